This design comes from an exercise in tuning for small area on the open sky130 flow, not from production work.
In this exercise RTL edits were held to simulation tests only and were not proved equivalent to the original.
Runs are listed by start time; runs that overlapped did not see each other's results, and the first one shown may already differ from the original design.
The series may have gaps, and a smaller design here may also do less where the tests do not look.
No activity file was given, so power comes from the tool's default toggle rates.

## flow/design.v

```verilog
module fl_sine_rom (
    input  wire [9:0] a,
    output reg  [9:0] v
);
    always @* begin
        case (a)
            10'd0: v = 10'd189;
            10'd1: v = 10'd251;
            10'd2: v = 10'd189;
            10'd3: v = 10'd253;
            10'd4: v = 10'd256;
            10'd5: v = 10'd189;
            10'd6: v = 10'd257;
            10'd7: v = 10'd190;
            10'd8: v = 10'd258;
            10'd9: v = 10'd256;
            10'd10: v = 10'd192;
            10'd11: v = 10'd258;
            10'd12: v = 10'd195;
            10'd13: v = 10'd259;
            10'd14: v = 10'd260;
            10'd15: v = 10'd194;
            10'd16: v = 10'd262;
            10'd17: v = 10'd196;
            10'd18: v = 10'd262;
            10'd19: v = 10'd261;
            10'd20: v = 10'd199;
            10'd21: v = 10'd263;
            10'd22: v = 10'd197;
            10'd23: v = 10'd264;
            10'd24: v = 10'd265;
            10'd25: v = 10'd199;
            10'd26: v = 10'd266;
            10'd27: v = 10'd198;
            10'd28: v = 10'd267;
            10'd29: v = 10'd266;
            10'd30: v = 10'd199;
            10'd31: v = 10'd266;
            10'd32: v = 10'd200;
            10'd33: v = 10'd269;
            10'd34: v = 10'd268;
            10'd35: v = 10'd202;
            10'd36: v = 10'd267;
            10'd37: v = 10'd202;
            10'd38: v = 10'd269;
            10'd39: v = 10'd270;
            10'd40: v = 10'd201;
            10'd41: v = 10'd268;
            10'd42: v = 10'd202;
            10'd43: v = 10'd269;
            10'd44: v = 10'd270;
            10'd45: v = 10'd201;
            10'd46: v = 10'd271;
            10'd47: v = 10'd202;
            10'd48: v = 10'd270;
            10'd49: v = 10'd270;
            10'd50: v = 10'd201;
            10'd51: v = 10'd272;
            10'd52: v = 10'd201;
            10'd53: v = 10'd270;
            10'd54: v = 10'd271;
            10'd55: v = 10'd203;
            10'd56: v = 10'd269;
            10'd57: v = 10'd202;
            10'd58: v = 10'd270;
            10'd59: v = 10'd267;
            10'd60: v = 10'd204;
            10'd61: v = 10'd269;
            10'd62: v = 10'd201;
            10'd63: v = 10'd270;
            10'd64: v = 10'd269;
            10'd65: v = 10'd201;
            10'd66: v = 10'd267;
            10'd67: v = 10'd201;
            10'd68: v = 10'd268;
            10'd69: v = 10'd268;
            10'd70: v = 10'd199;
            10'd71: v = 10'd269;
            10'd72: v = 10'd199;
            10'd73: v = 10'd265;
            10'd74: v = 10'd266;
            10'd75: v = 10'd201;
            10'd76: v = 10'd264;
            10'd77: v = 10'd198;
            10'd78: v = 10'd265;
            10'd79: v = 10'd263;
            10'd80: v = 10'd198;
            10'd81: v = 10'd263;
            10'd82: v = 10'd195;
            10'd83: v = 10'd262;
            10'd84: v = 10'd262;
            10'd85: v = 10'd197;
            10'd86: v = 10'd260;
            10'd87: v = 10'd194;
            10'd88: v = 10'd258;
            10'd89: v = 10'd261;
            10'd90: v = 10'd191;
            10'd91: v = 10'd258;
            10'd92: v = 10'd193;
            10'd93: v = 10'd256;
            10'd94: v = 10'd255;
            10'd95: v = 10'd192;
            10'd96: v = 10'd254;
            10'd97: v = 10'd188;
            10'd98: v = 10'd255;
            10'd99: v = 10'd251;
            10'd100: v = 10'd189;
            10'd101: v = 10'd247;
            10'd102: v = 10'd189;
            10'd103: v = 10'd248;
            10'd104: v = 10'd249;
            10'd105: v = 10'd186;
            10'd106: v = 10'd244;
            10'd107: v = 10'd184;
            10'd108: v = 10'd245;
            10'd109: v = 10'd244;
            10'd110: v = 10'd183;
            10'd111: v = 10'd239;
            10'd112: v = 10'd181;
            10'd113: v = 10'd240;
            10'd114: v = 10'd238;
            10'd115: v = 10'd178;
            10'd116: v = 10'd236;
            10'd117: v = 10'd178;
            10'd118: v = 10'd234;
            10'd119: v = 10'd235;
            10'd120: v = 10'd174;
            10'd121: v = 10'd231;
            10'd122: v = 10'd172;
            10'd123: v = 10'd229;
            10'd124: v = 10'd227;
            10'd125: v = 10'd172;
            10'd126: v = 10'd226;
            10'd127: v = 10'd168;
            10'd128: v = 10'd223;
            10'd129: v = 10'd220;
            10'd130: v = 10'd167;
            10'd131: v = 10'd222;
            10'd132: v = 10'd160;
            10'd133: v = 10'd219;
            10'd134: v = 10'd216;
            10'd135: v = 10'd159;
            10'd136: v = 10'd214;
            10'd137: v = 10'd160;
            10'd138: v = 10'd211;
            10'd139: v = 10'd209;
            10'd140: v = 10'd157;
            10'd141: v = 10'd206;
            10'd142: v = 10'd152;
            10'd143: v = 10'd204;
            10'd144: v = 10'd203;
            10'd145: v = 10'd149;
            10'd146: v = 10'd202;
            10'd147: v = 10'd147;
            10'd148: v = 10'd195;
            10'd149: v = 10'd197;
            10'd150: v = 10'd145;
            10'd151: v = 10'd194;
            10'd152: v = 10'd142;
            10'd153: v = 10'd187;
            10'd154: v = 10'd189;
            10'd155: v = 10'd139;
            10'd156: v = 10'd184;
            10'd157: v = 10'd139;
            10'd158: v = 10'd181;
            10'd159: v = 10'd176;
            10'd160: v = 10'd136;
            10'd161: v = 10'd177;
            10'd162: v = 10'd131;
            10'd163: v = 10'd173;
            10'd164: v = 10'd170;
            10'd165: v = 10'd128;
            10'd166: v = 10'd168;
            10'd167: v = 10'd125;
            10'd168: v = 10'd165;
            10'd169: v = 10'd162;
            10'd170: v = 10'd123;
            10'd171: v = 10'd159;
            10'd172: v = 10'd117;
            10'd173: v = 10'd156;
            10'd174: v = 10'd154;
            10'd175: v = 10'd115;
            10'd176: v = 10'd150;
            10'd177: v = 10'd114;
            10'd178: v = 10'd147;
            10'd179: v = 10'd145;
            10'd180: v = 10'd106;
            10'd181: v = 10'd143;
            10'd182: v = 10'd103;
            10'd183: v = 10'd139;
            10'd184: v = 10'd134;
            10'd185: v = 10'd72;
            10'd186: v = 10'd0;
            10'd187: v = 10'd0;
            10'd188: v = 10'd0;
            10'd189: v = 10'd0;
            10'd190: v = 10'd0;
            10'd191: v = 10'd0;
            10'd192: v = 10'd0;
            10'd193: v = 10'd0;
            10'd194: v = 10'd0;
            10'd195: v = 10'd0;
            10'd196: v = 10'd0;
            10'd197: v = 10'd0;
            10'd198: v = 10'd0;
            10'd199: v = 10'd0;
            10'd200: v = 10'd0;
            10'd201: v = 10'd0;
            10'd202: v = 10'd0;
            10'd203: v = 10'd0;
            10'd204: v = 10'd0;
            10'd205: v = 10'd0;
            10'd206: v = 10'd0;
            10'd207: v = 10'd0;
            10'd208: v = 10'd0;
            10'd209: v = 10'd0;
            10'd210: v = 10'd0;
            10'd211: v = 10'd0;
            10'd212: v = 10'd0;
            10'd213: v = 10'd0;
            10'd214: v = 10'd0;
            10'd215: v = 10'd0;
            10'd216: v = 10'd0;
            10'd217: v = 10'd0;
            10'd218: v = 10'd0;
            10'd219: v = 10'd0;
            10'd220: v = 10'd0;
            10'd221: v = 10'd0;
            10'd222: v = 10'd0;
            10'd223: v = 10'd0;
            10'd224: v = 10'd0;
            10'd225: v = 10'd0;
            10'd226: v = 10'd0;
            10'd227: v = 10'd0;
            10'd228: v = 10'd0;
            10'd229: v = 10'd0;
            10'd230: v = 10'd0;
            10'd231: v = 10'd0;
            10'd232: v = 10'd0;
            10'd233: v = 10'd0;
            10'd234: v = 10'd0;
            10'd235: v = 10'd0;
            10'd236: v = 10'd0;
            10'd237: v = 10'd0;
            10'd238: v = 10'd0;
            10'd239: v = 10'd0;
            10'd240: v = 10'd0;
            10'd241: v = 10'd0;
            10'd242: v = 10'd0;
            10'd243: v = 10'd0;
            10'd244: v = 10'd0;
            10'd245: v = 10'd0;
            10'd246: v = 10'd0;
            10'd247: v = 10'd0;
            10'd248: v = 10'd0;
            10'd249: v = 10'd0;
            10'd250: v = 10'd0;
            10'd251: v = 10'd0;
            10'd252: v = 10'd0;
            10'd253: v = 10'd0;
            10'd254: v = 10'd0;
            10'd255: v = 10'd0;
            10'd256: v = 10'd0;
            10'd257: v = 10'd0;
            10'd258: v = 10'd0;
            10'd259: v = 10'd0;
            10'd260: v = 10'd0;
            10'd261: v = 10'd0;
            10'd262: v = 10'd0;
            10'd263: v = 10'd0;
            10'd264: v = 10'd0;
            10'd265: v = 10'd0;
            10'd266: v = 10'd0;
            10'd267: v = 10'd0;
            10'd268: v = 10'd0;
            10'd269: v = 10'd0;
            10'd270: v = 10'd0;
            10'd271: v = 10'd0;
            10'd272: v = 10'd0;
            10'd273: v = 10'd0;
            10'd274: v = 10'd0;
            10'd275: v = 10'd0;
            10'd276: v = 10'd0;
            10'd277: v = 10'd0;
            10'd278: v = 10'd0;
            10'd279: v = 10'd0;
            10'd280: v = 10'd0;
            10'd281: v = 10'd0;
            10'd282: v = 10'd0;
            10'd283: v = 10'd0;
            10'd284: v = 10'd0;
            10'd285: v = 10'd0;
            10'd286: v = 10'd0;
            10'd287: v = 10'd0;
            10'd288: v = 10'd0;
            10'd289: v = 10'd0;
            10'd290: v = 10'd0;
            10'd291: v = 10'd0;
            10'd292: v = 10'd0;
            10'd293: v = 10'd0;
            10'd294: v = 10'd0;
            10'd295: v = 10'd0;
            10'd296: v = 10'd0;
            10'd297: v = 10'd0;
            10'd298: v = 10'd0;
            10'd299: v = 10'd0;
            10'd300: v = 10'd0;
            10'd301: v = 10'd0;
            10'd302: v = 10'd0;
            10'd303: v = 10'd0;
            10'd304: v = 10'd0;
            10'd305: v = 10'd0;
            10'd306: v = 10'd0;
            10'd307: v = 10'd0;
            10'd308: v = 10'd0;
            10'd309: v = 10'd0;
            10'd310: v = 10'd0;
            10'd311: v = 10'd0;
            10'd312: v = 10'd0;
            10'd313: v = 10'd0;
            10'd314: v = 10'd952;
            10'd315: v = 10'd923;
            10'd316: v = 10'd888;
            10'd317: v = 10'd920;
            10'd318: v = 10'd882;
            10'd319: v = 10'd882;
            10'd320: v = 10'd914;
            10'd321: v = 10'd876;
            10'd322: v = 10'd915;
            10'd323: v = 10'd873;
            10'd324: v = 10'd871;
            10'd325: v = 10'd909;
            10'd326: v = 10'd868;
            10'd327: v = 10'd906;
            10'd328: v = 10'd865;
            10'd329: v = 10'd863;
            10'd330: v = 10'd903;
            10'd331: v = 10'd860;
            10'd332: v = 10'd898;
            10'd333: v = 10'd857;
            10'd334: v = 10'd854;
            10'd335: v = 10'd898;
            10'd336: v = 10'd848;
            10'd337: v = 10'd896;
            10'd338: v = 10'd846;
            10'd339: v = 10'd845;
            10'd340: v = 10'd891;
            10'd341: v = 10'd844;
            10'd342: v = 10'd888;
            10'd343: v = 10'd840;
            10'd344: v = 10'd838;
            10'd345: v = 10'd882;
            10'd346: v = 10'd835;
            10'd347: v = 10'd882;
            10'd348: v = 10'd834;
            10'd349: v = 10'd830;
            10'd350: v = 10'd877;
            10'd351: v = 10'd827;
            10'd352: v = 10'd877;
            10'd353: v = 10'd827;
            10'd354: v = 10'd822;
            10'd355: v = 10'd872;
            10'd356: v = 10'd821;
            10'd357: v = 10'd872;
            10'd358: v = 10'd817;
            10'd359: v = 10'd816;
            10'd360: v = 10'd866;
            10'd361: v = 10'd815;
            10'd362: v = 10'd865;
            10'd363: v = 10'd811;
            10'd364: v = 10'd810;
            10'd365: v = 10'd861;
            10'd366: v = 10'd809;
            10'd367: v = 10'd860;
            10'd368: v = 10'd803;
            10'd369: v = 10'd803;
            10'd370: v = 10'd860;
            10'd371: v = 10'd802;
            10'd372: v = 10'd854;
            10'd373: v = 10'd799;
            10'd374: v = 10'd796;
            10'd375: v = 10'd854;
            10'd376: v = 10'd796;
            10'd377: v = 10'd851;
            10'd378: v = 10'd794;
            10'd379: v = 10'd792;
            10'd380: v = 10'd848;
            10'd381: v = 10'd790;
            10'd382: v = 10'd846;
            10'd383: v = 10'd788;
            10'd384: v = 10'd787;
            10'd385: v = 10'd845;
            10'd386: v = 10'd785;
            10'd387: v = 10'd845;
            10'd388: v = 10'd780;
            10'd389: v = 10'd784;
            10'd390: v = 10'd841;
            10'd391: v = 10'd781;
            10'd392: v = 10'd841;
            10'd393: v = 10'd776;
            10'd394: v = 10'd778;
            10'd395: v = 10'd839;
            10'd396: v = 10'd774;
            10'd397: v = 10'd837;
            10'd398: v = 10'd776;
            10'd399: v = 10'd772;
            10'd400: v = 10'd836;
            10'd401: v = 10'd772;
            10'd402: v = 10'd831;
            10'd403: v = 10'd773;
            10'd404: v = 10'd768;
            10'd405: v = 10'd832;
            10'd406: v = 10'd769;
            10'd407: v = 10'd832;
            10'd408: v = 10'd766;
            10'd409: v = 10'd768;
            10'd410: v = 10'd828;
            10'd411: v = 10'd765;
            10'd412: v = 10'd829;
            10'd413: v = 10'd764;
            10'd414: v = 10'd764;
            10'd415: v = 10'd828;
            10'd416: v = 10'd763;
            10'd417: v = 10'd827;
            10'd418: v = 10'd761;
            10'd419: v = 10'd761;
            10'd420: v = 10'd827;
            10'd421: v = 10'd759;
            10'd422: v = 10'd825;
            10'd423: v = 10'd760;
            10'd424: v = 10'd758;
            10'd425: v = 10'd826;
            10'd426: v = 10'd757;
            10'd427: v = 10'd823;
            10'd428: v = 10'd757;
            10'd429: v = 10'd759;
            10'd430: v = 10'd822;
            10'd431: v = 10'd756;
            10'd432: v = 10'd825;
            10'd433: v = 10'd757;
            10'd434: v = 10'd755;
            10'd435: v = 10'd822;
            10'd436: v = 10'd756;
            10'd437: v = 10'd820;
            10'd438: v = 10'd757;
            10'd439: v = 10'd752;
            10'd440: v = 10'd825;
            10'd441: v = 10'd754;
            10'd442: v = 10'd822;
            10'd443: v = 10'd753;
            10'd444: v = 10'd755;
            10'd445: v = 10'd821;
            10'd446: v = 10'd754;
            10'd447: v = 10'd821;
            10'd448: v = 10'd756;
            10'd449: v = 10'd753;
            10'd450: v = 10'd820;
            10'd451: v = 10'd756;
            10'd452: v = 10'd820;
            10'd453: v = 10'd756;
            10'd454: v = 10'd754;
            10'd455: v = 10'd822;
            10'd456: v = 10'd753;
            10'd457: v = 10'd824;
            10'd458: v = 10'd753;
            10'd459: v = 10'd758;
            10'd460: v = 10'd819;
            10'd461: v = 10'd755;
            10'd462: v = 10'd824;
            10'd463: v = 10'd756;
            10'd464: v = 10'd756;
            10'd465: v = 10'd822;
            10'd466: v = 10'd756;
            10'd467: v = 10'd824;
            10'd468: v = 10'd757;
            10'd469: v = 10'd759;
            10'd470: v = 10'd824;
            10'd471: v = 10'd758;
            10'd472: v = 10'd825;
            10'd473: v = 10'd759;
            10'd474: v = 10'd758;
            10'd475: v = 10'd824;
            10'd476: v = 10'd761;
            10'd477: v = 10'd826;
            10'd478: v = 10'd762;
            10'd479: v = 10'd759;
            10'd480: v = 10'd828;
            10'd481: v = 10'd763;
            10'd482: v = 10'd827;
            10'd483: v = 10'd764;
            10'd484: v = 10'd763;
            10'd485: v = 10'd828;
            10'd486: v = 10'd765;
            10'd487: v = 10'd831;
            10'd488: v = 10'd765;
            10'd489: v = 10'd767;
            10'd490: v = 10'd830;
            10'd491: v = 10'd768;
            10'd492: v = 10'd832;
            10'd493: v = 10'd769;
            10'd494: v = 10'd771;
            10'd495: v = 10'd832;
            10'd496: v = 10'd772;
            10'd497: v = 10'd833;
            10'd498: v = 10'd772;
            10'd499: v = 10'd773;
            10'd512: v = 10'd836;
            10'd513: v = 10'd775;
            10'd514: v = 10'd837;
            10'd515: v = 10'd776;
            10'd516: v = 10'd775;
            10'd517: v = 10'd841;
            10'd518: v = 10'd776;
            10'd519: v = 10'd842;
            10'd520: v = 10'd777;
            10'd521: v = 10'd782;
            10'd522: v = 10'd842;
            10'd523: v = 10'd784;
            10'd524: v = 10'd841;
            10'd525: v = 10'd784;
            10'd526: v = 10'd785;
            10'd527: v = 10'd846;
            10'd528: v = 10'd786;
            10'd529: v = 10'd846;
            10'd530: v = 10'd788;
            10'd531: v = 10'd790;
            10'd532: v = 10'd847;
            10'd533: v = 10'd792;
            10'd534: v = 10'd850;
            10'd535: v = 10'd793;
            10'd536: v = 10'd794;
            10'd537: v = 10'd852;
            10'd538: v = 10'd795;
            10'd539: v = 10'd855;
            10'd540: v = 10'd797;
            10'd541: v = 10'd800;
            10'd542: v = 10'd856;
            10'd543: v = 10'd802;
            10'd544: v = 10'd857;
            10'd545: v = 10'd803;
            10'd546: v = 10'd804;
            10'd547: v = 10'd859;
            10'd548: v = 10'd807;
            10'd549: v = 10'd861;
            10'd550: v = 10'd808;
            10'd551: v = 10'd809;
            10'd552: v = 10'd865;
            10'd553: v = 10'd813;
            10'd554: v = 10'd865;
            10'd555: v = 10'd814;
            10'd556: v = 10'd815;
            10'd557: v = 10'd869;
            10'd558: v = 10'd817;
            10'd559: v = 10'd870;
            10'd560: v = 10'd820;
            10'd561: v = 10'd821;
            10'd562: v = 10'd874;
            10'd563: v = 10'd822;
            10'd564: v = 10'd875;
            10'd565: v = 10'd826;
            10'd566: v = 10'd826;
            10'd567: v = 10'd877;
            10'd568: v = 10'd830;
            10'd569: v = 10'd878;
            10'd570: v = 10'd832;
            10'd571: v = 10'd834;
            10'd572: v = 10'd881;
            10'd573: v = 10'd835;
            10'd574: v = 10'd885;
            10'd575: v = 10'd836;
            10'd576: v = 10'd840;
            10'd577: v = 10'd886;
            10'd578: v = 10'd843;
            10'd579: v = 10'd888;
            10'd580: v = 10'd844;
            10'd581: v = 10'd845;
            10'd582: v = 10'd892;
            10'd583: v = 10'd847;
            10'd584: v = 10'd893;
            10'd585: v = 10'd851;
            10'd586: v = 10'd852;
            10'd587: v = 10'd895;
            10'd588: v = 10'd855;
            10'd589: v = 10'd898;
            10'd590: v = 10'd857;
            10'd591: v = 10'd859;
            10'd592: v = 10'd900;
            10'd593: v = 10'd861;
            10'd594: v = 10'd904;
            10'd595: v = 10'd864;
            10'd596: v = 10'd864;
            10'd597: v = 10'd905;
            10'd598: v = 10'd867;
            10'd599: v = 10'd909;
            10'd600: v = 10'd870;
            10'd601: v = 10'd871;
            10'd602: v = 10'd911;
            10'd603: v = 10'd874;
            10'd604: v = 10'd912;
            10'd605: v = 10'd877;
            10'd606: v = 10'd878;
            10'd607: v = 10'd915;
            10'd608: v = 10'd881;
            10'd609: v = 10'd919;
            10'd610: v = 10'd882;
            10'd611: v = 10'd885;
            10'd612: v = 10'd920;
            10'd613: v = 10'd889;
            10'd614: v = 10'd921;
            10'd615: v = 10'd891;
            10'd616: v = 10'd890;
            10'd617: v = 10'd925;
            10'd618: v = 10'd895;
            10'd619: v = 10'd927;
            10'd620: v = 10'd897;
            10'd621: v = 10'd897;
            10'd622: v = 10'd930;
            10'd623: v = 10'd901;
            10'd624: v = 10'd933;
            10'd625: v = 10'd902;
            10'd626: v = 10'd905;
            10'd627: v = 10'd935;
            10'd628: v = 10'd908;
            10'd629: v = 10'd936;
            10'd630: v = 10'd910;
            10'd631: v = 10'd910;
            10'd632: v = 10'd940;
            10'd633: v = 10'd913;
            10'd634: v = 10'd943;
            10'd635: v = 10'd916;
            10'd636: v = 10'd917;
            10'd637: v = 10'd944;
            10'd638: v = 10'd920;
            10'd639: v = 10'd947;
            10'd640: v = 10'd922;
            10'd641: v = 10'd924;
            10'd642: v = 10'd949;
            10'd643: v = 10'd925;
            10'd644: v = 10'd953;
            10'd645: v = 10'd928;
            10'd646: v = 10'd930;
            10'd647: v = 10'd954;
            10'd648: v = 10'd932;
            10'd649: v = 10'd955;
            10'd650: v = 10'd935;
            10'd651: v = 10'd936;
            10'd652: v = 10'd958;
            10'd653: v = 10'd938;
            10'd654: v = 10'd962;
            10'd655: v = 10'd940;
            10'd656: v = 10'd941;
            10'd657: v = 10'd964;
            10'd658: v = 10'd943;
            10'd659: v = 10'd965;
            10'd660: v = 10'd947;
            10'd661: v = 10'd946;
            10'd662: v = 10'd968;
            10'd663: v = 10'd949;
            10'd664: v = 10'd970;
            10'd665: v = 10'd952;
            10'd666: v = 10'd953;
            10'd667: v = 10'd971;
            10'd668: v = 10'd956;
            10'd669: v = 10'd972;
            10'd670: v = 10'd958;
            10'd671: v = 10'd959;
            10'd672: v = 10'd975;
            10'd673: v = 10'd961;
            10'd674: v = 10'd977;
            10'd675: v = 10'd963;
            10'd676: v = 10'd964;
            10'd677: v = 10'd979;
            10'd678: v = 10'd966;
            10'd679: v = 10'd981;
            10'd680: v = 10'd968;
            10'd681: v = 10'd969;
            10'd682: v = 10'd982;
            10'd683: v = 10'd971;
            10'd684: v = 10'd986;
            10'd685: v = 10'd972;
            10'd686: v = 10'd974;
            10'd687: v = 10'd987;
            10'd688: v = 10'd976;
            10'd689: v = 10'd987;
            10'd690: v = 10'd978;
            10'd691: v = 10'd978;
            10'd692: v = 10'd991;
            10'd693: v = 10'd980;
            10'd694: v = 10'd992;
            10'd695: v = 10'd982;
            10'd696: v = 10'd984;
            10'd697: v = 10'd993;
            10'd698: v = 10'd984;
            10'd699: v = 10'd995;
            10'd700: v = 10'd987;
            10'd701: v = 10'd987;
            10'd702: v = 10'd996;
            10'd703: v = 10'd989;
            10'd704: v = 10'd999;
            10'd705: v = 10'd990;
            10'd706: v = 10'd991;
            10'd707: v = 10'd1000;
            10'd708: v = 10'd992;
            10'd709: v = 10'd1001;
            10'd710: v = 10'd995;
            10'd711: v = 10'd995;
            10'd712: v = 10'd1003;
            10'd713: v = 10'd996;
            10'd714: v = 10'd1004;
            10'd715: v = 10'd998;
            10'd716: v = 10'd998;
            10'd717: v = 10'd1006;
            10'd718: v = 10'd1000;
            10'd719: v = 10'd1006;
            10'd720: v = 10'd1002;
            10'd721: v = 10'd1001;
            10'd722: v = 10'd1009;
            10'd723: v = 10'd1002;
            10'd724: v = 10'd1010;
            10'd725: v = 10'd1004;
            10'd726: v = 10'd1006;
            10'd727: v = 10'd1010;
            10'd728: v = 10'd1006;
            10'd729: v = 10'd1012;
            10'd730: v = 10'd1007;
            10'd731: v = 10'd1008;
            10'd732: v = 10'd1012;
            10'd733: v = 10'd1010;
            10'd734: v = 10'd1014;
            10'd735: v = 10'd1010;
            10'd736: v = 10'd1011;
            10'd737: v = 10'd1015;
            10'd738: v = 10'd1012;
            10'd739: v = 10'd1015;
            10'd740: v = 10'd1014;
            10'd741: v = 10'd1013;
            10'd742: v = 10'd1018;
            10'd743: v = 10'd1014;
            10'd744: v = 10'd1018;
            10'd745: v = 10'd1016;
            10'd746: v = 10'd1016;
            10'd747: v = 10'd1019;
            10'd748: v = 10'd1017;
            10'd749: v = 10'd1019;
            10'd750: v = 10'd1019;
            10'd751: v = 10'd1019;
            10'd752: v = 10'd1020;
            10'd753: v = 10'd1020;
            10'd754: v = 10'd1021;
            10'd755: v = 10'd1021;
            10'd756: v = 10'd1021;
            10'd757: v = 10'd1023;
            10'd758: v = 10'd1022;
            10'd759: v = 10'd1023;
            10'd760: v = 10'd1023;
            10'd761: v = 10'd0;
            10'd762: v = 10'd0;
            10'd763: v = 10'd1;
            10'd764: v = 10'd0;
            10'd765: v = 10'd2;
            10'd766: v = 10'd2;
            10'd767: v = 10'd2;
            10'd768: v = 10'd4;
            10'd769: v = 10'd2;
            10'd770: v = 10'd4;
            10'd771: v = 10'd5;
            10'd772: v = 10'd4;
            10'd773: v = 10'd5;
            10'd774: v = 10'd4;
            10'd775: v = 10'd7;
            10'd776: v = 10'd7;
            10'd777: v = 10'd6;
            10'd778: v = 10'd8;
            10'd779: v = 10'd6;
            10'd780: v = 10'd9;
            10'd781: v = 10'd9;
            10'd782: v = 10'd8;
            10'd783: v = 10'd10;
            10'd784: v = 10'd9;
            10'd785: v = 10'd12;
            10'd786: v = 10'd12;
            10'd787: v = 10'd9;
            10'd788: v = 10'd14;
            10'd789: v = 10'd11;
            10'd790: v = 10'd14;
            10'd791: v = 10'd15;
            10'd792: v = 10'd12;
            10'd793: v = 10'd16;
            10'd794: v = 10'd13;
            10'd795: v = 10'd17;
            10'd796: v = 10'd19;
            10'd797: v = 10'd14;
            10'd798: v = 10'd18;
            10'd799: v = 10'd15;
            10'd800: v = 10'd21;
            10'd801: v = 10'd21;
            10'd802: v = 10'd17;
            10'd803: v = 10'd22;
            10'd804: v = 10'd18;
            10'd805: v = 10'd23;
            10'd806: v = 10'd25;
            10'd807: v = 10'd19;
            10'd808: v = 10'd26;
            10'd809: v = 10'd20;
            10'd810: v = 10'd28;
            10'd811: v = 10'd28;
            10'd812: v = 10'd22;
            10'd813: v = 10'd29;
            10'd814: v = 10'd23;
            10'd815: v = 10'd31;
            10'd816: v = 10'd32;
            10'd817: v = 10'd25;
            10'd818: v = 10'd33;
            10'd819: v = 10'd26;
            10'd820: v = 10'd35;
            10'd821: v = 10'd36;
            10'd822: v = 10'd27;
            10'd823: v = 10'd37;
            10'd824: v = 10'd29;
            10'd825: v = 10'd39;
            10'd826: v = 10'd42;
            10'd827: v = 10'd30;
            10'd828: v = 10'd41;
            10'd829: v = 10'd32;
            10'd830: v = 10'd44;
            10'd831: v = 10'd44;
            10'd832: v = 10'd35;
            10'd833: v = 10'd47;
            10'd834: v = 10'd34;
            10'd835: v = 10'd49;
            10'd836: v = 10'd49;
            10'd837: v = 10'd38;
            10'd838: v = 10'd51;
            10'd839: v = 10'd39;
            10'd840: v = 10'd53;
            10'd841: v = 10'd54;
            10'd842: v = 10'd41;
            10'd843: v = 10'd56;
            10'd844: v = 10'd43;
            10'd845: v = 10'd58;
            10'd846: v = 10'd59;
            10'd847: v = 10'd44;
            10'd848: v = 10'd62;
            10'd849: v = 10'd46;
            10'd850: v = 10'd64;
            10'd851: v = 10'd64;
            10'd852: v = 10'd49;
            10'd853: v = 10'd66;
            10'd854: v = 10'd50;
            10'd855: v = 10'd69;
            10'd856: v = 10'd70;
            10'd857: v = 10'd53;
            10'd858: v = 10'd72;
            10'd859: v = 10'd55;
            10'd860: v = 10'd73;
            10'd861: v = 10'd75;
            10'd862: v = 10'd58;
            10'd863: v = 10'd78;
            10'd864: v = 10'd58;
            10'd865: v = 10'd80;
            10'd866: v = 10'd81;
            10'd867: v = 10'd62;
            10'd868: v = 10'd83;
            10'd869: v = 10'd63;
            10'd870: v = 10'd86;
            10'd871: v = 10'd87;
            10'd872: v = 10'd66;
            10'd873: v = 10'd89;
            10'd874: v = 10'd68;
            10'd875: v = 10'd92;
            10'd876: v = 10'd93;
            10'd877: v = 10'd70;
            10'd878: v = 10'd95;
            10'd879: v = 10'd73;
            10'd880: v = 10'd98;
            10'd881: v = 10'd99;
            10'd882: v = 10'd75;
            10'd883: v = 10'd101;
            10'd884: v = 10'd77;
            10'd885: v = 10'd104;
            10'd886: v = 10'd106;
            10'd887: v = 10'd80;
            10'd888: v = 10'd108;
            10'd889: v = 10'd81;
            10'd890: v = 10'd110;
            10'd891: v = 10'd112;
            10'd892: v = 10'd85;
            10'd893: v = 10'd114;
            10'd894: v = 10'd88;
            10'd895: v = 10'd116;
            10'd896: v = 10'd118;
            10'd897: v = 10'd90;
            10'd898: v = 10'd120;
            10'd899: v = 10'd91;
            10'd900: v = 10'd125;
            10'd901: v = 10'd123;
            10'd902: v = 10'd95;
            10'd903: v = 10'd127;
            10'd904: v = 10'd96;
            10'd905: v = 10'd131;
            10'd906: v = 10'd130;
            10'd907: v = 10'd99;
            10'd908: v = 10'd135;
            10'd909: v = 10'd101;
            10'd910: v = 10'd135;
            10'd911: v = 10'd139;
            10'd912: v = 10'd104;
            10'd913: v = 10'd140;
            10'd914: v = 10'd108;
            10'd915: v = 10'd141;
            10'd916: v = 10'd145;
            10'd917: v = 10'd110;
            10'd918: v = 10'd147;
            10'd919: v = 10'd111;
            10'd920: v = 10'd149;
            10'd921: v = 10'd151;
            10'd922: v = 10'd115;
            10'd923: v = 10'd153;
            10'd924: v = 10'd117;
            10'd925: v = 10'd156;
            10'd926: v = 10'd157;
            10'd927: v = 10'd119;
            10'd928: v = 10'd160;
            10'd929: v = 10'd121;
            10'd930: v = 10'd163;
            10'd931: v = 10'd164;
            10'd932: v = 10'd123;
            10'd933: v = 10'd167;
            10'd934: v = 10'd127;
            10'd935: v = 10'd168;
            10'd936: v = 10'd171;
            10'd937: v = 10'd128;
            10'd938: v = 10'd174;
            10'd939: v = 10'd131;
            10'd940: v = 10'd176;
            10'd941: v = 10'd176;
            10'd942: v = 10'd134;
            10'd943: v = 10'd180;
            10'd944: v = 10'd135;
            10'd945: v = 10'd181;
            10'd946: v = 10'd184;
            10'd947: v = 10'd138;
            10'd948: v = 10'd185;
            10'd949: v = 10'd143;
            10'd950: v = 10'd186;
            10'd951: v = 10'd191;
            10'd952: v = 10'd142;
            10'd953: v = 10'd192;
            10'd954: v = 10'd144;
            10'd955: v = 10'd196;
            10'd956: v = 10'd195;
            10'd957: v = 10'd148;
            10'd958: v = 10'd198;
            10'd959: v = 10'd150;
            10'd960: v = 10'd198;
            10'd961: v = 10'd203;
            10'd962: v = 10'd153;
            10'd963: v = 10'd203;
            10'd964: v = 10'd155;
            10'd965: v = 10'd205;
            10'd966: v = 10'd207;
            10'd967: v = 10'd156;
            10'd968: v = 10'd212;
            10'd969: v = 10'd156;
            10'd970: v = 10'd213;
            10'd971: v = 10'd211;
            10'd972: v = 10'd163;
            10'd973: v = 10'd216;
            10'd974: v = 10'd161;
            10'd975: v = 10'd217;
            10'd976: v = 10'd219;
            10'd977: v = 10'd165;
            10'd978: v = 10'd222;
            10'd979: v = 10'd166;
            10'd980: v = 10'd222;
            10'd981: v = 10'd223;
            10'd982: v = 10'd168;
            10'd983: v = 10'd226;
            10'd984: v = 10'd170;
            10'd985: v = 10'd228;
            10'd986: v = 10'd229;
            10'd987: v = 10'd174;
            10'd988: v = 10'd229;
            10'd989: v = 10'd175;
            10'd990: v = 10'd231;
            10'd991: v = 10'd235;
            10'd992: v = 10'd176;
            10'd993: v = 10'd234;
            10'd994: v = 10'd179;
            10'd995: v = 10'd236;
            10'd996: v = 10'd239;
            10'd997: v = 10'd180;
            10'd998: v = 10'd240;
            10'd999: v = 10'd180;
            10'd1000: v = 10'd241;
            10'd1001: v = 10'd243;
            10'd1002: v = 10'd183;
            10'd1003: v = 10'd244;
            10'd1004: v = 10'd184;
            10'd1005: v = 10'd246;
            10'd1006: v = 10'd245;
            10'd1007: v = 10'd187;
            10'd1008: v = 10'd246;
            10'd1009: v = 10'd188;
            10'd1010: v = 10'd250;
            10'd1011: v = 10'd250;
            default: v = 10'd0;
        endcase
    end
endmodule
module fl_isqrt (
    input  wire [15:0] p,
    input  wire        b,
    input  wire [16:0] D,
    output wire [15:0] p_n,
    output wire        qb
);
    wire [17:0] x = {1'b0, p, b};
    wire [17:0] y = x - {1'b0, D};
    assign qb  = !y[17];
    assign p_n = qb ? y[15:0] : x[15:0];
endmodule
module fl_plan (
    input  wire [15:0] r,       
    input  wire [10:0] th,      
    input  wire [6:0]  hf,      
    input  wire [16:0] R,
    input  wire [7:0]  q,
    input  wire [15:0] s,
    output wire [15:0] r_n,
    output wire [10:0] th_n,
    output wire [6:0]  hf_n
);
    wire        dl  = (hf <= 7'd40);
    wire [7:0]  hs  = {1'b0, hf} + 8'd41;
    assign hf_n     = (hs >= 8'd125) ? hs - 8'd125 : hs[6:0];
    wire [16:0] rm  = {1'b0, r} - {1'b0, s} - {16'd0, dl};
    wire        neg = rm[16];
    wire [16:0] ra  = rm + R;
    assign r_n      = neg ? ra[15:0] : rm[15:0];
    assign th_n     = th + {3'd0, q} + {10'd0, neg};
endmodule
module fairy_pwm (
    input  wire       clk,
    input  wire       rst,       
    input  wire       sw_i,
    input  wire [9:0] dim_i,
    output reg        warm_o,
    output reg        cool_o
);
    localparam [16:0] RW0  = 17'd26367;
    localparam [7:0]  QW0  = 8'd2;
    localparam [15:0] SW0  = 16'd14309;
    localparam [16:0] RRC0 = 17'd26367;
    localparam [15:0] RC0  = 16'd17138;
    localparam [7:0]  QC0  = 8'd3;
    localparam [15:0] SC0  = 16'd15629;
    localparam [2:0] E_IDLE = 3'd0, E_RW = 3'd1, E_RC = 3'd2, E_WDIV = 3'd3,
                     E_CMUL = 3'd4, E_CDIV = 3'd5;
    reg        tb;           
    reg [9:0]  tl;           
    reg        mode;
    reg        blank;
    reg [1:0]  n;            
    reg [9:0]  dim_reg;
    reg        kh;           
    reg [8:0]  kl;
    reg [16:0] rw;
    reg [7:0]  qw;
    reg [15:0] sw;
    reg [16:0] rrc;          
    reg [15:0] rc;
    reg [7:0]  qc;
    reg [15:0] sc;
    reg [15:0] r;
    reg [10:0] th;
    reg [6:0]  hf;
    reg [2:0]  es;
    reg [3:0]  ej;
    wire       last  = (tl == 10'd999);
    wire       poll  = tb && last;
    wire       tb_n  = last ? !tb : tb;
    wire [9:0] tl_n  = last ? 10'd0 : tl + 10'd1;
    wire       chg   = poll && (sw_i != mode);
    wire       upd   = poll && !chg && (n == 2'd3);
    wire       blank_n = poll ? chg : blank;
    wire [9:0] d_n     = upd ? dim_i : dim_reg;
    wire        st   = last;                  
    wire [15:0] r_i  = st ? 16'd0 : r;
    wire [10:0] th_i = st ? 11'd0 : th;
    wire [6:0]  hf_i = st ? 7'd40 : hf;
    wire [16:0] pR   = tb_n ? {1'b0, rc} : rw;
    wire [7:0]  pQ   = tb_n ? qc : qw;
    wire [15:0] pS   = tb_n ? sc : sw;
    wire [15:0] r_s;
    wire [10:0] th_s;
    wire [6:0]  hf_s;
    fl_plan u_plan (.r(r_i), .th(th_i), .hf(hf_i), .R(pR), .q(pQ), .s(pS),
                    .r_n(r_s), .th_n(th_s), .hf_n(hf_s));
    wire        frz  = th_i[10];
    wire [15:0] r_n  = frz ? r_i  : r_s;
    wire [10:0] th_n = frz ? th_i : th_s;
    wire [6:0]  hf_n = frz ? hf_i : hf_s;
    wire        on_n = !th_n[10] && (th_n[9:0] <= d_n) && (tl_n != 10'd999) && !blank_n;
    wire [9:0]  dR;
    fl_sine_rom u_rom (.a({kh ^ (es == E_RC), kl}), .v(dR));
    wire [16:0] dRx  = {{7{dR[9]}}, dR};
    wire        divw = (es == E_WDIV);
    wire [15:0] dp   = divw ? sw : sc;
    wire [16:0] dd   = divw ? rw : {1'b0, rc};
    wire [7:0]  dvb  = 8'hE3;                 
    wire [15:0] dp_n;
    wire        dqb;
    fl_isqrt u_div (.p(dp), .b(dvb[ej[2:0]]), .D(dd), .p_n(dp_n), .qb(dqb));
    wire [15:0] cmk  = 16'hA666;              
    wire [17:0] macc = {2'b0, rc} + (cmk[ej] ? {1'b0, rrc} : 18'd0);
    wire [8:0]  kl1  = kl + 9'd1;
    wire        kwrap = (kl == 9'd499);
    always @(posedge clk) begin
        if (rst) begin
            tb <= 1'b1;  tl <= 10'd999;
            mode <= 1'b0; blank <= 1'b1; n <= 2'd0; dim_reg <= 10'd0;
            kh <= 1'b0; kl <= 9'd0;
            rw <= RW0; qw <= QW0; sw <= SW0;
            rrc <= RRC0; rc <= RC0; qc <= QC0; sc <= SC0;
            es <= E_IDLE; ej <= 4'd0;
            warm_o <= 1'b0; cool_o <= 1'b0;
        end else begin
            tb <= tb_n; tl <= tl_n;
            r <= r_n; th <= th_n; hf <= hf_n;
            warm_o <= on_n && !tb_n;
            cool_o <= on_n && tb_n;
            blank <= blank_n;
            case (es)
                E_RW: begin
                    rw <= rw + dRx;
                    es <= E_RC;
                end
                E_RC: begin
                    rrc <= rrc + dRx;
                    sw <= 16'd261; qw <= 8'd0; ej <= 4'd7;
                    es <= E_WDIV;
                end
                E_WDIV: begin
                    sw <= dp_n; qw <= {qw[6:0], dqb};
                    ej <= ej - 4'd1;
                    if (ej == 4'd0) es <= E_IDLE;
                end
                E_CMUL: begin
                    rc <= macc[16:1];
                    ej <= ej + 4'd1;
                    if (ej == 4'd15) begin
                        es <= E_CDIV;
                        ej <= 4'd7;
                        sc <= 16'd261; qc <= 8'd0;
                    end
                end
                E_CDIV: begin
                    sc <= dp_n; qc <= {qc[6:0], dqb};
                    ej <= ej - 4'd1;
                    if (ej == 4'd0) es <= E_IDLE;
                end
                default: ;
            endcase
            if (last && !tb && n == 2'd3 && !mode && !blank)
                es <= E_RW;
            if (poll) begin
                if (chg) begin
                    mode <= sw_i; n <= 2'd1;
                    kh <= 1'b0; kl <= 9'd0;
                    rw <= RW0; qw <= QW0; sw <= SW0;
                    rrc <= RRC0; rc <= RC0; qc <= QC0; sc <= SC0;
                    es <= E_IDLE;
                end else if (upd) begin
                    n <= 2'd1;
                    dim_reg <= dim_i;
                    if (!mode) begin
                        kl <= kwrap ? 9'd0 : kl1;
                        if (kwrap) kh <= !kh;
                    end
                    rc <= 16'd0; ej <= 4'd0;
                    es <= E_CMUL;
                end else begin
                    n <= n + 2'd1;
                end
            end
        end
    end
endmodule
```

## flow/run.sh

```bash
#!/bin/bash
# synth_recipe.tcl (not shown) runs the flow's synth.tcl, then flattens the netlist and writes it again
# the make line also repeats each setting of config.mk as NAME=value (left out here)
make -C /OpenROAD-flow-scripts/flow DESIGN_CONFIG=/design/flow/config.mk WORK_HOME=/design/flow/orfs CLKGATE_MAP_FILE= SYNTH_SCRIPT=/design/flow/synth_recipe.tcl finish
```

## flow/config.mk

```make
export PLATFORM = sky130hd
export DESIGN_NAME = fairy_pwm
export DESIGN_NICKNAME = fairy_pwm
export VERILOG_FILES = /design/flow/design.v
export SDC_FILE = /design/flow/constraint.sdc
export NUM_CORES = 4
export LEC_CHECK = 0
export CAP_MARGIN = 20
export CELL_PAD_IN_SITES_DETAIL_PLACEMENT = 2
export CELL_PAD_IN_SITES_GLOBAL_PLACEMENT = 2
export CORE_MARGIN = 2
export CORE_UTILIZATION = 20
export PLACE_DENSITY = 0.28
export SLEW_MARGIN = 20
export SYNTH_MEMORY_MAX_BITS = 65536
```

## flow/constraint.sdc

```tcl
create_clock -name core_clock -period 1000.0 [get_ports {clk}]
set_input_delay 200.0000 -clock core_clock [delete_from_list [all_inputs] [get_ports {clk}]]
set_output_delay 200.0000 -clock core_clock [all_outputs]
set_load 0.01 [all_outputs]
```

==> impl_metrics.json, run 1 <==
{
  "setup_viol": 0,
  "cts_root_buf": "clkbuf_16",
  "p_per_area_nw_per_um2": 3.28,
  "drt-vias-per-instance": 5.43,
  "p_sw_share_pct": 54.4,
  "dp.cells": 4139,
  "hold_start": "n[1]",
  "grt_setup_unrepaired": "false",
  "dpl.hpwl_mm": 94.8,
  "die_h_um": 325,
  "syn_avg_cell_area_um2": 7.12,
  "overflow": 0,
  "dr_total_vias": 22600,
  "grt_pass1_vias": 24000,
  "r2r_slack_ns": 990.25,
  "crit_type": "in2reg",
  "ys_seq_elements": 176,
  "cp_common_cell": "a21o_1",
  "drc_errors": 0,
  "insertion_delay_ns": 0.50,
  "fin_cells": 4171,
  "grt_pass1_wl_mm": 183,
  "relSlewSlack_pct": 22.1,
  "clk_pin_slew_worst_paths_ns": 0.06,
  "h-tree-depth": 4,
  "p_comb_share_pct": 77.2,
  "synth_top_flop_cell": "dfxtp_1",
  "internal_power_mw": 0.0340,
  "synthToLayoutAreaGrowth_pct": 10.4,
  "dr.pass1.iters": 5,
  "clockBufferDepth": 2,
  "hold_depth": 2,
  "yosysSeqAreaShare_pct": 18.7,
  "antenna_found_initial": 0,
  "std_cell_rows": 117,
  "reg2reg_to": "cool_o",
  "irDropWorstVdd_v": 0.00000223,
  "drt_iter0_markers": 1398,
  "finalPower_mw": 0.0746,
  "critPathSlowestCell": "and3_1",
  "timing.rr.start": "tl[0]",
  "cp-start-kind": "input pin",
  "wire_per_inst_um": 30.6,
  "syn-num-nets": 3089,
  "cts_hold_buf": 0,
  "synth-async-reset-ratio_pct": 0,
  "grt_use_total_pct": 23.8,
  "initial_utilization_pct": 20.2,
  "seqPwrFrac_pct": 13.4,
  "tightest_slew_ns": 1.16,
  "finalClockSkew_ns": 0.0169,
  "fp.dieW_um": 325,
  "p_clk_share_pct": 9.4,
  "synth_warnings": 2,
  "synth.distinct_cells": 91,
  "cts_buffers": 17,
  "cts_setup_buffers": 0,
  "gp_congestion": 0.843,
  "crit_arrival_ns": 203.93,
  "cts_tree": "done",
  "r2r_cells": 39,
  "synth-edff-count": 34,
  "fmax_mhz": 4.91,
  "cts_resized": 0,
  "fin_crit_sh_pct": 20.4,
  "netlist_instances": 2899,
  "core_um2": 102000,
  "die_area_um2": 106000,
  "slowest_delay_ns": 0.64,
  "hold_viol": 0,
  "io_pins": 15,
  "grt_max_degree": 111,
  "critPathCaptureType": "flip-flop",
  "worstHoldPathType": "reg2reg",
  "status": "complete, no violations",
  "p_leak_nw": 8.65,
  "drt_wl_total_mm": 128,
  "slew_viol_final": 0,
  "reg_top3": "rrc x17, rw x17",
  "crit_fanout": 10,
  "fin_crit_ns": 203.54,
  "drv_cap": 0,
  "min_to": "n[1]",
  "syn_area_um2": 20600,
  "cts_sinks": 176,
  "drive_above_1_share_pct": 7.74,
  "cp_cell_sequence": "clkdlybuf4s50_1 > xnor2_1 > and3_1 > mux2i_1 > ha_1 > a21o_1 > a21o_1 > a21oi_1 > nor2_1 > a2111oi_0 > a31oi_1 > or4_1 > nor3_1",
  "fin_nets": 2980,
  "setup_tns_ns": 0,
  "ant_nets": 0,
  "power_switching_mw": 0.0406,
  "required_ns": 1000.39,
  "io_buffers": 14,
  "whs_ns": 0.466
}
## worst max-delay path: cells and delay by family
family                     cells  cell delay (ns)
AOI/OAI and AO/OA              5             0.98
xor gates and xnor gates       1             0.43
adders and majority gates      1             0.29
buffers and inverters          1             0.51
muxes                          1             0.33
and+or+nand+nor                4             1.40
## cell usage in the layout (no fill, tap or decap), types with 33 or more instances in the layout
master and n:
nor3_1 79, xor2_1 46, nor2b_1 44, a211oi_1 47, edfxtp_1 34, xnor2_1 60, nand2b_1 33, a21oi_1 274
inv_1 86, nand2_1 357, mux2_2 42, o21ai_0 237, o211ai_1 63, ha_1 167, nand3_1 75, a31oi_1 52
a21o_1 36, nor2_1 304, buf_4 83, dfxtp_1 135, mux2i_1 64
## per-layer routing
layer  global-route usage, %  up-vias  wire length, um
met4                    8.29        0             4660
li1                        -    10400                -
met3                    2.41      154             3250
met2                    40.6      424            61200
met1                    31.0    11700            58600
met5                       0        -                0
## cells in the mapped netlist, drive strengths merged, types with 17 or more instances
master / n / area share [%]
o221ai: 22 / 0.93
edfxtp: 34 / 4.9
xnor2: 62 / 2.7
o211ai: 64 / 2.4
o22ai: 17 / 0.52
nor3: 79 / 1.9
dfxtp: 142 / 14
inv: 90 / 1.6
a21oi: 278 / 6.8
buf: 104 / 2.7
o21ai: 254 / 6.2
nand2b: 34 / 1.0
nor2b: 44 / 1.3
clkbuf: 123 / 2.2
a31oi: 52 / 1.6
xor2: 46 / 2.0
a211oi: 50 / 1.9
a21o: 36 / 1.3
mux2i: 65 / 3.2
o31ai: 29 / 1.1
and2: 21 / 0.64
mux2: 43 / 2.4
and3: 17 / 0.52
nand2: 358 / 6.5
nor2: 308 / 5.6
ha: 168 / 10
or3: 22 / 0.69
nand3: 75 / 1.8
o311ai: 22 / 0.93
## kinds of logic after synthesis
group,after synthesis,synth area share [%]
flip-flops,176,18.7
adder cells (fa/ha/maj),177,11.1
buffers and inverters,319,6.58
multiplexers,114,6.19
AO/OA/AOI/OAI,1001,31.1
AND/OR/NAND/NOR,1004,21.7
XOR/XNOR,108,4.68
## per-stage QoR
stage,utilization [%],setup slack (ns),instance area (um2)
final,22.3,796.46,22800
after global routing,22.3,796.09,22800
after CTS,22.3,796.46,22800
after detailed placement,21.8,795.95,22200
after global placement,21.8,795.99,22200
after floorplan,-,796.75,20600
## final cells by class
| type | count | area [um2] |
|---|---|---|
| fill | 12100 | 79300 |
| multi-input combinational | 2404 | 15500 |
| sequential | 176 | 3880 |
| tap | 1368 | 1710 |
| timing repair buffer | 99 | 803 |
| clock buffer | 25 | 528 |
| inverter | 92 | 345 |
| clock inverter | 6 | 43.8 |
| antenna | 1 | 2.50 |
## worst max path at each step
| stage | from | end | slack [ns] | cells after the start |
|---|---|---|---|---|
| floorplan | sw_i | cool_o | 796.75 | 15 |
| global placement | sw_i | cool_o | 795.99 | 13 |
| detailed placement | sw_i | cool_o | 795.95 | 13 |
| CTS | sw_i | cool_o | 796.46 | 13 |
| global route | sw_i | cool_o | 796.09 | 13 |
| finish | sw_i | cool_o | 796.46 | 13 |
## power groups by stage
stage | sequential (mW) | clock, mW | combinational [mW]
floorplan | 0.00974 | 0 | 0.0397
global placement | 0.0101 | 0 | 0.0578
detailed placement | 0.0102 | 0 | 0.0583
CTS | 0.0100 | 0.00750 | 0.0587
global route | 0.0102 | 0.00765 | 0.0645
finish | 0.0100 | 0.00703 | 0.0576
==> run 2: too many edits to list; what changed since run 1 <==
flow/design.v: 1189 -> 3067 lines; modules unchanged: 0
  fl_sine_rom: edited, 1010 -> 2818 lines, shown in part
  fl_sadd: new, 12 lines
  fl_rca: new, 16 lines
  fl_plan: edited, 20 -> 27 lines
  fairy_pwm: edited, 147 -> 194 lines
  removed: fl_isqrt
==> module fl_sine_rom as of run 2, first 118 of 2818 lines <==
module fl_sine_rom(a, v);
  input [9:0] a;
  wire [9:0] a;
  output [9:0] v;
  wire [9:0] v;
  wire _0000_;
  wire _0001_;
  wire _0002_;
  wire _0003_;
  wire _0004_;
  wire _0005_;
  wire _0006_;
  wire _0007_;
  wire _0008_;
  wire _0009_;
  wire _0010_;
  wire _0011_;
  wire _0012_;
  wire _0013_;
  wire _0014_;
  wire _0015_;
  wire _0016_;
  wire _0017_;
  wire _0018_;
  wire _0019_;
  wire _0020_;
  wire _0021_;
  wire _0022_;
  wire _0023_;
  wire _0024_;
  wire _0025_;
  wire _0026_;
  wire _0027_;
  wire _0028_;
  wire _0029_;
  wire _0030_;
  wire _0031_;
  wire _0032_;
  wire _0033_;
  wire _0034_;
  wire _0035_;
  wire _0036_;
  wire _0037_;
  wire _0038_;
  wire _0039_;
  wire _0040_;
  wire _0041_;
  wire _0042_;
  wire _0043_;
  wire _0044_;
  wire _0045_;
  wire _0046_;
  wire _0047_;
  wire _0048_;
  wire _0049_;
  wire _0050_;
  wire _0051_;
  wire _0052_;
  wire _0053_;
  wire _0054_;
  wire _0055_;
  wire _0056_;
  wire _0057_;
  wire _0058_;
  wire _0059_;
  wire _0060_;
  wire _0061_;
  wire _0062_;
  wire _0063_;
  wire _0064_;
  wire _0065_;
  wire _0066_;
  wire _0067_;
  wire _0068_;
  wire _0069_;
  wire _0070_;
  wire _0071_;
  wire _0072_;
  wire _0073_;
  wire _0074_;
  wire _0075_;
  wire _0076_;
  wire _0077_;
  wire _0078_;
  wire _0079_;
  wire _0080_;
  wire _0081_;
  wire _0082_;
  wire _0083_;
  wire _0084_;
  wire _0085_;
  wire _0086_;
  wire _0087_;
  wire _0088_;
  wire _0089_;
  wire _0090_;
  wire _0091_;
  wire _0092_;
  wire _0093_;
  wire _0094_;
  wire _0095_;
  wire _0096_;
  wire _0097_;
  wire _0098_;
  wire _0099_;
  wire _0100_;
  wire _0101_;
  wire _0102_;
  wire _0103_;
  wire _0104_;
  wire _0105_;
  wire _0106_;
  wire _0107_;
  wire _0108_;
  wire _0109_;
  wire _0110_;
  wire _0111_;
  wire _0112_;
==> module fl_sadd as of run 2 <==
module fl_sadd (
    input  wire x,
    input  wire y,
    input  wire sub,
    input  wire c0,
    output wire s,
    output wire c1
);
    wire yy = y ^ sub;
    assign s  = x ^ yy ^ c0;
    assign c1 = (x & yy) | (x & c0) | (yy & c0);
endmodule
==> module fl_rca as of run 2 <==
module fl_rca #(parameter W = 8) (
    input  wire [W-1:0] a,
    input  wire [W-1:0] b,
    input  wire         ci,
    output wire [W-1:0] s,
    output wire         co
);
    wire [W:0] c;
    assign c[0] = ci;
    genvar i;
    generate for (i = 0; i < W; i = i + 1) begin : g
        assign s[i]   = a[i] ^ b[i] ^ c[i];
        assign c[i+1] = (a[i] & b[i]) | (a[i] & c[i]) | (b[i] & c[i]);
    end endgenerate
    assign co = c[W];
endmodule
==> module fl_plan as of run 2 <==
module fl_plan (
    input  wire [15:0] r,
    input  wire [10:0] th,
    input  wire [6:0]  hf,
    input  wire [16:0] R,
    input  wire [7:0]  q,
    input  wire [15:0] s,
    output wire [15:0] r_n,
    output wire [10:0] th_n,
    output wire [6:0]  hf_n
);
    wire        dl  = (hf <= 7'd40);
    wire [6:0]  hs; wire hco;
    fl_rca #(7) u_h (.a(hf), .b(7'd41), .ci(1'b0), .s(hs), .co(hco));
    wire [6:0]  hw; wire hwo;
    fl_rca #(7) u_hw (.a(hf), .b(7'd44), .ci(1'b0), .s(hw), .co(hwo));  
    assign hf_n = hwo ? hw : hs;
    wire [15:0] rm; wire rco;
    fl_rca #(16) u_rm (.a(r), .b(~s), .ci(!dl), .s(rm), .co(rco));
    wire neg = !rco;
    wire [15:0] ra; wire rao;
    fl_rca #(16) u_ra (.a(rm), .b(R[15:0]), .ci(1'b0), .s(ra), .co(rao));
    assign r_n = neg ? ra : rm;
    wire [10:0] tn; wire tco;
    fl_rca #(11) u_th (.a(th), .b(~{3'd0, q}), .ci(!neg), .s(tn), .co(tco));
    assign th_n = tn;
endmodule
==> module fairy_pwm as of run 2 <==
module fairy_pwm (
    input  wire       clk,
    input  wire       rst,       
    input  wire       sw_i,
    input  wire [9:0] dim_i,
    output reg        warm_o,
    output reg        cool_o
);
    localparam [16:0] RW0  = 17'd26367;
    localparam [7:0]  QW0  = 8'd2;
    localparam [15:0] SW0  = 16'd14309;
    localparam [16:0] RRC0 = 17'd26367;
    localparam [15:0] RC0  = 16'd17138;
    localparam [7:0]  QC0  = 8'd3;
    localparam [15:0] SC0  = 16'd15629;
    localparam [2:0] E_IDLE = 3'd0, E_ADDW = 3'd1, E_ADDC = 3'd2, E_DIV = 3'd3,
                     E_CORR = 3'd4, E_CMUL = 3'd5;
    reg        tb;           
    reg [9:0]  tl;           
    reg        mode;
    reg        blank;
    reg [1:0]  n;            
    reg [9:0]  dim_reg;
    reg        kh;           
    reg [8:0]  kl;
    reg [16:0] rw;
    reg [7:0]  qw;
    reg [15:0] sw;
    reg [16:0] rrc;          
    reg [15:0] rc;
    reg [7:0]  qc;
    reg [15:0] sc;
    reg [15:0] r;
    reg [10:0] th;
    reg [6:0]  hf;
    reg        dead;         
    reg [2:0]  es;
    reg        cw;           
    reg [4:0]  bi;           
    reg [3:0]  it;           
    reg        cy;           
    reg        dly;          
    reg        psg;          
    reg [1:0]  ph;           
    wire       last  = (tl == 10'd999);
    wire       poll  = tb && last;
    wire       tb_n  = last ? !tb : tb;
    wire [9:0] tl_1;
    wire       tl_co;
    fl_rca #(10) u_tinc (.a(tl), .b(10'd0), .ci(1'b1), .s(tl_1), .co(tl_co));
    wire [9:0] tl_n  = last ? 10'd0 : tl_1;
    wire       chg   = poll && (sw_i != mode);
    wire       upd   = poll && !chg && (n == 2'd3);
    wire       blank_n = poll ? chg : blank;
    wire [9:0] d_n     = upd ? dim_i : dim_reg;
    wire        st   = last;                  
    wire [15:0] r_i  = st ? 16'd0 : r;
    wire [10:0] th_i = st ? {1'b0, d_n} : th;  
    wire [6:0]  hf_i = st ? 7'd40 : hf;
    wire        dd_i = st ? 1'b0 : dead;
    wire [16:0] pR   = tb_n ? {1'b0, rc} : rw;
    wire [7:0]  pQ   = tb_n ? qc : qw;
    wire [15:0] pS   = tb_n ? sc : sw;
    wire [15:0] r_n;
    wire [10:0] th_n;
    wire [6:0]  hf_n;
    fl_plan u_plan (.r(r_i), .th(th_i), .hf(hf_i), .R(pR), .q(pQ), .s(pS),
                    .r_n(r_n), .th_n(th_n), .hf_n(hf_n));
    wire        dead_n = dd_i || th_n[10];
    wire        on_n   = !dead_n && (tl_n != 10'd999) && !blank_n;
    wire [9:0]  dR;
    fl_sine_rom u_rom (.a({kh ^ (es == E_ADDC), kl}), .v(dR));
    wire        dRb  = dR[(bi > 5'd9) ? 4'd9 : bi[3:0]];
    wire [7:0]  dvb  = 8'hC7;                 
    wire [15:0] cmk  = 16'hA666;              
    wire        p0   = cw ? sc[0] : sw[0];
    wire        rb   = cw ? (bi < 5'd16 && rc[0]) : (bi < 5'd17 && rw[0]);
    reg         ex, ey, esub;
    always @* begin
        ex = 1'b0; ey = 1'b0; esub = 1'b0;
        case (es)
            E_ADDW: begin ex = rw[0];  ey = dRb; end
            E_ADDC: begin ex = rrc[0]; ey = dRb; end
            E_DIV:  begin ex = (bi == 5'd0) ? dvb[it[2:0]] : dly; ey = rb; esub = !psg; end
            E_CORR: begin ex = p0; ey = psg & rb; end
            E_CMUL: begin ex = (bi != 5'd16) & rc[0]; ey = cmk[it] & rrc[0]; end
            default: ;
        endcase
    end
    wire        es_s, es_c;
    fl_sadd u_add (.x(ex), .y(ey), .sub(esub), .c0((bi == 5'd0) ? esub : cy),
                   .s(es_s), .c1(es_c));
    wire        lastb = (es == E_DIV || es == E_CORR) ? (bi == 5'd17) : (bi == 5'd16);
    wire        pdiv  = (es == E_DIV || es == E_CORR);
    wire [8:0]  kl1;
    wire        kl_co;
    fl_rca #(9) u_kinc (.a(kl), .b(9'd0), .ci(1'b1), .s(kl1), .co(kl_co));
    wire [4:0]  bi1;
    wire        bi_co;
    fl_rca #(5) u_binc (.a(bi), .b(5'd0), .ci(1'b1), .s(bi1), .co(bi_co));
    wire [3:0]  it1;
    wire        it_co;
    fl_rca #(4) u_iinc (.a(it), .b(4'd0), .ci(1'b1), .s(it1), .co(it_co));
    wire        kwrap = (kl == 9'd499);
    always @(posedge clk) begin
        if (rst) begin
            tb <= 1'b1;  tl <= 10'd999;
            mode <= 1'b0; blank <= 1'b1; n <= 2'd0; dim_reg <= 10'd0;
            kh <= 1'b0; kl <= 9'd0;
            rw <= RW0; qw <= QW0; sw <= SW0;
            rrc <= RRC0; rc <= RC0; qc <= QC0; sc <= SC0;
            es <= E_IDLE;
            warm_o <= 1'b0; cool_o <= 1'b0;
        end else begin
            tb <= tb_n; tl <= tl_n;
            r <= r_n; th <= th_n; hf <= hf_n; dead <= dead_n;
            warm_o <= on_n && !tb_n;
            cool_o <= on_n && tb_n;
            blank <= blank_n;
            cy <= es_c;
            bi <= lastb ? 5'd0 : bi1;
            case (es)
                E_ADDW: rw  <= {es_s, rw[16:1]};
                E_ADDC: rrc <= {es_s, rrc[16:1]};
                E_CMUL: begin
                    rc  <= {es_s, rc[15:1]};
                    rrc <= {rrc[0], rrc[16:1]};
                end
                default: ;
            endcase
            if (pdiv) begin
                ph  <= {es_s, ph[1]};
                dly <= p0;
                if (cw) begin
                    sc <= {ph[0], sc[15:1]};
                    if (bi < 5'd16) rc <= {rc[0], rc[15:1]};
                end else begin
                    sw <= {ph[0], sw[15:1]};
                    if (bi < 5'd17) rw <= {rw[0], rw[16:1]};
                end
                if (es == E_DIV && lastb) begin
                    psg <= es_s;
                    if (cw) qc <= {qc[6:0], !es_s};
                    else    qw <= {qw[6:0], !es_s};
                end
            end
            if (lastb) begin
                case (es)
                    E_ADDW: es <= E_ADDC;
                    E_ADDC: begin
                        es <= E_DIV; cw <= 1'b0; it <= 4'd0;
                        sw <= 16'd261; ph <= 2'd0; psg <= 1'b0; qw <= 8'd0;
                    end
                    E_DIV: begin
                        it <= it1;
                        if (it == 4'd7) es <= E_CORR;
                    end
                    E_CORR: es <= E_IDLE;
                    E_CMUL: begin
                        it <= it1;
                        if (it == 4'd15) begin
                            es <= E_DIV; cw <= 1'b1; it <= 4'd0;
                            sc <= 16'd261; ph <= 2'd0; psg <= 1'b0; qc <= 8'd0;
                        end
                    end
                    default: ;
                endcase
            end
            if (last && !tb && n == 2'd3 && !mode) begin
                es <= E_ADDW; bi <= 5'd0;
            end
            if (poll) begin
                if (chg) begin
                    mode <= sw_i; n <= 2'd1;
                    kh <= 1'b0; kl <= 9'd0;
                    rw <= RW0; qw <= QW0; sw <= SW0;
                    rrc <= RRC0; rc <= RC0; qc <= QC0; sc <= SC0;
                    es <= E_IDLE;
                end else if (upd) begin
                    n <= 2'd1;
                    dim_reg <= dim_i;
                    if (!mode) begin
                        kl <= kwrap ? 9'd0 : kl1;
                        if (kwrap) kh <= !kh;
                    end
                    rc <= 16'd0; it <= 4'd0; bi <= 5'd0;
                    es <= E_CMUL;
                end else begin
                    n <= {n[1] ^ n[0], !n[0]};
                end
            end
        end
    end
endmodule
==> run 2 against run 1 <==
Compared with the run above: clock-buffer cell count shrank 7; hold slack worse by 0.011 ns; cell area down 24%; critical path type unchanged; setup slack worse by 1.5 ns; largest cell class unchanged; fmax is 0.75% lower; critical endpoint unchanged; largest power group unchanged.
==> impl_metrics.json, run 2 <==
{
  "drv_cap": 0,
  "clockBufferDepth": 2,
  "std_cell_rows": 101,
  "tightest_slew_ns": 1.20,
  "multi_input_area_um2": 10100,
  "antenna_found_initial": 8,
  "power_switching_mw": 0.0160,
  "p_leak_nw": 6.07,
  "setup_viol": 0,
  "crit_arrival_ns": 205.51,
  "synth_top_area_share_pct": 18.0,
  "worstHoldPathType": "reg2reg",
  "r2r_cells": 42,
  "finalClockSkew_ns": 0.0203,
  "finalPower_mw": 0.0362,
  "cp-start-kind": "input pin",
  "register_area_um2": 4280,
  "p_comb_share_pct": 50.9,
  "initial_utilization_pct": 20.2,
  "fin_cells": 2915,
  "yosysSeqAreaShare_pct": 27.8,
  "cts_setup_buffers": 0,
  "relSlewSlack_pct": 20.3,
  "r2r_slack_ns": 987.60,
  "syn_area_um2": 15300,
  "gp_congestion": 0.922,
  "hold_viol": 0,
  "internal_power_mw": 0.0202,
  "grt_max_degree": 62,
  "seqPwrFrac_pct": 28.3,
  "netlist_instances": 1937,
  "setup_tns_ns": 0,
  "setup_slack_ns": 794.92,
  "synth.area.top_cells": "dfxtp_1, edfxtp_1, nand2_1, mux2i_1, fa_1",
  "hold_start": "rrc[9]",
  "dr.pass1.iters": 5,
  "insertion_delay_ns": 0.50,
  "fp.dieW_um": 281,
  "die_h_um": 281,
  "p_per_area_nw_per_um2": 2.10,
  "synth_top_flop_cell": "dfxtp_1",
  "drt-vias-per-instance": 5.64,
  "crit_type": "in2reg",
  "final_cell_mix": "nand2_1, nor2_1, o21ai_0",
  "dpl.hpwl_mm": 72.3,
  "p_sw_share_pct": 44.2,
  "h-tree-depth": 4,
  "syn_avg_cell_area_um2": 7.91,
  "cts_hold_buf": 0,
  "die_area_um2": 78800,
  "grt_pass1_vias": 16900,
  "wire_per_inst_um": 34.9,
  "whs_ns": 0.455,
  "grt_pass1_wl_mm": 141,
  "fin_crit_ns": 205.08,
  "p_clk_share_pct": 20.8,
  "slew_viol_final": 0,
  "preCtsSetupSlack_ns": 794.33,
  "synth_warnings": 1,
  "drc_errors": 0,
  "drt_wl_total_mm": 102,
  "drive_above_1_share_pct": 9.40,
  "yosysMostFrequentCell": "nand2_1",
  "drt_iter0_markers": 1586,
  "core_um2": 75900,
  "min_to": "rrc[8]",
  "cts_buffers": 17,
  "fin_nets": 1972,
  "dr_total_vias": 16400,
  "ant_nets": 0,
  "crit_fanout": 18,
  "synthToLayoutAreaGrowth_pct": 12.4,
  "required_ns": 1000.43,
  "synth.distinct_cells": 87,
  "timing.rr.start": "tl[0]",
  "hold_depth": 2,
  "layout_commonest_cell": "nand2_1",
  "synth-async-reset-ratio_pct": 0,
  "ys_seq_elements": 188,
  "irDropWorstVdd_v": 0.00000129,
  "synth_common_cells": "nand2_1, nor2_1, o21ai_0, dfxtp_1, clkbuf_1",
  "fill_cells": 8807,
  "synth-edff-count": 50,
  "overflow": 0,
  "reg_top3": "rrc x17, rw x17",
  "fmax_mhz": 4.88,
  "fin_crit_sh_pct": 20.5,
  "cts_sinks": 188,
  "io_pins": 15,
  "clk_pin_slew_worst_paths_ns": 0.08,
  "syn-num-nets": 2040,
  "grt_setup_unrepaired": "false",
  "critPathCaptureType": "flip-flop",
  "cts_tree": "done",
  "dp.cells": 2880,
  "io_buffers": 14,
  "cts_root_buf": "clkbuf_16",
  "synth_top_cell_by_area": "dfxtp_1",
  "status": "complete, no violations",
  "reg2reg_to": "cool_o",
  "cts_resized": 0,
  "grt_use_total_pct": 25.8
}
==> run 2: logic make-up (layout without fill, tap and decap cells) <==
family,after synthesis,after routing,synth area share (%)
simple gates,706,706,21.7
compound gates,582,582,25.6
buf+inv,230,175,6.31
flops,188,188,27.8
mux,126,126,8.48
fa+ha+maj,90,90,9.26
xor+xnor,15,15,0.858
other cells,0,3,0
==> run 2: power groups by stage <==
stage / Combinational, mW / Sequential, mW / Clock (mW)
after detailed placement: 0.0186 / 0.0104 / 0
after CTS: 0.0187 / 0.0103 / 0.00802
after floorplan: 0.0121 / 0.0102 / 0
after global placement: 0.0184 / 0.0104 / 0
after global routing: 0.0207 / 0.0104 / 0.00820
final: 0.0184 / 0.0102 / 0.00755
==> run 2: worst max path at each step <==
stage / start / depth (start not counted) / end
after global placement: sw_i / 21 / cool_o
after detailed placement: sw_i / 21 / cool_o
after floorplan: sw_i / 19 / cool_o
after CTS: sw_i / 21 / cool_o
after global routing: sw_i / 21 / cool_o
final: sw_i / 21 / cool_o
==> run 2: cell type report <==
| cell class | count | area share (%) |
|---|---|---|
| diodes | 3 | 0.0436 |
| clock buffers | 18 | 2.49 |
| clock inverters | 14 | 1.05 |
| inverters | 54 | 1.18 |
| multi-input cells | 1519 | 58.8 |
| flip-flops and latches | 188 | 24.8 |
| well taps | 1030 | 7.48 |
| repair buffers | 89 | 4.08 |
==> run 2: metrics by stage <==
step,util (%),instance area [um2]
2_1_floorplan,-,15300
3_3_place_gp,21.8,16600
3_5_place_dp,21.9,16600
4_1_cts,22.7,17200
5_1_grt,22.7,17200
6_report,22.7,17200
==> run 2: critical path, cell delays in order <==
cell	delay, ns
clkdlybuf4s50_1	0.52
xor2_1	0.41
nor2_2	0.07
buf_4	0.24
mux2i_1	0.23
o21ai_0	0.14
fa_1	0.43
fa_1	0.39
fa_1	0.39
fa_1	0.41
fa_1	0.40
fa_1	0.40
fa_1	0.37
inv_1	0.08
fa_1	0.17
ha_1	0.15
ha_1	0.16
xnor2_1	0.08
a21o_1	0.17
nand3b_1	0.16
nor3_1	0.14
==> run 2: routing by layer <==
layer | routed length (um) | part of all wire, % | track usage, %
met5 | 27 | 0.027 | 0
met4 | 3020 | 3.0 | 8.52
met3 | 6760 | 6.6 | 4.69
met2 | 42100 | 41 | 37.1
met1 | 49800 | 49 | 38.2
==> inputs of run 3 (changes only) <==
--- a/flow/design.v
+++ b/flow/design.v
@@ -2882,10 +2882,3 @@
     localparam [16:0] RW0  = 17'd26367;
-    localparam [7:0]  QW0  = 8'd2;
-    localparam [15:0] SW0  = 16'd14309;
     localparam [16:0] RRC0 = 17'd26367;
-    localparam [15:0] RC0  = 16'd17138;
-    localparam [7:0]  QC0  = 8'd3;
-    localparam [15:0] SC0  = 16'd15629;
-    localparam [2:0] E_IDLE = 3'd0, E_ADDW = 3'd1, E_ADDC = 3'd2, E_DIV = 3'd3,
-                     E_CORR = 3'd4, E_CMUL = 3'd5;
     reg        tb;           
@@ -2898,3 +2891,3 @@
     reg [8:0]  kl;
-    reg [16:0] rw;
+    reg [16:0] rw;           
     reg [7:0]  qw;
@@ -2902,3 +2895,3 @@
     reg [16:0] rrc;          
-    reg [15:0] rc;
+    reg [15:0] rc;           
     reg [7:0]  qc;
@@ -2909,6 +2902,2 @@
     reg        dead;         
-    reg [2:0]  es;
-    reg        cw;           
-    reg [4:0]  bi;           
-    reg [3:0]  it;           
     reg        cy;           
@@ -2942,10 +2931,38 @@
     wire        dead_n = dd_i || th_n[10];
-    wire        on_n   = !dead_n && (tl_n != 10'd999) && !blank_n;
+    wire        on_n   = !dead_n && (tl_n != 10'd999) && !blank_n && (d_n != 10'd0);
+    wire [4:0]  p    = tl[9:5];
+    wire [4:0]  b    = tl[4:0];
+    wire        b16  = (b == 5'd16);
+    wire        b17  = (b == 5'd17);
+    wire        blo16 = !b[4];                 
+    wire        blo17 = blo16 || b16;          
+    wire        blo18 = blo17 || b17;          
+    wire        n1   = (n == 2'd1);
+    wire        stepk = (n == 2'd3) && !mode;
+    wire        w_on   = tb && (n1 || stepk);
+    wire        w_addw = w_on && stepk && (p == 5'd0);
+    wire        w_addc = w_on && stepk && (p == 5'd1);
+    wire        w_init = w_on && (p == 5'd2);
+    wire        w_div  = w_on && (p >= 5'd3) && (p <= 5'd10);
+    wire        w_corr = w_on && (p == 5'd11);
+    wire        c_on   = !tb && n1;
+    wire        c_mul  = c_on && !p[4];
+    wire        c_init = c_on && (p == 5'd18);
+    wire        c_div  = c_on && (p >= 5'd19) && (p <= 5'd26);
+    wire        c_corr = c_on && (p == 5'd27);
+    wire        add  = (w_addw || w_addc) && blo17;
+    wire        init = (w_init || c_init) && blo18;
+    wire        div  = (w_div || c_div) && blo18;
+    wire        corr = (w_corr || c_corr) && blo18;
+    wire        mul  = c_mul && blo17;
+    wire        pdv  = init || div || corr;    
     wire [9:0]  dR;
-    fl_sine_rom u_rom (.a({kh ^ (es == E_ADDC), kl}), .v(dR));
-    wire        dRb  = dR[(bi > 5'd9) ? 4'd9 : bi[3:0]];
-    wire [7:0]  dvb  = 8'hC7;                 
+    fl_sine_rom u_rom (.a({kh ^ w_addc, kl}), .v(dR));
+    wire        dRb  = dR[(b > 5'd9) ? 4'd9 : b[3:0]];
+    wire [7:0]  dvb  = 8'b1100_0111;
+    wire        dbit = dvb[p[2:0] - 3'd3];
     wire [15:0] cmk  = 16'hA666;              
-    wire        p0   = cw ? sc[0] : sw[0];
-    wire        rb   = cw ? (bi < 5'd16 && rc[0]) : (bi < 5'd17 && rw[0]);
+    wire        p0   = tb ? sw[0] : sc[0];
+    wire        rb   = tb ? (blo17 && rw[0]) : (blo16 && rc[0]);
+    wire        ibit = (b == 5'd0) || (b == 5'd2) || (b == 5'd8);    
     reg         ex, ey, esub;
@@ -2953,16 +2970,12 @@
         ex = 1'b0; ey = 1'b0; esub = 1'b0;
-        case (es)
-            E_ADDW: begin ex = rw[0];  ey = dRb; end
-            E_ADDC: begin ex = rrc[0]; ey = dRb; end
-            E_DIV:  begin ex = (bi == 5'd0) ? dvb[it[2:0]] : dly; ey = rb; esub = !psg; end
-            E_CORR: begin ex = p0; ey = psg & rb; end
-            E_CMUL: begin ex = (bi != 5'd16) & rc[0]; ey = cmk[it] & rrc[0]; end
-            default: ;
-        endcase
+        if (w_addw)      begin ex = rw[0];  ey = dRb; end
+        else if (w_addc) begin ex = rrc[0]; ey = dRb; end
+        else if (w_init || c_init) begin ex = ibit; end
+        else if (w_div || c_div) begin ex = (b == 5'd0) ? dbit : dly; ey = rb; esub = !psg; end
+        else if (w_corr || c_corr) begin ex = p0; ey = psg & rb; end
+        else if (c_mul)  begin ex = !b16 && (p != 5'd0) && rc[0]; ey = cmk[p[3:0]] & rrc[0]; end
     end
     wire        es_s, es_c;
-    fl_sadd u_add (.x(ex), .y(ey), .sub(esub), .c0((bi == 5'd0) ? esub : cy),
+    fl_sadd u_add (.x(ex), .y(ey), .sub(esub), .c0((b == 5'd0) ? esub : cy),
                    .s(es_s), .c1(es_c));
-    wire        lastb = (es == E_DIV || es == E_CORR) ? (bi == 5'd17) : (bi == 5'd16);
-    wire        pdiv  = (es == E_DIV || es == E_CORR);
     wire [8:0]  kl1;
@@ -2970,10 +2983,5 @@
     fl_rca #(9) u_kinc (.a(kl), .b(9'd0), .ci(1'b1), .s(kl1), .co(kl_co));
-    wire [4:0]  bi1;
-    wire        bi_co;
-    fl_rca #(5) u_binc (.a(bi), .b(5'd0), .ci(1'b1), .s(bi1), .co(bi_co));
-    wire [3:0]  it1;
-    wire        it_co;
-    fl_rca #(4) u_iinc (.a(it), .b(4'd0), .ci(1'b1), .s(it1), .co(it_co));
     wire        kwrap = (kl == 9'd499);
     always @(posedge clk) begin
+        cy <= es_c;
         if (rst) begin
@@ -2982,5 +2990,3 @@
             kh <= 1'b0; kl <= 9'd0;
-            rw <= RW0; qw <= QW0; sw <= SW0;
-            rrc <= RRC0; rc <= RC0; qc <= QC0; sc <= SC0;
-            es <= E_IDLE;
+            rw <= RW0; rrc <= RRC0;
             warm_o <= 1'b0; cool_o <= 1'b0;
@@ -2992,54 +2998,22 @@
             blank <= blank_n;
-            cy <= es_c;
-            bi <= lastb ? 5'd0 : bi1;
-            case (es)
-                E_ADDW: rw  <= {es_s, rw[16:1]};
-                E_ADDC: rrc <= {es_s, rrc[16:1]};
-                E_CMUL: begin
-                    rc  <= {es_s, rc[15:1]};
-                    rrc <= {rrc[0], rrc[16:1]};
-                end
-                default: ;
-            endcase
-            if (pdiv) begin
+            if (add && w_addw) rw  <= {es_s, rw[16:1]};
+            if (add && w_addc) rrc <= {es_s, rrc[16:1]};
+            if (mul) begin
+                rc  <= {es_s, rc[15:1]};
+                rrc <= {rrc[0], rrc[16:1]};
+            end
+            if (pdv) begin
                 ph  <= {es_s, ph[1]};
                 dly <= p0;
-                if (cw) begin
-                    sc <= {ph[0], sc[15:1]};
-                    if (bi < 5'd16) rc <= {rc[0], rc[15:1]};
-                end else begin
+                if (b17) psg <= es_s;
+                if (tb) begin
                     sw <= {ph[0], sw[15:1]};
-                    if (bi < 5'd17) rw <= {rw[0], rw[16:1]};
-                end
-                if (es == E_DIV && lastb) begin
-                    psg <= es_s;
-                    if (cw) qc <= {qc[6:0], !es_s};
-                    else    qw <= {qw[6:0], !es_s};
+                    if ((div || corr) && blo17) rw <= {rw[0], rw[16:1]};
+                    if (div && b17) qw <= {qw[6:0], !es_s};
+                end else begin
+                    sc <= {ph[0], sc[15:1]};
+                    if ((div || corr) && blo16) rc <= {rc[0], rc[15:1]};
+                    if (div && b17) qc <= {qc[6:0], !es_s};
                 end
             end
-            if (lastb) begin
-                case (es)
-                    E_ADDW: es <= E_ADDC;
-                    E_ADDC: begin
-                        es <= E_DIV; cw <= 1'b0; it <= 4'd0;
-                        sw <= 16'd261; ph <= 2'd0; psg <= 1'b0; qw <= 8'd0;
-                    end
-                    E_DIV: begin
-                        it <= it1;
-                        if (it == 4'd7) es <= E_CORR;
-                    end
-                    E_CORR: es <= E_IDLE;
-                    E_CMUL: begin
-                        it <= it1;
-                        if (it == 4'd15) begin
-                            es <= E_DIV; cw <= 1'b1; it <= 4'd0;
-                            sc <= 16'd261; ph <= 2'd0; psg <= 1'b0; qc <= 8'd0;
-                        end
-                    end
-                    default: ;
-                endcase
-            end
-            if (last && !tb && n == 2'd3 && !mode) begin
-                es <= E_ADDW; bi <= 5'd0;
-            end
             if (poll) begin
@@ -3048,5 +3022,3 @@
                     kh <= 1'b0; kl <= 9'd0;
-                    rw <= RW0; qw <= QW0; sw <= SW0;
-                    rrc <= RRC0; rc <= RC0; qc <= QC0; sc <= SC0;
-                    es <= E_IDLE;
+                    rw <= RW0; rrc <= RRC0;
                 end else if (upd) begin
@@ -3058,4 +3030,2 @@
                     end
-                    rc <= 16'd0; it <= 4'd0; bi <= 5'd0;
-                    es <= E_CMUL;
                 end else begin
--- a/flow/config.mk
+++ b/flow/config.mk
@@ -7,2 +7,3 @@
 export LEC_CHECK = 0
+export ABC_AREA = 1
 export CAP_MARGIN = 20
==> run 3 against run 2 <==
Compared with the run above: still clean on timing, DRC and antenna; hold slack lost 0.012 ns; non-clock buffer count shrank 23; combinational power increased by 150%; register-to-register slack got worse by 0.72 ns; fmax is 0.40% lower; global-route usage shrank 0.28 points; largest cell class unchanged.
==> impl_metrics.json, run 3 <==
{
  "status": "complete, no violations",
  "fill_cells": 8504,
  "dpl.hpwl_mm": 70.4,
  "initial_utilization_pct": 20.1,
  "setup_viol": 0,
  "fin_nets": 2257,
  "wire_per_inst_um": 30.1,
  "slew_viol_final": 0,
  "register_area_um2": 4540,
  "drt_wl_total_mm": 93.8,
  "cts_sinks": 175,
  "fmax_mhz": 4.86,
  "setup_tns_ns": 0,
  "required_ns": 1000.41,
  "muxShareOfSynthArea_pct": 1.67,
  "antenna_found_initial": 3,
  "hold_viol": 0,
  "synth_top_cell_by_area": "edfxtp_1",
  "cts_buffers": 17,
  "cp_common_cell": "fa_1",
  "ys_seq_elements": 175,
  "critPathCaptureType": "flip-flop",
  "io_buffers": 14,
  "relSlewSlack_pct": 24.4,
  "synth_xor_area_share_pct": 0.427,
  "multi_input_area_um2": 8530,
  "std_cell_rows": 98,
  "crit_arrival_ns": 206.33,
  "netlist_instances": 2168,
  "fin_crit_sh_pct": 20.6,
  "fin_crit_ns": 205.92,
  "yosys.area_share.adder_pct": 9.80,
  "cts_resized": 0,
  "synth_common_cells": "nand2_1, nand3_1, nor2_1, inv_1, o21ai_0",
  "drt-vias-per-instance": 5.04,
  "worstHoldPathType": "reg2reg",
  "synth-edff-count": 103,
  "yosysMostFrequentCell": "nand2_1",
  "layout_commonest_cell": "nand2_1",
  "drive_above_1_share_pct": 5.77,
  "synth-compound-area-share_pct": 11.4,
  "grt_pass1_wl_mm": 132,
  "grt_use_total_pct": 25.5,
  "finalClockSkew_ns": 0.0241,
  "ant_nets": 0,
  "cts_root_buf": "clkbuf_16",
  "drc_errors": 0,
  "finalPower_mw": 0.0637,
  "clk_pin_slew_worst_paths_ns": 0.09,
  "reg_top3": "rrc x17, rw x17",
  "cts_hold_buf": 0,
  "synth_top_area_share_pct": 21.5,
  "core_um2": 71200,
  "critPathSlowestCell": "clkdlybuf4s50_1",
  "synth.distinct_cells": 40,
  "irDropWorstVdd_v": 0.00000238,
  "synth_comb_area_leader": "simple AND/OR/NAND/NOR gates",
  "cp-start-kind": "input pin",
  "syn_avg_cell_area_um2": 6.62,
  "insertion_delay_ns": 0.50,
  "slowest_delay_ns": 0.46,
  "synthToLayoutAreaGrowth_pct": 13.5,
  "clockBufferDepth": 2,
  "final_cell_mix": "nand2_1, nand3_1, nor2_1",
  "grt_setup_unrepaired": "false",
  "grt_max_degree": 64,
  "yosysSeqAreaShare_pct": 31.6,
  "r2r_cells": 47,
  "die_area_um2": 73900,
  "utilization_pct": 22.9,
  "synth_top_flop_cell": "edfxtp_1",
  "tightest_slew_ns": 1.13,
  "syn-num-nets": 2270,
  "crit_type": "in2reg",
  "syn_area_um2": 14400,
  "hold_depth": 0,
  "post_synth_and_or_nand_nor_area_fraction_pct": 35.9,
  "die_h_um": 272,
  "synth.area.top_cells": "edfxtp_1, nand2_1, dfxtp_1, nand3_1, nor2_1",
  "grt_pass1_vias": 16600,
  "whs_ns": 0.444,
  "p_per_area_nw_per_um2": 3.91,
  "overflow": 0,
  "synth_warnings": 1,
  "io_pins": 15,
  "cts_setup_buffers": 0,
  "p_leak_nw": 7.51,
  "h-tree-depth": 4,
  "fp.dieW_um": 272,
  "crit_fanout": 13,
  "dr_total_vias": 15700,
  "drv_cap": 0,
  "cts_tree": "done",
  "dr.pass1.iters": 5,
  "drt_iter0_markers": 1414,
  "gp_congestion": 0.924,
  "synth-async-reset-ratio_pct": 0
}
run 3: worst paths after layout:
path,from,end,slack (ns)
worst max-delay path,sw_i,cool_o,794.08
worst min register to register,ph[1],ph[0],0.44
worst min-delay path,ph[1],ph[0],0.44
worst max register to register,tl[0],cool_o,986.88
run 3: per-stage QoR:
step	setup WS [ns]	instance area, um2	cells
6_report	794.08	16300	3119
4_1_cts	794.04	16300	3118
3_3_place_gp	793.66	15700	3086
2_1_floorplan	795.04	14400	2168
5_1_grt	793.55	16300	3118
3_5_place_dp	793.53	15700	3086
run 3: power breakdown:
part | leakage [nW] | internal, mW | total [mW] | switching (mW)
Combinational | 5.65 | 0.0127 | 0.0451 | 0.0324
Sequential | 1.55 | 0.0102 | 0.0112 | 0.00102
Clock | 0.302 | 0.00345 | 0.00735 | 0.00390
Total | 7.51 | 0.0264 | 0.0637 | 0.0373
run 3: layer usage:
layer | wire [um] | vias to the layer above | GRT usage [%] | share of wire (%)
li1 | - | 7085 | - | -
met1 | 45900 | 8034 | 37.2 | 49
met2 | 39900 | 494 | 38.1 | 42
met3 | 5770 | 104 | 4.95 | 6.2
met4 | 2320 | 0 | 6.91 | 2.5
met5 | 0 | - | 0 | 0
run 3: area by class of cell:
type | instances | area share [%]
multi-input combinational | 1663 | 52.4
sequential | 175 | 27.9
tap | 950 | 7.29
clock inverter | 15 | 1.24
inverter | 232 | 5.34
timing repair buffer | 66 | 3.26
clock buffer | 17 | 2.61
antenna | 1 | 0.0154
run 3: cells by family (layout without fill, tap and decap cells):
group / count (synthesis) / after routing
DFF: 175 / 175
xor gates and xnor gates: 7 / 7
adders and majority gates: 89 / 89
AOI/OAI and AO/OA: 303 / 303
buffers and inverters: 330 / 330
and+or+nand+nor: 1240 / 1240
muxes: 24 / 24
other: 0 / 1
run 3: worst max-delay path: cells and delay by family:
kind                     cells  cell delay (ns)
adder cells (fa/ha/maj)     10             3.40
buffers and inverters        6             1.08
AO/OA/AOI/OAI                5             0.79
AND/OR/NAND/NOR              3             0.68
XOR/XNOR                     2             0.39
==> inputs of run 4 (changes only) <==
--- a/flow/design.v
+++ b/flow/design.v
@@ -2849,3 +2849,3 @@
     input  wire [10:0] th,
-    input  wire [6:0]  hf,
+    input  wire [6:0]  tc,      
     input  wire [16:0] R,
@@ -2854,11 +2854,7 @@
     output wire [15:0] r_n,
-    output wire [10:0] th_n,
-    output wire [6:0]  hf_n
+    output wire [10:0] th_n
 );
-    wire        dl  = (hf <= 7'd40);
-    wire [6:0]  hs; wire hco;
-    fl_rca #(7) u_h (.a(hf), .b(7'd41), .ci(1'b0), .s(hs), .co(hco));
-    wire [6:0]  hw; wire hwo;
-    fl_rca #(7) u_hw (.a(hf), .b(7'd44), .ci(1'b0), .s(hw), .co(hwo));  
-    assign hf_n = hwo ? hw : hs;
+    wire        m0  = (tc % 7'd3) == 7'd0;
+    wire        m1  = (tc % 7'd3) == 7'd1;
+    wire        dl  = (tc <= 7'd60) ? m0 : (tc >= 7'd64) && (tc != 7'd124) && m1;
     wire [15:0] rm; wire rco;
@@ -2884,3 +2880,4 @@
     reg        tb;           
-    reg [9:0]  tl;           
+    reg [2:0]  ta;           
+    reg [6:0]  tc;
     reg        mode;
@@ -2892,3 +2889,3 @@
     reg [16:0] rw;           
-    reg [7:0]  qw;
+    reg [6:0]  qw;           
     reg [15:0] sw;
@@ -2900,3 +2897,2 @@
     reg [10:0] th;
-    reg [6:0]  hf;
     reg        dead;         
@@ -2906,9 +2902,12 @@
     reg [1:0]  ph;           
-    wire       last  = (tl == 10'd999);
+    wire       clast = (tc == 7'd124);
+    wire       last  = clast && (ta == 3'd7);
     wire       poll  = tb && last;
     wire       tb_n  = last ? !tb : tb;
-    wire [9:0] tl_1;
-    wire       tl_co;
-    fl_rca #(10) u_tinc (.a(tl), .b(10'd0), .ci(1'b1), .s(tl_1), .co(tl_co));
-    wire [9:0] tl_n  = last ? 10'd0 : tl_1;
+    wire [6:0] tc_1;
+    wire       tc_co;
+    fl_rca #(7) u_tinc (.a(tc), .b(7'd0), .ci(1'b1), .s(tc_1), .co(tc_co));
+    wire [6:0] tc_n  = clast ? 7'd0 : tc_1;
+    wire [2:0] ta_n  = clast ? {ta[2] ^ (ta[1] & ta[0]), ta[1] ^ ta[0], !ta[0]} : ta;
+    wire       last_n = (tc_n == 7'd124) && (ta_n == 3'd7);
     wire       chg   = poll && (sw_i != mode);
@@ -2920,6 +2919,5 @@
     wire [10:0] th_i = st ? {1'b0, d_n} : th;  
-    wire [6:0]  hf_i = st ? 7'd40 : hf;
     wire        dd_i = st ? 1'b0 : dead;
     wire [16:0] pR   = tb_n ? {1'b0, rc} : rw;
-    wire [7:0]  pQ   = tb_n ? qc : qw;
+    wire [7:0]  pQ   = tb_n ? qc : {1'b0, qw};
     wire [15:0] pS   = tb_n ? sc : sw;
@@ -2927,9 +2925,8 @@
     wire [10:0] th_n;
-    wire [6:0]  hf_n;
-    fl_plan u_plan (.r(r_i), .th(th_i), .hf(hf_i), .R(pR), .q(pQ), .s(pS),
-                    .r_n(r_n), .th_n(th_n), .hf_n(hf_n));
+    fl_plan u_plan (.r(r_i), .th(th_i), .tc(tc_n), .R(pR), .q(pQ), .s(pS),
+                    .r_n(r_n), .th_n(th_n));
     wire        dead_n = dd_i || th_n[10];
-    wire        on_n   = !dead_n && (tl_n != 10'd999) && !blank_n && (d_n != 10'd0);
-    wire [4:0]  p    = tl[9:5];
-    wire [4:0]  b    = tl[4:0];
+    wire        on_n   = !dead_n && !last_n && !blank_n && (d_n != 10'd0);
+    wire [4:0]  p    = {ta, tc[6:5]};
+    wire [4:0]  b    = tc[4:0];
     wire        b16  = (b == 5'd16);
@@ -2987,3 +2984,3 @@
         if (rst) begin
-            tb <= 1'b1;  tl <= 10'd999;
+            tb <= 1'b1;  ta <= 3'd7; tc <= 7'd124;
             mode <= 1'b0; blank <= 1'b1; n <= 2'd0; dim_reg <= 10'd0;
@@ -2993,4 +2990,4 @@
         end else begin
-            tb <= tb_n; tl <= tl_n;
-            r <= r_n; th <= th_n; hf <= hf_n; dead <= dead_n;
+            tb <= tb_n; ta <= ta_n; tc <= tc_n;
+            r <= r_n; th <= th_n; dead <= dead_n;
             warm_o <= on_n && !tb_n;
@@ -3011,3 +3008,3 @@
                     if ((div || corr) && blo17) rw <= {rw[0], rw[16:1]};
-                    if (div && b17) qw <= {qw[6:0], !es_s};
+                    if (div && b17) qw <= {qw[5:0], !es_s};
                 end else begin
--- a/flow/config.mk
+++ b/flow/config.mk
@@ -12,4 +12,5 @@
 export CORE_MARGIN = 2
-export CORE_UTILIZATION = 20
-export PLACE_DENSITY = 0.28
+export CORE_UTILIZATION = 50
+export CTS_BUF_LIST = sky130_fd_sc_hd__clkbuf_4
+export PLACE_DENSITY = 0.6
 export SLEW_MARGIN = 20
==> run 4 against run 3 <==
Compared with the run above: the run now fails in 3_1_place_gp_skip_io; area after synthesis fell by 3.1%; synthesized cell count down 7.7%.
==> impl_metrics.json, run 4 <==
{
  "syn_area_um2": 13900,
  "fp.dieW_um": 171,
  "status": "aborted with a tool error",
  "synth_warnings": 1,
  "synth.distinct_cells": 62,
  "syn_avg_cell_area_um2": 6.95,
  "toolErrorMsg": "[ERROR GPL-0301] Utilization 100.612 % exceeds 100%.",
  "std_cell_rows": 61,
  "synth_top_cell_by_area": "edfxtp_1",
  "synth-async-reset-ratio_pct": 0,
  "synth_top_area_share_pct": 20.5,
  "muxShareOfSynthArea_pct": 1.44,
  "die_h_um": 171,
  "syn-num-nets": 2104,
  "yosysSeqAreaShare_pct": 30.9,
  "initial_utilization_pct": 50.5,
  "yosysMostFrequentCell": "nand2_1",
  "synth_top_flop_cell": "edfxtp_1",
  "yosys.area_share.adder_pct": 10.2,
  "synth_comb_area_leader": "simple AND/OR/NAND/NOR gates",
  "synth-compound-area-share_pct": 16.6,
  "synth_common_cells": "nand2_1, inv_1, nor2_1, nand3_1, o21ai_0",
  "netlist_instances": 2001,
  "post_synth_and_or_nand_nor_area_fraction_pct": 31.0,
  "ys_seq_elements": 167,
  "synth_xor_area_share_pct": 0.378,
  "synth.area.top_cells": "edfxtp_1, nand2_1, dfxtp_1, nand3_1, inv_1",
  "synth-edff-count": 95,
  "lastStage": "3_1_place_gp_skip_io"
}
-- run 4: cells by family after synthesis --
group	Yosys count
flops	167
simple gates	993
mux	20
buf+inv	333
xor+xnor	6
fa+ha+maj	90
compound gates	392
==> inputs of run 5 (changes only) <==
--- a/flow/config.mk
+++ b/flow/config.mk
@@ -12,5 +12,4 @@
 export CORE_MARGIN = 2
-export CORE_UTILIZATION = 50
-export CTS_BUF_LIST = sky130_fd_sc_hd__clkbuf_4
-export PLACE_DENSITY = 0.6
+export CORE_UTILIZATION = 20
+export PLACE_DENSITY = 0.28
 export SLEW_MARGIN = 20
==> run 5 against run 4 <==
Compared with the run above: the run now finishes clean; area after synthesis unchanged; synthesized cell count unchanged.
==> impl_metrics.json, run 5 <==
{
  "layout_commonest_cell": "nand2_1",
  "setup_tns_ns": 0,
  "die_h_um": 268,
  "synth_common_cells": "nand2_1, inv_1, nor2_1, nand3_1, o21ai_0",
  "synth-async-reset-ratio_pct": 0,
  "yosysSeqAreaShare_pct": 30.9,
  "drt_iter0_markers": 1277,
  "drc_errors": 0,
  "p_clk_share_pct": 13.8,
  "syn-num-nets": 2104,
  "synth-edff-count": 95,
  "drt_wl_total_mm": 89.8,
  "slew_viol_final": 0,
  "cts_hold_buf": 0,
  "p_per_area_nw_per_um2": 3.28,
  "antenna_found_initial": 4,
  "io_buffers": 14,
  "hold_viol": 0,
  "hold_depth": 0,
  "slowest_delay_ns": 0.51,
  "dr_total_vias": 15400,
  "grt_pass1_wl_mm": 126,
  "crit_fanout": 11,
  "clk_pin_slew_worst_paths_ns": 0.07,
  "cts_sinks": 167,
  "fin_crit_sh_pct": 20.5,
  "dr.pass1.iters": 8,
  "required_ns": 1000.41,
  "cts_buffers": 17,
  "synthToLayoutAreaGrowth_pct": 13.5,
  "critPathSlowestCell": "clkdlybuf4s50_1",
  "fin_nets": 2087,
  "initial_utilization_pct": 20.2,
  "clockBufferDepth": 2,
  "worstHoldPathType": "reg2reg",
  "crit_path_start": "sw_i",
  "timing.rr.start": "tc[0]",
  "insertion_delay_ns": 0.48,
  "std_cell_rows": 96,
  "r2r_cells": 72,
  "gp_congestion": 0.983,
  "synth.distinct_cells": 62,
  "cts_setup_buffers": 0,
  "ys_seq_elements": 167,
  "core_um2": 68700,
  "grt_pass1_vias": 15900,
  "status": "complete, no violations",
  "syn_avg_cell_area_um2": 6.95,
  "cts_root_buf": "clkbuf_16",
  "drive_above_1_share_pct": 7.46,
  "synth_top_area_share_pct": 20.5,
  "netlist_instances": 2001,
  "die_area_um2": 71700,
  "h-tree-depth": 4,
  "yosysMostFrequentCell": "nand2_1",
  "critPathCaptureType": "flip-flop",
  "crit_type": "in2reg",
  "hold_start": "ph[1]",
  "internal_power_mw": 0.0243,
  "wire_per_inst_um": 30.7,
  "dpl.hpwl_mm": 67.6,
  "fmax_mhz": 4.87,
  "io_pins": 15,
  "drt-vias-per-instance": 5.25,
  "tightest_slew_ns": 1.12,
  "cts_tree": "done",
  "p_sw_share_pct": 53.0,
  "synth.area.top_cells": "edfxtp_1, nand2_1, dfxtp_1, nand3_1, inv_1",
  "p_leak_nw": 6.74,
  "fp.dieW_um": 268,
  "seqPwrFrac_pct": 19.2,
  "irDropWorstVdd_v": 0.00000177,
  "p_comb_share_pct": 66.9,
  "cp-start-kind": "input pin",
  "synth_top_flop_cell": "edfxtp_1",
  "synth_warnings": 1,
  "reg_top3": "rrc x17, rw x17",
  "overflow": 0,
  "finalClockSkew_ns": 0.0168,
  "synth_top_cell_by_area": "edfxtp_1",
  "cts_resized": 0,
  "fin_crit_ns": 205.28,
  "ant_nets": 0,
  "drv_cap": 0,
  "final_cell_mix": "nand2_1, inv_1, nor2_1",
  "finalPower_mw": 0.0518,
  "grt_use_total_pct": 25.3,
  "power_switching_mw": 0.0274,
  "syn_area_um2": 13900,
  "crit_arrival_ns": 205.68,
  "grt_setup_unrepaired": "false",
  "cp_common_cell": "fa_1",
  "setup_viol": 0,
  "grt_max_degree": 75,
  "relSlewSlack_pct": 25.3
}
run 5: cell counts after synthesis:
Identical to the previous run, type by type.
run 5: layout make-up:
class,count,area (um2)
Antenna cell,2,5.00
Clock buffer,17,425
Clock inverter,15,189
Fill cell,8253,52900
Inverter,240,901
Multi-Input combinational cell,1501,8330
Sequential cell,167,4300
Tap cell,931,1160
Timing Repair Buffer,57,470
run 5: metal layers:
layer	vias up	GRT usage, %	routed length [um]
li1	6700	-	-
met1	7924	36.3	42600
met2	601	37.3	37800
met3	147	4.52	6110
met4	6	9.26	3150
met5	-	1.32	156
run 5: stage by stage:
stage               worst slack (ns)  instance area (um2)  util (%)  hold WS [ns]  cells
finish                        794.72                15800      23.0         0.438   2930
global route                  794.35                15800      23.0         0.453   2928
CTS                           794.67                15800      23.0         0.436   2928
detailed placement            794.16                15200      22.1         0.408   2896
global placement              794.20                15200      22.1         0.403   2896
floorplan                     794.98                13900         -         0.400   2001
run 5: worst paths after layout:
path	endpoint	slack, ns
max reg2reg	warm_o	986.21
min reg2reg	ph[0]	0.44
min	ph[0]	0.44
max	warm_o	794.72
run 5: worst max-delay path, delay by kind of cell:
family          cells  cell delay [ns]
fa+ha+maj          10             3.30
mux                 1             0.16
compound gates      3             0.39
xor+xnor            1             0.09
simple gates        6             0.61
buf+inv             7             1.10
run 5: cell families (layout without fill, tap and decap cells):
logic type                 Yosys count  in the layout  synth area share [%]
and+or+nand+nor                    993            993                  31.0
AOI/OAI and AO/OA                  392            392                  16.6
buffers and inverters              333            329                  9.54
DFF                                167            167                  30.9
adders and majority gates           90             90                  10.2
muxes                               20             20                  1.44
xor gates and xnor gates             6              6                 0.378
other                                0              2                     0
run 5: power groups by stage:
stage,Combinational (mW),Sequential [mW],Clock (mW)
floorplan,0.0231,0.00990,0
global placement,0.0345,0.0101,0
detailed placement,0.0350,0.0101,0
CTS,0.0353,0.00996,0.00751
global route,0.0398,0.0101,0.00776
finish,0.0346,0.00994,0.00716
## Run 6: large edit since run 5, in outline
flow/design.v: 3034 -> 7511 lines; modules unchanged: 3
  fl_sine_rom: edited, 2818 -> 7284 lines, shown in part
  fairy_pwm: edited, 165 -> 176 lines
==> module fl_sine_rom as of run 6, first 118 of 7284 lines <==
module fl_sine_rom(a, v);
  input [9:0] a;
  wire [9:0] a;
  output [9:0] v;
  wire [9:0] v;
  wire _0000_;
  wire _0001_;
  wire _0002_;
  wire _0003_;
  wire _0004_;
  wire _0005_;
  wire _0006_;
  wire _0007_;
  wire _0008_;
  wire _0009_;
  wire _0010_;
  wire _0011_;
  wire _0012_;
  wire _0013_;
  wire _0014_;
  wire _0015_;
  wire _0016_;
  wire _0017_;
  wire _0018_;
  wire _0019_;
  wire _0020_;
  wire _0021_;
  wire _0022_;
  wire _0023_;
  wire _0024_;
  wire _0025_;
  wire _0026_;
  wire _0027_;
  wire _0028_;
  wire _0029_;
  wire _0030_;
  wire _0031_;
  wire _0032_;
  wire _0033_;
  wire _0034_;
  wire _0035_;
  wire _0036_;
  wire _0037_;
  wire _0038_;
  wire _0039_;
  wire _0040_;
  wire _0041_;
  wire _0042_;
  wire _0043_;
  wire _0044_;
  wire _0045_;
  wire _0046_;
  wire _0047_;
  wire _0048_;
  wire _0049_;
  wire _0050_;
  wire _0051_;
  wire _0052_;
  wire _0053_;
  wire _0054_;
  wire _0055_;
  wire _0056_;
  wire _0057_;
  wire _0058_;
  wire _0059_;
  wire _0060_;
  wire _0061_;
  wire _0062_;
  wire _0063_;
  wire _0064_;
  wire _0065_;
  wire _0066_;
  wire _0067_;
  wire _0068_;
  wire _0069_;
  wire _0070_;
  wire _0071_;
  wire _0072_;
  wire _0073_;
  wire _0074_;
  wire _0075_;
  wire _0076_;
  wire _0077_;
  wire _0078_;
  wire _0079_;
  wire _0080_;
  wire _0081_;
  wire _0082_;
  wire _0083_;
  wire _0084_;
  wire _0085_;
  wire _0086_;
  wire _0087_;
  wire _0088_;
  wire _0089_;
  wire _0090_;
  wire _0091_;
  wire _0092_;
  wire _0093_;
  wire _0094_;
  wire _0095_;
  wire _0096_;
  wire _0097_;
  wire _0098_;
  wire _0099_;
  wire _0100_;
  wire _0101_;
  wire _0102_;
  wire _0103_;
  wire _0104_;
  wire _0105_;
  wire _0106_;
  wire _0107_;
  wire _0108_;
  wire _0109_;
  wire _0110_;
  wire _0111_;
  wire _0112_;
==> module fairy_pwm, changes in run 6 <==
@@ -19,2 +19,3 @@
     reg [8:0]  kl;
+    reg [2:0]  kr;           
     reg [16:0] rw;           
@@ -70,7 +71,7 @@
     wire        w_on   = tb && (n1 || stepk);
-    wire        w_addw = w_on && stepk && (p == 5'd0);
-    wire        w_addc = w_on && stepk && (p == 5'd1);
-    wire        w_init = w_on && (p == 5'd2);
-    wire        w_div  = w_on && (p >= 5'd3) && (p <= 5'd10);
-    wire        w_corr = w_on && (p == 5'd11);
+    wire        w_addw = w_on && stepk && (p <= 5'd2);
+    wire        w_addc = w_on && stepk && (p >= 5'd3) && (p <= 5'd5);
+    wire        w_init = w_on && (p == 5'd10);
+    wire        w_div  = w_on && (p >= 5'd11) && (p <= 5'd18);
+    wire        w_corr = w_on && (p == 5'd19);
     wire        c_on   = !tb && n1;
@@ -88,3 +89,12 @@
     fl_sine_rom u_rom (.a({kh ^ w_addc, kl}), .v(dR));
-    wire        dRb  = dR[(b > 5'd9) ? 4'd9 : b[3:0]];
+    wire [7:0]  dA   = dR[9:2];
+    wire [1:0]  dB   = dR[1:0];
+    wire        tau4 = (kr == 3'd1) || (kr == 3'd3) || (kr == 3'd4);
+    wire [1:0]  sp   = (p == 5'd0 || p == 5'd3) ? 2'd0 : (p == 5'd1 || p == 5'd4) ? 2'd1 : 2'd2;
+    wire [4:0]  bm1  = b - 5'd1;
+    wire        a2b  = (b != 5'd0) && dA[(bm1 > 5'd7) ? 3'd7 : bm1[2:0]];    
+    wire        a1b  = dA[(b > 5'd7) ? 3'd7 : b[2:0]];                        
+    wire        dRb  = (sp == 2'd0) ? a2b :
+                       (sp == 2'd1) ? (tau4 ? a2b : a1b) :
+                       (b < 5'd2) && dB[b[0]];
     wire [7:0]  dvb  = 8'b1100_0111;
@@ -117,3 +127,3 @@
             mode <= 1'b0; blank <= 1'b1; n <= 2'd0; dim_reg <= 10'd0;
-            kh <= 1'b0; kl <= 9'd0;
+            kh <= 1'b0; kl <= 9'd0; kr <= 3'd0;
             rw <= RW0; rrc <= RRC0;
@@ -149,3 +159,3 @@
                     mode <= sw_i; n <= 2'd1;
-                    kh <= 1'b0; kl <= 9'd0;
+                    kh <= 1'b0; kl <= 9'd0; kr <= 3'd0;
                     rw <= RW0; rrc <= RRC0;
@@ -156,2 +166,3 @@
                         kl <= kwrap ? 9'd0 : kl1;
+                        kr <= (kr == 3'd4) ? 3'd0 : {kr[1] & kr[0], kr[1] ^ kr[0], !kr[0]};
                         if (kwrap) kh <= !kh;
--- a/flow/config.mk
+++ b/flow/config.mk
@@ -9,7 +9,9 @@
 export CAP_MARGIN = 20
-export CELL_PAD_IN_SITES_DETAIL_PLACEMENT = 2
-export CELL_PAD_IN_SITES_GLOBAL_PLACEMENT = 2
+export CELL_PAD_IN_SITES_DETAIL_PLACEMENT = 1
+export CELL_PAD_IN_SITES_GLOBAL_PLACEMENT = 1
 export CORE_MARGIN = 2
-export CORE_UTILIZATION = 20
-export PLACE_DENSITY = 0.28
+export CORE_UTILIZATION = 40
+export CTS_BUF_LIST = sky130_fd_sc_hd__clkbuf_8
+export CTS_CLUSTER_SIZE = 30
+export PLACE_DENSITY = 0.6
 export SLEW_MARGIN = 20
==> run 6 against run 5 <==
Compared with the run above: via count shrank 7.0%; synthesized cell count down 5.4%; largest cell class unchanged; clock-buffer cell count is the same; sequential share of layout area up 2.6 points; setup slack got worse by 0.28 ns; still clean.
==> impl_metrics.json, run 6 <==
{
  "status": "complete, no violations",
  "core_um2": 33400,
  "synth.distinct_cells": 60,
  "std_cell_rows": 67,
  "wire_per_inst_um": 26.3,
  "yosysSeqAreaShare_pct": 32.1,
  "gp_congestion": 1.11,
  "cts_sinks": 170,
  "crit_fanout": 11,
  "io_pins": 15,
  "required_ns": 1000.34,
  "grt_pass1_vias": 14600,
  "crit_end": "warm_o",
  "cts_root_buf": "clkbuf_8",
  "hold_viol": 0,
  "drt-vias-per-instance": 6.10,
  "io_buffers": 14,
  "synth_warnings": 1,
  "initial_utilization_pct": 40.6,
  "ant_nets": 0,
  "synth_top_area_share_pct": 21.0,
  "overflow": 0,
  "timing.rr.start": "tc[0]",
  "drc_errors": 0,
  "setup_viol": 0,
  "clockBufferDepth": 2,
  "reg2reg_to": "warm_o",
  "r2r_slack_ns": 985.34,
  "synth_top_cell_by_area": "edfxtp_1",
  "fin_crit_ns": 205.56,
  "cts_hold_buf": 0,
  "utilization_pct": 43.6,
  "ys_seq_elements": 170,
  "syn_avg_cell_area_um2": 7.18,
  "synthToLayoutAreaGrowth_pct": 7.38,
  "syn_area_um2": 13600,
  "cts_buffers": 17,
  "synth-edff-count": 95,
  "final_cell_mix": "nand2_1, inv_1, nor2_1",
  "synth_top_flop_cell": "edfxtp_1",
  "critPathCaptureType": "flip-flop",
  "drt_wl_total_mm": 61.6,
  "die_h_um": 188,
  "dpl.hpwl_mm": 45.7,
  "cp-start-kind": "input pin",
  "synth.area.top_cells": "edfxtp_1, nand2_1, dfxtp_1, o21ai_0, inv_1",
  "dr_total_vias": 14300,
  "r2r_cells": 73,
  "grt_setup_unrepaired": "false",
  "clk_pin_slew_worst_paths_ns": 0.11,
  "drive_above_1_share_pct": 6.54,
  "synth_common_cells": "nand2_1, inv_1, nor2_1, o21ai_0, nand3_1",
  "fp.dieW_um": 188,
  "antenna_found_initial": 0,
  "fin_crit_sh_pct": 20.6,
  "cts_setup_buffers": 0,
  "h-tree-depth": 4,
  "insertion_delay_ns": 0.49,
  "grt_pass1_wl_mm": 92.7,
  "die_area_um2": 35400,
  "synth-async-reset-ratio_pct": 0,
  "cts_tree": "done",
  "fill_cells": 4252,
  "crit_type": "in2reg",
  "fmax_mhz": 4.86,
  "reg_top3": "rrc x17, rw x17",
  "grt_max_degree": 57,
  "whs_ns": 0.444,
  "netlist_instances": 1893,
  "setup_tns_ns": 0,
  "drt_iter0_markers": 1387,
  "crit_arrival_ns": 205.90,
  "crit_path_start": "sw_i",
  "slew_viol_final": 0,
  "syn-num-nets": 2009,
  "worstHoldPathType": "reg2reg",
  "cts_resized": 0,
  "grt_use_total_pct": 35.0,
  "yosysMostFrequentCell": "nand2_1",
  "dr.pass1.iters": 6,
  "drv_cap": 0,
  "finalClockSkew_ns": 0.0217,
  "fin_nets": 1998,
  "relSlewSlack_pct": 29.3,
  "tightest_slew_ns": 1.05,
  "layout_commonest_cell": "nand2_1"
}
## run 6: cell count changes in the layout (fill, tap and decap cells not counted), moves of 8 or more
cell       previous run  this run
nor2_1              189       203
o211ai_1             35        27
inv_2                17         8
nor4_1                4        13
buf_4                42        28
clkbuf_8              0        17
a21oi_1              81       100
nand2_1             503       429
o21ai_0             158       195
nand4_1              36        16
nand3_1             173       109
o21ai_1              16         5
clkbuf_16            17         0
ha_1                 50        63
## run 6: kinds of logic (layout without fill, tap and decap cells)
logic type / Yosys count / in the layout / synth area share, %
muxes: 21 / 21 / 1.57
adders and majority gates: 103 / 103 / 11.6
DFF: 170 / 170 / 32.1
xor gates and xnor gates: 7 / 7 / 0.451
buffers and inverters: 314 / 316 / 8.92
other: 0 / 1 / 0
and+or+nand+nor: 843 / 843 / 26.6
AOI/OAI and AO/OA: 435 / 435 / 18.8
## run 6: worst max-delay path: stages
cell	delay [ns]
clkdlybuf4s50_1	0.46
or2_2	0.31
a21oi_1	0.19
inv_1	0.09
nor2_1	0.10
buf_4	0.23
mux2i_1	0.15
nand2_1	0.08
o21ai_0	0.13
fa_1	0.43
fa_1	0.41
fa_1	0.40
fa_1	0.41
fa_1	0.40
fa_1	0.41
fa_1	0.37
inv_1	0.08
fa_1	0.16
inv_1	0.04
ha_1	0.18
ha_1	0.19
or2_2	0.31
nand3_1	0.09
a41oi_1	0.05
o41ai_1	0.13
nor3_1	0.10
## run 6: worst min-delay path by stage
| stage | from | endpoint | cells after the start |
|---|---|---|---|
| 2_1_floorplan | ph[1] | ph[0] | 0 |
| 3_3_place_gp | ph[1] | ph[0] | 0 |
| 3_5_place_dp | ph[1] | ph[0] | 0 |
| 4_1_cts | ph[1] | ph[0] | 0 |
| 5_1_grt | ph[1] | ph[0] | 0 |
| 6_report | sw[1] | sw[0] | 0 |
## run 6: cell type report
class                   count  area [um2]  share of cell area [%]
inverters                 242         911                    6.25
clock inverters            15         151                    1.04
multi-input cells        1409        8020                    55.0
repair buffers             42         350                    2.40
well taps                 448         561                    3.84
clock buffers              17         234                    1.60
diodes                      1        2.50                  0.0172
flip-flops and latches    170        4360                    29.9
## run 6: per-layer routing
layer / vias to the layer above / global-route usage, % / wire length (um)
li1: 6377 / - / -
met1: 6964 / 46.0 / 26000
met2: 763 / 52.5 / 26100
met3: 205 / 9.52 / 5890
met4: 0 / 18.3 / 3620
met5: - / 0 / 0
## run 6: metrics by stage
stage / instances / cell area, um2 / setup slack (ns)
after floorplan: 1893 / 13600 / 794.98
after global placement: 2311 / 14200 / 794.09
after detailed placement: 2311 / 14200 / 793.92
after CTS: 2343 / 14600 / 794.43
after global routing: 2343 / 14600 / 794.04
final: 2344 / 14600 / 794.44
Power of run 6 is not shown: the default activity estimate is doubtful for this run.
==> inputs of run 7 (changes only) <==
--- a/flow/config.mk
+++ b/flow/config.mk
@@ -13,4 +13,3 @@
 export CORE_UTILIZATION = 40
-export CTS_BUF_LIST = sky130_fd_sc_hd__clkbuf_8
-export CTS_CLUSTER_SIZE = 30
+export CTS_BUF_LIST = sky130_fd_sc_hd__clkbuf_4 sky130_fd_sc_hd__clkbuf_8
 export PLACE_DENSITY = 0.6
==> run 7 against run 6 <==
Compared with the run above: die area unchanged; cell area unchanged; via count unchanged; critical endpoint unchanged.
==> impl_metrics.json, run 7 <==
{
  "synth-edff-count": 95,
  "fill_cells": 4252,
  "drt-vias-per-instance": 6.10,
  "drive_above_1_share_pct": 6.54,
  "core_um2": 33400,
  "synth.area.top_cells": "edfxtp_1, nand2_1, dfxtp_1, o21ai_0, inv_1",
  "drt_wl_total_mm": 61.6,
  "relSlewSlack_pct": 29.3,
  "syn-num-nets": 2009,
  "crit_fanout": 11,
  "dr_total_vias": 14300,
  "h-tree-depth": 4,
  "timing.rr.start": "tc[0]",
  "cts_setup_buffers": 0,
  "syn_avg_cell_area_um2": 7.18,
  "grt_max_degree": 57,
  "overflow": 0,
  "synth_common_cells": "nand2_1, inv_1, nor2_1, o21ai_0, nand3_1",
  "fmax_mhz": 4.86,
  "cts_root_buf": "clkbuf_8",
  "worstHoldPathType": "reg2reg",
  "die_h_um": 188,
  "netlist_instances": 1893,
  "dr.pass1.iters": 6,
  "reg_top3": "rrc x17, rw x17",
  "antenna_found_initial": 0,
  "utilization_pct": 43.6,
  "hold_start": "sw[1]",
  "setup_viol": 0,
  "final_cell_area_um2": 14600,
  "grt_use_total_pct": 35.0,
  "synth_top_area_share_pct": 21.0,
  "preCtsSetupSlack_ns": 793.92,
  "io_pins": 15,
  "wire_per_inst_um": 26.3,
  "synth_warnings": 1,
  "setup_tns_ns": 0,
  "final_cell_mix": "nand2_1, inv_1, nor2_1",
  "std_cell_rows": 67,
  "finalClockSkew_ns": 0.0217,
  "layout_commonest_cell": "nand2_1",
  "cp-start-kind": "input pin",
  "ys_seq_elements": 170,
  "crit_path_start": "sw_i",
  "r2r_cells": 73,
  "drt_iter0_markers": 1387,
  "synth-async-reset-ratio_pct": 0,
  "hold_viol": 0,
  "slew_viol_final": 0,
  "drc_errors": 0,
  "crit_type": "in2reg",
  "cts_resized": 0,
  "yosysSeqAreaShare_pct": 32.1,
  "syn_area_um2": 13600,
  "synth_top_cell_by_area": "edfxtp_1",
  "hold_depth": 0,
  "synth.distinct_cells": 60,
  "cts_sinks": 170,
  "fin_crit_ns": 205.56,
  "grt_pass1_vias": 14600,
  "cts_buffers": 17,
  "fin_nets": 1998,
  "synth_top_flop_cell": "edfxtp_1",
  "fp.dieW_um": 188,
  "drv_cap": 0,
  "tightest_slew_ns": 1.05,
  "clockBufferDepth": 2,
  "critPathCaptureType": "flip-flop",
  "grt_setup_unrepaired": "false",
  "synthToLayoutAreaGrowth_pct": 7.38,
  "dpl.hpwl_mm": 45.7,
  "setup_slack_ns": 794.44,
  "clk_pin_slew_worst_paths_ns": 0.11,
  "yosysMostFrequentCell": "nand2_1",
  "status": "complete, no violations",
  "gp_congestion": 1.11,
  "grt_pass1_wl_mm": 92.7,
  "die_area_um2": 35400,
  "ant_nets": 0,
  "cts_tree": "done",
  "crit_arrival_ns": 205.90,
  "insertion_delay_ns": 0.49,
  "initial_utilization_pct": 40.6,
  "required_ns": 1000.34,
  "place_area_um2": 14200,
  "fin_crit_sh_pct": 20.6,
  "io_buffers": 14,
  "cts_hold_buf": 0
}
[run 7: cell counts after synthesis]
No cell type changed its count.
[run 7: kinds of logic (layout without fill, tap and decap cells)]
| family | count (synthesis) | in the layout | synth area share (%) |
|---|---|---|---|
| and+or+nand+nor | 843 | 843 | 26.6 |
| muxes | 21 | 21 | 1.57 |
| adders and majority gates | 103 | 103 | 11.6 |
| xor gates and xnor gates | 7 | 7 | 0.451 |
| buffers and inverters | 314 | 316 | 8.92 |
| AOI/OAI and AO/OA | 435 | 435 | 18.8 |
| other | 0 | 1 | 0 |
| DFF | 170 | 170 | 32.1 |
[run 7: critical path, cell delays in order]
cell             delay, ns
clkdlybuf4s50_1       0.46
or2_2                 0.31
a21oi_1               0.19
inv_1                 0.09
nor2_1                0.10
buf_4                 0.23
mux2i_1               0.15
nand2_1               0.08
o21ai_0               0.13
fa_1                  0.43
fa_1                  0.41
fa_1                  0.40
fa_1                  0.41
fa_1                  0.40
fa_1                  0.41
fa_1                  0.37
inv_1                 0.08
fa_1                  0.16
inv_1                 0.04
ha_1                  0.18
ha_1                  0.19
or2_2                 0.31
nand3_1               0.09
a41oi_1               0.05
o41ai_1               0.13
nor3_1                0.10
[run 7: layout make-up]
type                            count  area, um2  share of cell area [%]
Timing Repair Buffer               42        350                    2.40
Sequential cell                   170       4360                    29.9
Clock buffer                       17        234                    1.60
Inverter                          242        911                    6.25
Multi-Input combinational cell   1409       8020                    55.0
Clock inverter                     15        151                    1.04
Tap cell                          448        561                    3.84
Antenna cell                        1       2.50                  0.0172
[run 7: final timing paths]
path              endpoint  slack [ns]
hold / removal       sw[0]        0.44
setup reg to reg    warm_o      985.34
setup / recovery    warm_o      794.44
hold reg to reg      sw[0]        0.44
[run 7: routing by layer]
metal | global-route usage, % | wire length [um]
met1 | 46.0 | 26000
met2 | 52.5 | 26100
met3 | 9.52 | 5890
met4 | 18.3 | 3620
met5 | 0 | 0
[run 7: through the flow]
stage	hold slack, ns	std cells
final	0.444	2344
after CTS	0.440	2343
after global placement	0.416	2311
after global routing	0.456	2343
after floorplan	0.400	1893
after detailed placement	0.410	2311
Power of run 7 is not shown: the default activity estimate is doubtful for this run.
==> inputs of run 8 (changes only) <==
--- a/flow/config.mk
+++ b/flow/config.mk
@@ -13,3 +13,5 @@
 export CORE_UTILIZATION = 40
-export CTS_BUF_LIST = sky130_fd_sc_hd__clkbuf_4 sky130_fd_sc_hd__clkbuf_8
+export CTS_BUF_LIST = sky130_fd_sc_hd__clkbuf_8
+export CTS_CLUSTER_DIAMETER = 150
+export CTS_CLUSTER_SIZE = 30
 export PLACE_DENSITY = 0.6
==> run 8 against run 7 <==
Compared with the run above: still clean; via count did not move; cell area did not move; die area did not move; clock-buffer cell count did not move; area after synthesis did not move.
==> impl_metrics.json, run 8 <==
{
  "cts_hold_buf": 0,
  "overflow": 0,
  "fin_nets": 1998,
  "synth.area.top_cells": "edfxtp_1, nand2_1, dfxtp_1, o21ai_0, inv_1",
  "crit_fanout": 11,
  "crit_arrival_ns": 205.90,
  "drt_wl_total_mm": 61.6,
  "worstHoldPathType": "reg2reg",
  "yosysSeqAreaShare_pct": 32.1,
  "grt_max_degree": 57,
  "wire_per_inst_um": 26.3,
  "synth.distinct_cells": 60,
  "tightest_slew_ns": 1.05,
  "cts_sinks": 170,
  "netlist_instances": 1893,
  "io_pins": 15,
  "dpl.hpwl_mm": 45.7,
  "synth-edff-count": 95,
  "critPathCaptureType": "flip-flop",
  "insertion_delay_ns": 0.49,
  "cp_common_cell": "fa_1",
  "grt_use_total_pct": 35.0,
  "core_um2": 33400,
  "synthToLayoutAreaGrowth_pct": 7.38,
  "fmax_mhz": 4.86,
  "final_cell_mix": "nand2_1, inv_1, nor2_1",
  "std_cell_rows": 67,
  "synth_top_area_share_pct": 21.0,
  "crit_type": "in2reg",
  "antenna_found_initial": 0,
  "dr_total_vias": 14300,
  "gp_congestion": 1.11,
  "cts_setup_buffers": 0,
  "crit_buf_inv": 5,
  "fill_cells": 4252,
  "yosysMostFrequentCell": "nand2_1",
  "synth-async-reset-ratio_pct": 0,
  "grt_pass1_vias": 14600,
  "die_h_um": 188,
  "die_area_um2": 35400,
  "required_ns": 1000.34,
  "drt_iter0_markers": 1387,
  "critPathSlowestCell": "clkdlybuf4s50_1",
  "cts_tree": "done",
  "drive_above_1_share_pct": 6.54,
  "layout_commonest_cell": "nand2_1",
  "grt_pass1_wl_mm": 92.7,
  "finalClockSkew_ns": 0.0217,
  "drv_cap": 0,
  "drc_errors": 0,
  "relSlewSlack_pct": 29.3,
  "clk_pin_slew_worst_paths_ns": 0.11,
  "synth_top_cell_by_area": "edfxtp_1",
  "drt-vias-per-instance": 6.10,
  "status": "complete, no violations",
  "ys_seq_elements": 170,
  "grt_setup_unrepaired": "false",
  "cp-start-kind": "input pin",
  "fin_crit_sh_pct": 20.6,
  "syn_area_um2": 13600,
  "cts_root_buf": "clkbuf_8",
  "h-tree-depth": 4,
  "cts_resized": 0,
  "setup_tns_ns": 0,
  "syn_avg_cell_area_um2": 7.18,
  "cts_buffers": 17,
  "fin_crit_ns": 205.56,
  "synth_warnings": 1,
  "fp.dieW_um": 188,
  "slowest_delay_ns": 0.46,
  "synth_common_cells": "nand2_1, inv_1, nor2_1, o21ai_0, nand3_1",
  "dr.pass1.iters": 6,
  "slew_viol_final": 0,
  "ant_nets": 0,
  "clockBufferDepth": 2,
  "hold_viol": 0,
  "syn-num-nets": 2009,
  "synth_top_flop_cell": "edfxtp_1",
  "io_buffers": 14,
  "crit_family": "adder cells",
  "initial_utilization_pct": 40.6,
  "reg_top3": "rrc x17, rw x17",
  "setup_viol": 0
}
-- run 8: cell counts in the layout (fill, tap and decap cells not counted) --
No cell type changed its count.
-- run 8: path summary, 6_finish.rpt --
| kind | startpoint | end | slack (ns) | cells past startpoint |
|---|---|---|---|---|
| worst max register to register | tc[0] | warm_o | 985.34 | 73 |
| worst max-delay path | sw_i | warm_o | 794.44 | 26 |
| worst min-delay path | sw[1] | sw[0] | 0.44 | 0 |
| worst min register to register | sw[1] | sw[0] | 0.44 | 0 |
-- run 8: layout make-up --
type	count	area, um2	area share, %
Timing Repair Buffer	42	350	2.40
Clock buffer	17	234	1.60
Antenna cell	1	2.50	0.0172
Multi-Input combinational cell	1409	8020	55.0
Inverter	242	911	6.25
Clock inverter	15	151	1.04
Sequential cell	170	4360	29.9
Tap cell	448	561	3.84
-- run 8: through the flow --
| step | std cells | instance area [um2] | hold WS, ns | setup slack (ns) | utilization, % |
|---|---|---|---|---|---|
| after floorplan | 1893 | 13600 | 0.400 | 794.98 | - |
| after global placement | 2311 | 14200 | 0.416 | 794.09 | 42.4 |
| after detailed placement | 2311 | 14200 | 0.410 | 793.92 | 42.4 |
| after CTS | 2343 | 14600 | 0.440 | 794.43 | 43.6 |
| after global routing | 2343 | 14600 | 0.456 | 794.04 | 43.6 |
| final | 2344 | 14600 | 0.444 | 794.44 | 43.6 |
-- run 8: layer usage --
layer  global-route usage, %  routed length (um)  vias up
met5                       0                   0        -
met4                    18.3                3620        0
met3                    9.52                5890      205
met2                    52.5               26100      763
met1                    46.0               26000     6964
li1                        -                   -     6377
-- run 8: kinds of logic (layout without fill, tap and decap cells) --
| kind of cell | Yosys count | in the layout | synth area share, % |
|---|---|---|---|
| adder cells (fa/ha/maj) | 103 | 103 | 11.6 |
| other | 0 | 1 | 0 |
| buffers and inverters | 314 | 316 | 8.92 |
| AND/OR/NAND/NOR | 843 | 843 | 26.6 |
| XOR/XNOR | 7 | 7 | 0.451 |
| AO/OA/AOI/OAI | 435 | 435 | 18.8 |
| flip-flops | 170 | 170 | 32.1 |
| multiplexers | 21 | 21 | 1.57 |
Power of run 8 is not shown: the default activity estimate is doubtful for this run.

-- port drivers added, routing unchanged --
No port has a modelled driver above. Below, the same layouts with a new extraction and two added sets of constraints.
Step 1, drivers: a clkbuf_16 drives clk and a buf_2 each remaining input, both assumed.
Step 2 times the ports against the registers' clock, not the clock port: input delays grow and output delays shrink by t, the midpoint of the rising clock arrivals with the driver on.
Slacks: ideal / step 1 / step 2; pairs: ideal / step 1.
run | shift t [ns] | setup slack, ns | worst hold slack (ns) | worst setup path at the end | worst register clock-pin slew, ns
run 1 | 0.550 | 796.463 / 796.501 / 795.952 | 0.466 / 0.466 / 0.466 | input to register | 0.08 / 0.08
run 2 | 0.566 | 794.918 / 794.965 / 794.400 | 0.455 / 0.455 / 0.455 | input to register | 0.09 / 0.09
run 3 | 0.552 | 794.084 / 794.124 / 793.572 | 0.444 / 0.444 / 0.444 | input to register | 0.09 / 0.09
run 5 | 0.528 | 794.724 / 794.676 / 794.148 | 0.438 / 0.438 / 0.438 | input to register | 0.08 / 0.08
run 6 | 0.525 | 794.442 / 794.455 / 793.930 | 0.444 / 0.444 / 0.444 | input to register | 0.11 / 0.11
run 7 | 0.525 | 794.442 / 794.455 / 793.930 | 0.444 / 0.444 / 0.444 | input to register | 0.11 / 0.11
run 8 | 0.525 | 794.442 / 794.455 / 793.930 | 0.444 / 0.444 / 0.444 | input to register | 0.11 / 0.11
After both steps every run listed still meets setup and hold. The setup slack of run 5, which loses most, moves by -0.048 ns with the drivers and by -0.576 ns with both steps.
